This design comes from an exercise in tuning for small area, a short achievable clock period and few clock cycles per item on the open sky130 flow, not from production work. RTL that was checked went through simulation tests only; none was proved equivalent to the original. Runs are listed by start time; runs that overlapped did not see each other's results, and the first one shown may already differ from the original design. The series may have gaps, and a smaller design here may also do less where the tests do not look. For runs 2 to 4, only the layout was checked, not whether the RTL still works. Power figures rest on the tool's default switching activity, not on a simulated workload.

--- flow/config.mk ---
export PLATFORM = sky130hd
export DESIGN_NAME = wiegand_26_parity_unit
export DESIGN_NICKNAME = wiegand_26_parity_unit
export VERILOG_FILES = /design/flow/design.v
export SDC_FILE = /design/flow/constraint.sdc
export NUM_CORES = 4
export LEC_CHECK = 0
export CAP_MARGIN = 20
export CORE_MARGIN = 2
export CORE_UTILIZATION = 30
export SLEW_MARGIN = 20
--- flow/constraint.sdc ---
create_clock -name core_clock -period 6.0 [get_ports {clk}]
set_input_delay 1.2000 -clock core_clock [delete_from_list [all_inputs] [get_ports {clk}]]
set_output_delay 1.2000 -clock core_clock [all_outputs]
set_load 0.01 [all_outputs]
--- flow/design.v ---
module wiegand_parity (
    input  wire [23:0] payload,
    output wire        even,
    output wire        odd
);
    assign even = ^payload[23:12];
    assign odd  = ~^payload[11:0];
endmodule
module credential_formatter (
    input  wire [25:0]  frame,
    output reg  [207:0] bin_txt,
    output reg  [47:0]  hex_txt
);
    integer i;
    reg [3:0] nib;
    always @(*) begin
        for (i = 0; i < 26; i = i + 1)
            bin_txt[i*8 +: 8] = frame[25 - i] ? 8'h31 : 8'h30;
        for (i = 0; i < 6; i = i + 1) begin
            nib = frame[24 - 4*i -: 4];
            hex_txt[i*8 +: 8] = (nib <= 4'd9) ? (8'h30 + {4'd0, nib})
                                              : (8'h37 + {4'd0, nib});
        end
    end
endmodule
module wiegand_26_parity_unit (
    input  wire         clk,
    input  wire         rst,
    input  wire         req_valid,
    output wire         req_ready,
    input  wire [28:0]  req_iw,
    input  wire [4:0]   req_txt_len,
    input  wire [247:0] req_txt,
    output wire         resp_valid,
    input  wire         resp_ready,
    output wire [2:0]   resp_status,
    output wire [25:0]  resp_res,
    output wire [1:0]   resp_warn,
    output wire [207:0] resp_bin_txt,
    output wire [47:0]  resp_hex_txt
);
    localparam OP_FROM_BIN24 = 3'd0;
    localparam OP_FROM_BIN26 = 3'd1;
    localparam OP_FROM_HEX   = 3'd2;
    localparam OP_FROM_DEC   = 3'd3;
    localparam OP_RENDER     = 3'd4;
    localparam OP_COMPUTE    = 3'd5;
    localparam OP_VALIDATE   = 3'd6;
    localparam ST_OK          = 3'd0;
    localparam ST_INVALID     = 3'd1;
    localparam ST_OOR_FAC     = 3'd2;
    localparam ST_OOR_CARD    = 3'd3;
    localparam ST_ILLEGAL     = 3'd4;
    localparam S_EMPTY   = 2'd0;
    localparam S_PENDING = 2'd1;
    localparam S_DONE    = 2'd2;
    reg [1:0]   state;
    reg [28:0]  iw_q;
    reg [4:0]   len_q;
    reg [247:0] txt_q;
    reg [4:0]   idx;         
    reg [25:0]  sr;          
    reg         fmt_ok;      
    reg         comma_seen;  
    reg [16:0]  acc;         
    reg         acc_ovf;     
    reg [7:0]   fac_q;       
    reg         fac_oor;     
    reg [2:0]   st_q;
    reg [25:0]  res_q;
    reg [1:0]   warn_q;
    reg [207:0] bin_q;
    reg [47:0]  hex_q;
    wire [2:0]  op  = iw_q[28:26];
    wire [25:0] arg = iw_q[25:0];
    wire is_text_op = (op == OP_FROM_BIN24) || (op == OP_FROM_BIN26) ||
                      (op == OP_FROM_HEX)   || (op == OP_FROM_DEC);
    wire illegal = (op == 3'd7) ||
                   (is_text_op && (arg != 26'd0)) ||
                   ((op == OP_COMPUTE)  && (arg[25:24] != 2'd0)) ||
                   ((op == OP_VALIDATE) && (arg[25:4]  != 22'd0));
    wire [7:0] ch = txt_q[idx*8 +: 8];
    wire ch_bin   = (ch == 8'h30) || (ch == 8'h31);
    wire ch_dec   = (ch >= 8'h30) && (ch <= 8'h39);
    wire ch_upper = (ch >= 8'h41) && (ch <= 8'h46);
    wire ch_lower = (ch >= 8'h61) && (ch <= 8'h66);
    wire ch_hex   = ch_dec || ch_upper || ch_lower;
    wire ch_comma = (ch == 8'h2C);
    reg [3:0] ch_hexval;
    always @(*) begin
        if (ch_dec)
            ch_hexval = ch[3:0];
        else
            ch_hexval = ch[3:0] + 4'd9;    
    end
    reg ch_ok;
    always @(*) begin
        case (op)
            OP_FROM_BIN24, OP_FROM_BIN26:
                ch_ok = ch_bin;
            OP_FROM_HEX:
                if (len_q == 5'd8 && idx == 5'd0)
                    ch_ok = (ch == 8'h30);
                else if (len_q == 5'd8 && idx == 5'd1)
                    ch_ok = (ch == 8'h78) || (ch == 8'h58);
                else
                    ch_ok = ch_hex;
            default:  
                if (ch_comma)
                    ch_ok = !comma_seen && (idx != 5'd0) && (idx != len_q - 5'd1);
                else
                    ch_ok = ch_dec;
        endcase
    end
    wire [20:0] acc_next = acc * 21'd10 + {17'd0, ch[3:0]};
    wire        acc_next_ovf = acc_ovf || (acc_next > 21'd65535);
    wire scanning = is_text_op && !illegal && (idx < len_q);
    reg [23:0] payload;
    reg        len_ok;
    always @(*) begin
        case (op)
            OP_FROM_BIN24: begin payload = sr[23:0];        len_ok = (len_q == 5'd24); end
            OP_FROM_BIN26: begin payload = sr[24:1];        len_ok = (len_q == 5'd26); end
            OP_FROM_HEX:   begin payload = sr[23:0];        len_ok = (len_q == 5'd6) || (len_q == 5'd8); end
            default:       begin payload = {fac_q, acc[15:0]}; len_ok = (len_q >= 5'd3); end
        endcase
    end
    wire par_even, par_odd;
    wiegand_parity u_parity (
        .payload (payload),
        .even    (par_even),
        .odd     (par_odd)
    );
    wire cp_even, cp_odd;
    wiegand_parity u_parity_op (
        .payload (arg[23:0]),
        .even    (cp_even),
        .odd     (cp_odd)
    );
    wire [207:0] fmt_bin;
    wire [47:0]  fmt_hex;
    credential_formatter u_fmt (
        .frame   (arg),
        .bin_txt (fmt_bin),
        .hex_txt (fmt_hex)
    );
    reg [2:0]   st_n;
    reg [25:0]  res_n;
    reg [1:0]   warn_n;
    reg [207:0] bin_n;
    reg [47:0]  hex_n;
    always @(*) begin
        st_n   = ST_OK;
        res_n  = 26'd0;
        warn_n = 2'd0;
        bin_n  = 208'd0;
        hex_n  = 48'd0;
        if (illegal) begin
            st_n = ST_ILLEGAL;
        end else begin
            case (op)
                OP_RENDER: begin
                    res_n = {2'b00, arg[24:1]};
                    bin_n = fmt_bin;
                    hex_n = fmt_hex;
                end
                OP_COMPUTE: begin
                    res_n = {24'd0, cp_even, cp_odd};
                end
                OP_VALIDATE: begin
                    res_n = {22'd0, arg[1], arg[0], arg[3] ^ arg[1], arg[2] ^ arg[0]};
                end
                default: begin
                    if (!fmt_ok || !len_ok || (op == OP_FROM_DEC && !comma_seen))
                        st_n = ST_INVALID;
                    else if (op == OP_FROM_DEC && fac_oor)
                        st_n = ST_OOR_FAC;
                    else if (op == OP_FROM_DEC && acc_ovf)
                        st_n = ST_OOR_CARD;
                    else begin
                        res_n = {par_even, payload, par_odd};
                        if (op == OP_FROM_BIN26)
                            warn_n = {sr[25] ^ par_even, sr[0] ^ par_odd};
                    end
                end
            endcase
        end
    end
    always @(posedge clk) begin
        if (rst) begin
            state <= S_EMPTY;
        end else begin
            case (state)
                S_EMPTY:
                    if (req_valid) begin
                        iw_q       <= req_iw;
                        len_q      <= req_txt_len;
                        txt_q      <= req_txt;
                        idx        <= 5'd0;
                        sr         <= 26'd0;
                        fmt_ok     <= 1'b1;
                        comma_seen <= 1'b0;
                        acc        <= 17'd0;
                        acc_ovf    <= 1'b0;
                        fac_q      <= 8'd0;
                        fac_oor    <= 1'b0;
                        state      <= S_PENDING;
                    end
                S_PENDING:
                    if (scanning) begin
                        idx    <= idx + 5'd1;
                        fmt_ok <= fmt_ok && ch_ok;
                        if (op == OP_FROM_HEX)
                            sr <= {sr[21:0], ch_hexval};
                        else
                            sr <= {sr[24:0], ch[0]};
                        if (op == OP_FROM_DEC) begin
                            if (ch_comma) begin
                                comma_seen <= 1'b1;
                                fac_q      <= acc[7:0];
                                fac_oor    <= acc_ovf || (acc > 17'd255);
                                acc        <= 17'd0;
                                acc_ovf    <= 1'b0;
                            end else begin
                                acc     <= acc_next_ovf ? acc : acc_next[16:0];
                                acc_ovf <= acc_next_ovf;
                            end
                        end
                    end else begin
                        st_q   <= st_n;
                        res_q  <= res_n;
                        warn_q <= warn_n;
                        bin_q  <= bin_n;
                        hex_q  <= hex_n;
                        state  <= S_DONE;
                    end
                S_DONE:
                    if (resp_ready)
                        state <= S_EMPTY;
                default:
                    state <= S_EMPTY;
            endcase
        end
    end
    wire done = (state == S_DONE) && !rst;
    assign req_ready    = (state == S_EMPTY) && !rst;
    assign resp_valid   = done;
    assign resp_status  = done ? st_q   : 3'd0;
    assign resp_res     = done ? res_q  : 26'd0;
    assign resp_warn    = done ? warn_q : 2'd0;
    assign resp_bin_txt = done ? bin_q  : 208'd0;
    assign resp_hex_txt = done ? hex_q  : 48'd0;
endmodule
--- flow/run.sh ---
#!/bin/bash
# synth_recipe.tcl (not shown) runs the flow's synth.tcl, then flattens the netlist and writes it again
# the make line also repeats each setting of config.mk as NAME=value (left out here)
make -C /OpenROAD-flow-scripts/flow DESIGN_CONFIG=/design/flow/config.mk WORK_HOME=/design/flow/orfs CLKGATE_MAP_FILE= SYNTH_SCRIPT=/design/flow/synth_recipe.tcl finish
==> flow_metrics.py, run 1 <==
metrics = {
    "run_status": {
        "status": "finished clean",
    },
    "power_and_ir_drop": {
        "vdd_drop_max_v": 0.000221,
        "power_density_over_the_cells_nw_per_um2": 267,
        "power_mw": 7.69,
        "p_leak_nw": 10.4,
    },
    "global_route": {
        "first_pass_grt_wire_length_mm": 90.2,
        "overflow": 0,
        "grt_start_max_net_pins": 72,
        "antenna_found_initial": 3,
        "global_route.usage.total_pct": 15.4,
        "grt_pass1_vias": 14509,
    },
    "drt": {
        "routed_via_density": 4.64,
        "drc": 0,
        "routed_wire_length_per_instance_um": 19.7,
        "drt_iter0_drc": 1155,
        "route.final.wire_length_mm": 61.4,
        "ant_nets": 0,
        "via_count": 14490,
        "drt_pre_antenna_iters": 5,
    },
    "cells_and_area": {
        "fraction_of_final_layout_cells_sized_beyond_drive_strength_1_pct": 7.99,
        "finalNetCount": 2482,
        "layout-area-overhead-vs-synth_pct": 28.3,
        "layout_commonest_cell": "edfxtp_1",
        "num_antenna_cells": 0,
        "layout_common_cells": "442 x edfxtp_1, 438 x clkdlybuf4s50_1, 136 x conb_1, 123 x and2_1, 122 x nor2_1",
    },
    "logic_synthesis": {
        "synth_top_area_cell": "edfxtp_1",
        "post_synth_main_area_contributors": "edfxtp_1 59%, buf_4 6.4%, mux4_2 4.4%, ha_1 4.3%, and2_1 3.5%",
        "commonest_register_cell_after_synthesis": "edfxtp_1",
        "synthDominantCellAreaShare_pct": 59.0,
        "postSynth.asyncResetShare_pct": 0,
        "edff_count_synth": 442,
        "netlist_instances": 1720,
        "synth-seq-cells": 444,
        "yosysSeqAreaShare_pct": 59.2,
        "yosys_synthesis_warning_count": 2,
        "synthesis.area_per_instance_um2": 13.1,
        "mappedNetlistArea_um2": 22500,
        "synth_cell_type_count": 68,
    },
    "sta": {
        "worst_slew_pin_slew_ps": 984,
        "min_period_ps": 5200,
        "hold_viol_final": 0,
        "report.final.slew_viol_count": 0,
        "maxClockFrequency_ghz": 0.192,
        "rsz0062_at_grt": "false",
        "slew_headroom_pct": 34.3,
        "post-route-period-util_pct": 86.7,
        "timing.clock.skew_ps": 49.2,
        "final_setup_fails": 0,
        "fin_tns_setup_ps": 0,
    },
    "clock_tree": {
        "post_cts_setup_buffers": 0,
        "cts_tree": "done",
        "post_cts_resized": 0,
        "hold_fix_buffer_count_after_cts": 0,
        "clock_latency_at_the_later_pin_of_the_worst_skew_pair_ps": 630,
        "clk_path_buf_depth": 3,
        "worst_setup_hold_path_clk_slew_ps": 60,
        "cts_made_buffers": 50,
        "cts_max_level": 2,
        "clkSinkCount": 444,
        "clk_root_buffer_cell": "clkbuf_16",
    },
    "placement": {
        "port-buffer-count": 438,
        "gp_congestion": 0.841,
        "dp_hpwl_mm": 46.7,
    },
    "floorplan": {
        "die_height_um": 278,
        "initial_core_util_pct": 30.2,
        "dieWidth_um": 278,
        "dieArea_um2": 77100,
        "rows": 100,
        "area_inside_the_core_boundary_um2": 74300,
        "ports": 575,
    },
    "critical_path": {
        "rr_startpoint": "idx[0]",
        "critical_path.endpoint_type": "flip-flop",
        "crit_start": "idx[0]",
        "cp-start-kind": "flip-flop",
        "criticalPathCategory": "flip-flop to flip-flop",
        "arrival_ps": 5540,
        "cp_max_fo": 44,
        "worst-endpoint-required_ps": 6340,
    },
    "min_path": {
        "hp-start": "iw_q[25]",
        "hold_class": "flip-flop to flip-flop",
    },
    "job": {
        "max_cap_violations": 0,
    },
}
## layer usage
metal | vias to the layer above | part of all wire (%) | global-route usage [%] | wire length, um
met1 | 6947 | 40 | 18.4 | 24300
met2 | 618 | 50 | 27.0 | 30500
met5 | - | 0.065 | 0 | 40
met3 | 88 | 8.4 | 4.38 | 5130
met4 | 6 | 2.2 | 4.17 | 1350
li1 | 6831 | - | - | -
## critical path: stages (launching register included)
cell,delay [ps]
edfxtp_1,400
buf_12,310
mux4_2,550
a22o_1,240
a211oi_1,310
or2_2,240
inv_1,120
ha_1,310
a21o_1,130
a21oi_1,110
nor2_1,250
nor4bb_1,290
nand4_1,190
nor4bb_1,360
o211ai_1,150
a21oi_1,670
buf_4,300
## worst paths after layout
| kind | to | slack [ps] | cells after the start |
|---|---|---|---|
| max | acc[14] | 800 | 16 |
| min | bin_q[0] | 570 | 1 |
| max reg2reg | acc[14] | 800 | 16 |
| min reg2reg | bin_q[0] | 570 | 1 |
## state kept, by name (all words and copies together) (netlist names)
register / flops
acc: 17
acc_ovf: 1
bin_q: 27
comma_seen: 1
fac_oor: 1
fac_q: 8
fmt_ok: 1
hex_q: 42
idx: 5
iw_q: 29
len_q: 5
res_q: 26
sr: 26
st_q: 3
state: 2
txt_q: 248
warn_q: 2
## synthesized netlist by cell type (all sizes together) (9+ instances only)
cell type / number
mux2: 9
a211oi: 14
ha: 78
a21oi: 89
o221ai: 10
nor2b: 11
mux2i: 28
inv: 55
mux4: 44
and3: 9
nor3: 15
nand2: 94
xor2: 14
nand3: 15
o21ai: 33
o22ai: 20
edfxtp: 442
clkbuf: 50
a21o: 10
a22o: 52
and2: 124
o211ai: 9
buf: 213
nor2: 123
xnor2: 52
## cell type report
cell class                 instances  area, um^2
tap                              969        1210
timing repair buffer             472        4700
clock inverter                    34         357
sequential                       444       13300
inverter                          55         206
multi-input combinational       1093        7780
fill                            7099       45500
clock buffer                      54        1270
## power by group
part | internal (mW) | switching [mW] | leakage (nW)
Combinational | 0.481 | 0.533 | 5.50
Clock | 1.75 | 1.29 | 0.788
Sequential | 3.57 | 0.0685 | 4.09
Total | 5.80 | 1.89 | 10.4
## stage by stage
stage	worst slack [ps]	utilization, %	hold slack (ps)	area, um^2	std cells
global route	402	38.8	597	28800	3121
floorplan	106	-	488	23000	1855
finish	795	38.8	567	28800	3121
global placement	928	36.6	541	27200	3033
detailed placement	797	36.6	566	27200	3033
CTS	842	38.8	584	28800	3121
## cell families after synthesis
family                     synth area share, %
DFF                                       59.2
and+or+nand+nor                           9.63
buffers and inverters                     8.65
AOI/OAI and AO/OA                         9.09
muxes                                     6.11
adders and majority gates                 4.52
xor gates and xnor gates                  2.77
other                                   0.0167
Testbench counts, summed over its fixed seeds: cycles 31,059, items 2,400.
==> run 2: changes to the inputs <==
==> flow/design.v (replaced) <==
module wiegand_parity (
    input  wire [23:0] payload,
    output wire        even,
    output wire        odd
);
    assign even = ^payload[23:12];
    assign odd  = ~^payload[11:0];
endmodule
module credential_formatter (
    input  wire [25:0]  frame,
    output reg  [207:0] bin_txt,
    output reg  [47:0]  hex_txt
);
    integer i;
    reg [3:0] nib;
    always @(*) begin
        for (i = 0; i < 26; i = i + 1)
            bin_txt[i*8 +: 8] = frame[25 - i] ? 8'h31 : 8'h30;
        for (i = 0; i < 6; i = i + 1) begin
            nib = frame[24 - 4*i -: 4];
            hex_txt[i*8 +: 8] = (nib <= 4'd9) ? (8'h30 + {4'd0, nib})
                                              : (8'h37 + {4'd0, nib});
        end
    end
endmodule
module wiegand_26_parity_unit (
    input  wire         clk,
    input  wire         rst,
    input  wire         req_valid,
    output wire         req_ready,
    input  wire [28:0]  req_iw,
    input  wire [4:0]   req_txt_len,
    input  wire [247:0] req_txt,
    output wire         resp_valid,
    input  wire         resp_ready,
    output wire [2:0]   resp_status,
    output wire [25:0]  resp_res,
    output wire [1:0]   resp_warn,
    output wire [207:0] resp_bin_txt,
    output wire [47:0]  resp_hex_txt
);
    localparam OP_FROM_BIN24 = 3'd0;
    localparam OP_FROM_BIN26 = 3'd1;
    localparam OP_FROM_HEX   = 3'd2;
    localparam OP_FROM_DEC   = 3'd3;
    localparam OP_RENDER     = 3'd4;
    localparam OP_COMPUTE    = 3'd5;
    localparam OP_VALIDATE   = 3'd6;
    localparam ST_OK          = 3'd0;
    localparam ST_INVALID     = 3'd1;
    localparam ST_OOR_FAC     = 3'd2;
    localparam ST_OOR_CARD    = 3'd3;
    localparam ST_ILLEGAL     = 3'd4;
    wire [2:0]  op  = req_iw[28:26];
    wire [25:0] arg = req_iw[25:0];
    wire [4:0]  len = req_txt_len;
    wire is_text_op = (op[2] == 1'b0);
    wire illegal = (op == 3'd7) ||
                   (is_text_op && (arg != 26'd0)) ||
                   ((op == OP_COMPUTE)  && (arg[25:24] != 2'd0)) ||
                   ((op == OP_VALIDATE) && (arg[25:4]  != 22'd0));
    reg [31:0] in_len;     
    reg [31:0] is_last;    
    reg [30:0] c_bin, c_dec, c_hex, c_comma, c_nz;
    reg [7:0]  c;
    reg [3:0]  c_val    [0:30];
    reg [3:0]  c_hexval [0:30];
    integer i, j;
    always @(*) begin
        for (i = 0; i < 32; i = i + 1) begin
            in_len[i]  = (i < len);
            is_last[i] = (i + 1 == len);
        end
        for (i = 0; i < 31; i = i + 1) begin
            c = req_txt[8*i +: 8];
            c_val[i]    = c[3:0];
            c_bin[i]    = (c[7:1] == 7'b0011000);
            c_dec[i]    = (c[7:4] == 4'h3) && (!c[3] || (c[2:1] == 2'b00));
            c_hex[i]    = c_dec[i] ||
                          ((c[7:6] == 2'b01) && (c[4:3] == 2'b00) &&
                           (c[2:0] != 3'd0) && (c[2:0] != 3'd7));
            c_comma[i]  = (c == 8'h2C) && in_len[i];
            c_nz[i]     = (c[3:0] != 4'd0);
            c_hexval[i] = c_dec[i] ? c[3:0] : ({1'b0, c[2:0]} + 4'd9);
        end
    end
    reg [23:0] pl_b24, pl_b26;
    always @(*) begin
        for (i = 0; i < 24; i = i + 1) begin
            pl_b24[23-i] = req_txt[8*i];
            pl_b26[23-i] = req_txt[8*(i+1)];
        end
    end
    wire ok_b24 = (len == 5'd24) && (&c_bin[23:0]);
    wire ok_b26 = (len == 5'd26) && (&c_bin[25:0]);
    wire sup_even = req_txt[0];
    wire sup_odd  = req_txt[8*25];
    wire hex_pfx = (len == 5'd8);
    reg [23:0] pl_hex;
    always @(*) begin
        for (i = 0; i < 6; i = i + 1)
            pl_hex[23-4*i -: 4] = hex_pfx ? c_hexval[i+2] : c_hexval[i];
    end
    wire ok_hex = ((len == 5'd6) && (&c_hex[5:0])) ||
                  (hex_pfx && (req_txt[7:0] == 8'h30) &&
                   ((req_txt[15:8] == 8'h78) || (req_txt[15:8] == 8'h58)) &&
                   (&c_hex[7:2]));
    reg [30:0] cm_before;   
    reg [31:0] cm_from;     
    reg        dec_chars_ok, cm_two, cm_end_ok;
    reg        fac_hi, card_hi;
    reg [4:0]  cm_pos;      
    reg [123:0] c_vals;
    always @(*) begin
        cm_from[31] = 1'b0;
        for (i = 30; i >= 0; i = i - 1)
            cm_from[i] = cm_from[i+1] | c_comma[i];
        cm_before[0] = 1'b0;
        for (i = 1; i < 31; i = i + 1)
            cm_before[i] = cm_before[i-1] | c_comma[i-1];
        cm_two = 1'b0;
        dec_chars_ok = 1'b1;
        cm_end_ok = 1'b0;    
        fac_hi = 1'b0;
        card_hi = 1'b0;
        cm_pos = 5'd0;
        for (i = 0; i < 31; i = i + 1) begin
            c_vals[4*i +: 4] = c_val[i];
            cm_two = cm_two | (c_comma[i] & cm_before[i]);
            if (in_len[i] && !c_dec[i] && !c_comma[i])
                dec_chars_ok = 1'b0;
            cm_end_ok = cm_end_ok | (c_comma[i] & in_len[i+1]);
            if (i + 4 <= 31)
                fac_hi = fac_hi | (c_nz[i] & cm_from[i+4]);
            if (i + 5 <= 31)
                card_hi = card_hi | (c_nz[i] & cm_before[i] & in_len[i+5]);
            cm_pos = cm_pos | ({5{c_comma[i]}} & i[4:0]);
        end
    end
    wire ok_dec = dec_chars_ok && cm_from[0] && !cm_two && !c_comma[0] && cm_end_ok;
    wire [11:0] fac_d;      
    wire [19:0] card_d;     
    digit_pick #(.N(3)) u_pick_fac (
        .v   (c_vals),
        .sel (cm_pos),
        .o   (fac_d)
    );
    digit_pick #(.N(5)) u_pick_card (
        .v   (c_vals),
        .sel (len),
        .o   (card_d)
    );
    wire [4:0] card_n = len - 5'd1 - cm_pos;
    reg [19:0] card_dm;
    always @(*) begin
        for (j = 0; j < 5; j = j + 1)
            card_dm[4*j +: 4] = (card_n > j) ? card_d[4*j +: 4] : 4'd0;
    end
    reg [23:0] pl;
    always @(*) begin
        case (op)
            OP_FROM_BIN24: pl = pl_b24;
            OP_FROM_BIN26: pl = pl_b26;
            OP_FROM_HEX:   pl = pl_hex;
            default:       pl = arg[23:0];
        endcase
    end
    wire par_even, par_odd;
    wiegand_parity u_parity (
        .payload (pl),
        .even    (par_even),
        .odd     (par_odd)
    );
    reg [2:0]  st_n;
    reg [25:0] res_n;
    reg [1:0]  w_n;
    reg [5:0]  x_n;
    reg        rend_n, dec_n;
    always @(*) begin
        st_n   = ST_OK;
        res_n  = 26'd0;
        w_n    = 2'd0;
        x_n    = 6'd0;
        rend_n = 1'b0;
        dec_n  = 1'b0;
        if (illegal) begin
            st_n = ST_ILLEGAL;
        end else begin
            case (op)
                OP_FROM_BIN24: begin
                    if (ok_b24) res_n = {par_even, pl, par_odd};
                    else        st_n  = ST_INVALID;
                end
                OP_FROM_BIN26: begin
                    if (ok_b26) begin
                        res_n = {par_even, pl, par_odd};
                        w_n   = {sup_even ^ par_even, sup_odd ^ par_odd};
                    end else
                        st_n = ST_INVALID;
                end
                OP_FROM_HEX: begin
                    if (ok_hex) res_n = {par_even, pl, par_odd};
                    else        st_n  = ST_INVALID;
                end
                OP_FROM_DEC: begin
                    if (!ok_dec)
                        st_n = ST_INVALID;
                    else begin
                        dec_n = 1'b1;
                        {x_n, w_n, res_n} = {fac_hi, card_hi, fac_d, card_dm};
                    end
                end
                OP_RENDER: begin
                    rend_n = 1'b1;
                    res_n  = {2'b00, arg[24:1]};
                    w_n    = {arg[25], arg[0]};
                end
                OP_COMPUTE: begin
                    res_n = {24'd0, par_even, par_odd};
                end
                default: begin  
                    res_n = {22'd0, arg[1], arg[0], arg[3] ^ arg[1], arg[2] ^ arg[0]};
                end
            endcase
        end
    end
    reg [25:0] res_q;
    reg [1:0]  w_q;
    reg [5:0]  x_q;
    reg [2:0]  st_q;
    reg        rend_q;
    wire       fac_hi_q  = x_q[5];
    wire       card_hi_q = x_q[4];
    wire [3:0] f2 = x_q[3:0];
    wire [3:0] f1 = {w_q, res_q[25:24]};
    wire [3:0] f0 = res_q[23:20];
    wire [3:0] k4 = res_q[19:16];
    wire [3:0] k3 = res_q[15:12];
    wire [3:0] k2 = res_q[11:8];
    wire [3:0] k1 = res_q[7:4];
    wire [3:0] k0 = res_q[3:0];
    wire dec_fac_oor  = fac_hi_q  || ({f2, f1, f0} > {4'd2, 4'd5, 4'd5});
    wire dec_card_oor = card_hi_q || ({k4, k3, k2, k1, k0} > {4'd6, 4'd5, 4'd5, 4'd3, 4'd5});
    wire [7:0]  fac_bin  = f2 * 8'd100 + f1 * 8'd10 + {4'd0, f0};
    wire [15:0] card_bin = k4 * 16'd10000 + k3 * 16'd1000 + k2 * 16'd100 +
                           k1 * 16'd10 + {12'd0, k0};
    wire dec_even, dec_odd;
    wiegand_parity u_parity_dec (
        .payload ({fac_bin, card_bin}),
        .even    (dec_even),
        .odd     (dec_odd)
    );
    reg full;     
    reg rv;       
    reg conv;     
    always @(posedge clk) begin
        if (rst) begin
            full <= 1'b0;
            rv   <= 1'b0;
            conv <= 1'b0;
        end else if (!full) begin
            if (req_valid) begin
                full <= 1'b1;
                rv   <= !dec_n;
                conv <= dec_n;
            end
        end else if (conv) begin
            conv <= 1'b0;
            rv   <= 1'b1;
        end else if (rv && resp_ready) begin
            full <= 1'b0;
            rv   <= 1'b0;
        end
    end
    always @(posedge clk) begin
        if (!full) begin
            st_q   <= st_n;
            res_q  <= res_n;
            w_q    <= w_n;
            x_q    <= x_n;
            rend_q <= rend_n;
        end else if (conv) begin
            if (dec_fac_oor) begin
                st_q  <= ST_OOR_FAC;
                res_q <= 26'd0;
            end else if (dec_card_oor) begin
                st_q  <= ST_OOR_CARD;
                res_q <= 26'd0;
            end else
                res_q <= {dec_even, fac_bin, card_bin, dec_odd};
            w_q <= 2'd0;
        end
    end
    wire [207:0] fmt_bin;
    wire [47:0]  fmt_hex;
    credential_formatter u_fmt (
        .frame   ({w_q[1], res_q[23:0], w_q[0]}),
        .bin_txt (fmt_bin),
        .hex_txt (fmt_hex)
    );
    wire done = rv && !rst;
    wire done_rend = done && rend_q;
    assign req_ready    = !full && !rst;
    assign resp_valid   = done;
    assign resp_status  = done ? st_q : 3'd0;
    assign resp_res     = done ? res_q : 26'd0;
    assign resp_warn    = (done && !rend_q) ? w_q : 2'd0;
    assign resp_bin_txt = done_rend ? fmt_bin : 208'd0;
    assign resp_hex_txt = done_rend ? fmt_hex : 48'd0;
endmodule
module digit_pick #(
    parameter N = 5
) (
    input  wire [123:0]   v,
    input  wire [4:0]     sel,
    output reg  [4*N-1:0] o
);
    localparam OFF = N - 1;        
    localparam W   = 4 * (32 + OFF);
    reg [W-1:0] a [0:5];
    integer x, s, j;
    always @(*) begin
        a[0] = {W{1'b0}};
        for (x = 1; x <= 31; x = x + 1)
            a[0][4*(x+OFF) +: 4] = v[4*(x-1) +: 4];
        for (s = 0; s < 5; s = s + 1) begin
            a[s+1] = {W{1'b0}};
            for (x = -OFF; x <= 31; x = x + 1)
                if (x + (16 >> s) <= 31)
                    a[s+1][4*(x+OFF) +: 4] = sel[4-s] ? a[s][4*(x+(16>>s)+OFF) +: 4]
                                                      : a[s][4*(x+OFF) +: 4];
                else
                    a[s+1][4*(x+OFF) +: 4] = sel[4-s] ? 4'd0 : a[s][4*(x+OFF) +: 4];
        end
        for (j = 0; j < N; j = j + 1)
            o[4*j +: 4] = a[5][4*(OFF-j) +: 4];
    end
endmodule
--- a/flow/config.mk
+++ b/flow/config.mk
@@ -8,4 +8,5 @@
 export CAP_MARGIN = 20
 export CORE_MARGIN = 2
-export CORE_UTILIZATION = 30
+export CORE_UTILIZATION = 50
+export SETUP_SLACK_MARGIN = 2.0
 export SLEW_MARGIN = 20
==> flow_metrics.py, run 2 <==
metrics = {
    "run_status": {
        "status": "aborted with a tool error",
        "haltStage": "global routing",
        "error_message": "[ERROR GRT-0116] Global routing finished with congestion. Check the congestion regions in the DRC Viewer.",
    },
    "logic_synthesis": {
        "post_synth_most_frequent_cells": "205 x nand2_1, 189 x buf_4, 184 x a21oi_1",
        "synth_top_area_cell": "ha_1",
        "synth-seq-cells": 41,
        "post_synth_main_area_contributors": "ha_1 9.5%, buf_4 8.0%, edfxtp_1 6.4%, a21oi_1 5.2%, mux2i_1 5.2%",
        "yosysMostFrequentCell": "nand2_1",
        "netlist_instances": 2478,
        "yosysSeqAreaShare_pct": 6.73,
        "synthDominantCellAreaShare_pct": 9.47,
        "postSynth.asyncResetShare_pct": 0,
        "mappedNetlistArea_um2": 17800,
        "synth_cell_type_count": 96,
        "commonest_register_cell_after_synthesis": "edfxtp_1",
        "synthesis.area_per_instance_um2": 7.20,
        "yosys_synthesis_warning_count": 8,
        "edff_count_synth": 38,
    },
    "global_route": {
        "global_route.usage.total_pct": 69.4,
        "grt_start_max_net_pins": 46,
        "first_pass_grt_wire_length_mm": 190,
        "overflow": 141,
        "grt_pass1_vias": 26970,
    },
    "placement": {
        "placement.cell_area_um2": 23200,
        "gp_congestion": 1.32,
        "port-buffer-count": 438,
        "dp_hpwl_mm": 85.7,
    },
    "clock_tree": {
        "clkSinkCount": 41,
        "clk_root_buffer_cell": "clkbuf_16",
        "cts_made_buffers": 5,
        "hold_fix_buffer_count_after_cts": 0,
        "cts_max_level": 2,
        "clk_path_buf_depth": 2,
    },
    "floorplan": {
        "die_height_um": 193,
        "initial_core_util_pct": 50.4,
        "rows": 69,
        "ports": 575,
        "dieWidth_um": 193,
    },
}
## run 2: per-layer routing
layer | track usage [%] | overflow
met5 | 9.95 | 0
met4 | 69.4 | 65
met3 | 49.8 | 2
met2 | 90.4 | 72
met1 | 69.5 | 2
## run 2: per-stage QoR
| stage | setup WS [ps] | utilization (%) | cells |
|---|---|---|---|
| detailed placement | 190 | 65.7 | 3391 |
| global placement | 188 | 65.7 | 3391 |
| CTS | 699 | 75.3 | 3593 |
| floorplan | 1010 | - | 2613 |
## run 2: power groups by stage
| stage | logic (mW) | registers [mW] | clock network (mW) |
|---|---|---|---|
| 4_1_cts | 9.42 | 0.510 | 0.273 |
| 3_5_place_dp | 7.83 | 0.536 | 0 |
| 2_1_floorplan | 6.21 | 0.482 | 0 |
| 3_3_place_gp | 7.51 | 0.530 | 0 |
## run 2: how the worst max path moves through the flow
stage / slack, ps / end / cells past startpoint
floorplan: 1010 / res_q[25] / 20
global placement: 190 / res_q[0] / 18
detailed placement: 190 / res_q[0] / 18
CTS: 700 / res_q[25] / 21
## run 2: what timing repair did
action	CTS
gates cloned	9
setup endpoints to repair	189
gates resized for setup	702
pin swaps	167
setup buffers	185
## run 2: logic make-up after synthesis
kind of cell	synth area share, %
other cells	0.0210
xor+xnor	5.04
compound gates	26.1
buf+inv	13.8
mux	8.57
fa+ha+maj	13.1
simple gates	26.7
flops	6.73
==> run 3: changes to the inputs <==
--- a/flow/config.mk
+++ b/flow/config.mk
@@ -6,4 +6,5 @@
 export NUM_CORES = 4
 export LEC_CHECK = 0
+export ABC_CLOCK_PERIOD_IN_PS = 3000
 export CAP_MARGIN = 20
 export CORE_MARGIN = 2
==> flow_metrics.py, run 3 <==
metrics = {
    "logic_synthesis": {
        "synthDominantCellAreaShare_pct": 9.47,
        "synth-seq-cells": 41,
        "post_synth_main_area_contributors": "ha_1 9.5%, buf_4 8.0%, edfxtp_1 6.4%, a21oi_1 5.2%, mux2i_1 5.2%",
        "synth_cell_type_count": 96,
        "commonest_register_cell_after_synthesis": "edfxtp_1",
        "yosysSeqAreaShare_pct": 6.73,
        "yosys_synthesis_warning_count": 8,
        "edff_count_synth": 38,
        "netlist_instances": 2478,
        "post_synth_most_frequent_cells": "205 x nand2_1, 189 x buf_4, 184 x a21oi_1",
        "yosysMostFrequentCell": "nand2_1",
        "synth_top_area_cell": "ha_1",
        "postSynth.asyncResetShare_pct": 0,
        "mappedNetlistArea_um2": 17800,
        "synthesis.area_per_instance_um2": 7.20,
    },
    "run_status": {
        "status": "aborted with a tool error",
        "error_message": "[ERROR GRT-0116] Global routing finished with congestion. Check the congestion regions in the DRC Viewer.",
        "haltStage": "global routing",
    },
    "global_route": {
        "global_route.usage.total_pct": 69.4,
        "overflow": 141,
        "grt_start_max_net_pins": 46,
        "first_pass_grt_wire_length_mm": 190,
        "grt_pass1_vias": 26970,
    },
    "placement": {
        "dp_hpwl_mm": 85.7,
        "port-buffer-count": 438,
        "gp_congestion": 1.32,
    },
    "clock_tree": {
        "clkSinkCount": 41,
        "clk_root_buffer_cell": "clkbuf_16",
        "clk_path_buf_depth": 2,
        "cts_max_level": 2,
        "cts_made_buffers": 5,
        "hold_fix_buffer_count_after_cts": 0,
    },
    "floorplan": {
        "ports": 575,
        "rows": 69,
        "initial_core_util_pct": 50.4,
        "die_height_um": 193,
        "dieWidth_um": 193,
    },
}
[run 3: timing repair]
item	in CTS
pin swaps	167
setup buffers	185
endpoints found under the setup margin	189
gates resized for setup	702
cloned	9
[run 3: cells by family after synthesis]
family	synth area share [%]
XOR/XNOR	5.04
adder cells (fa/ha/maj)	13.1
AO/OA/AOI/OAI	26.1
buffers and inverters	13.8
other	0.0210
multiplexers	8.57
AND/OR/NAND/NOR	26.7
flip-flops	6.73
[run 3: metrics by stage]
step | power, mW | instances | worst slack (ps) | instance area (um^2)
floorplan | 6.69 | 2613 | 1010 | 18900
global placement | 8.04 | 3391 | 188 | 23200
detailed placement | 8.37 | 3391 | 190 | 23200
CTS | 10.2 | 3593 | 699 | 26700
[run 3: power groups by stage]
| stage | clock, mW | sequential, mW | combinational, mW |
|---|---|---|---|
| after CTS | 0.273 | 0.510 | 9.42 |
| after detailed placement | 0 | 0.536 | 7.83 |
| after floorplan | 0 | 0.482 | 6.21 |
| after global placement | 0 | 0.530 | 7.51 |
[run 3: routing by layer]
metal  overflow  global-route usage (%)
met2         72                    90.4
met4         65                    69.4
met3          2                    49.8
met5          0                    9.95
met1          2                    69.5
[run 3: worst max-delay path by stage]
stage	startpoint	end	slack, ps	cells past startpoint
3_3_place_gp	req_txt[108]	res_q[0]	190	18
2_1_floorplan	res_q[13]	res_q[25]	1010	20
3_5_place_dp	req_txt[108]	res_q[0]	190	18
4_1_cts	res_q[13]	res_q[25]	700	21
==> run 4: changes to the inputs <==
==> flow/design.v (replaced) <==
module wiegand_parity (
    input  wire [23:0] payload,
    output wire        even,
    output wire        odd
);
    assign even = ^payload[23:12];
    assign odd  = ~^payload[11:0];
endmodule
module credential_formatter (
    input  wire [25:0]  frame,
    output reg  [207:0] bin_txt,
    output reg  [47:0]  hex_txt
);
    integer i;
    reg [3:0] nib;
    always @(*) begin
        for (i = 0; i < 26; i = i + 1)
            bin_txt[i*8 +: 8] = frame[25 - i] ? 8'h31 : 8'h30;
        for (i = 0; i < 6; i = i + 1) begin
            nib = frame[24 - 4*i -: 4];
            hex_txt[i*8 +: 8] = (nib <= 4'd9) ? (8'h30 + {4'd0, nib})
                                              : (8'h37 + {4'd0, nib});
        end
    end
endmodule
module wiegand_26_parity_unit (
    input  wire         clk,
    input  wire         rst,
    input  wire         req_valid,
    output wire         req_ready,
    input  wire [28:0]  req_iw,
    input  wire [4:0]   req_txt_len,
    input  wire [247:0] req_txt,
    output wire         resp_valid,
    input  wire         resp_ready,
    output wire [2:0]   resp_status,
    output wire [25:0]  resp_res,
    output wire [1:0]   resp_warn,
    output wire [207:0] resp_bin_txt,
    output wire [47:0]  resp_hex_txt
);
    localparam OP_FROM_BIN24 = 3'd0;
    localparam OP_FROM_BIN26 = 3'd1;
    localparam OP_FROM_HEX   = 3'd2;
    localparam OP_FROM_DEC   = 3'd3;
    localparam OP_RENDER     = 3'd4;
    localparam OP_COMPUTE    = 3'd5;
    localparam OP_VALIDATE   = 3'd6;
    localparam ST_OK          = 3'd0;
    localparam ST_INVALID     = 3'd1;
    localparam ST_OOR_FAC     = 3'd2;
    localparam ST_OOR_CARD    = 3'd3;
    localparam ST_ILLEGAL     = 3'd4;
    wire [2:0]  op  = req_iw[28:26];
    wire [25:0] arg = req_iw[25:0];
    wire [4:0]  len = req_txt_len;
    wire is_text_op = (op[2] == 1'b0);
    wire illegal = (op == 3'd7) ||
                   (is_text_op && (arg != 26'd0)) ||
                   ((op == OP_COMPUTE)  && (arg[25:24] != 2'd0)) ||
                   ((op == OP_VALIDATE) && (arg[25:4]  != 22'd0));
    reg [31:0]  in_len;     
    reg [30:0]  c_bin, c_dec, c_hex, c_comma, c_nz;
    reg [123:0] c_vals;     
    reg [123:0] c_hexv;     
    reg [7:0]   c;
    integer i, j;
    always @(*) begin
        for (i = 0; i < 32; i = i + 1)
            in_len[i] = (i < len);
        for (i = 0; i < 31; i = i + 1) begin
            c = req_txt[8*i +: 8];
            c_vals[4*i +: 4] = c[3:0];
            c_bin[i]   = (c[7:1] == 7'b0011000);
            c_dec[i]   = (c[7:4] == 4'h3) && (!c[3] || (c[2:1] == 2'b00));
            c_hex[i]   = c_dec[i] ||
                         ((c[7:6] == 2'b01) && (c[4:3] == 2'b00) &&
                          (c[2:0] != 3'd0) && (c[2:0] != 3'd7));
            c_comma[i] = (c == 8'h2C) && in_len[i];
            c_nz[i]    = (c[3:0] != 4'd0);
            c_hexv[4*i +: 4] = c[6] ? ({1'b0, c[2:0]} + 4'd9) : c[3:0];
        end
    end
    reg [23:0] pl_b24, pl_b26, pl_hex;
    wire hex_pfx = (len == 5'd8);
    always @(*) begin
        for (i = 0; i < 24; i = i + 1) begin
            pl_b24[23-i] = req_txt[8*i];
            pl_b26[23-i] = req_txt[8*(i+1)];
        end
        for (i = 0; i < 6; i = i + 1)
            pl_hex[23-4*i -: 4] = hex_pfx ? c_hexv[4*(i+2) +: 4] : c_hexv[4*i +: 4];
    end
    wire ok_b24 = (len == 5'd24) && (&c_bin[23:0]);
    wire ok_b26 = (len == 5'd26) && (&c_bin[25:0]);
    wire ok_hex = ((len == 5'd6) && (&c_hex[5:0])) ||
                  (hex_pfx && (req_txt[7:0] == 8'h30) &&
                   ((req_txt[15:8] == 8'h78) || (req_txt[15:8] == 8'h58)) &&
                   (&c_hex[7:2]));
    wire [31:0] c_comma4 = {4'd0, c_comma[30:4]};              
    wire [31:0] card_far = {1'b0, c_nz & (in_len[31:1] >> 4)};  
    wire cm_two, fac_hi, card_hi;
    pair_any #(.STRICT(1)) u_two (           
        .a   ({1'b0, c_comma}),
        .b   ({1'b0, c_comma}),
        .hit (cm_two)
    );
    pair_any #(.STRICT(0)) u_fac_hi (        
        .a   ({1'b0, c_nz}),
        .b   (c_comma4),
        .hit (fac_hi)
    );
    pair_any #(.STRICT(1)) u_card_hi (       
        .a   ({1'b0, c_comma}),
        .b   (card_far),
        .hit (card_hi)
    );
    reg        dec_chars_ok;
    reg [11:0] fac_d;       
    always @(*) begin
        dec_chars_ok = 1'b1;
        for (i = 0; i < 31; i = i + 1)
            if (in_len[i] && !c_dec[i] && !c_comma[i])
                dec_chars_ok = 1'b0;
        for (j = 0; j < 3; j = j + 1) begin
            fac_d[4*j +: 4] = 4'd0;
            for (i = 0; i + j + 1 < 31; i = i + 1)
                fac_d[4*j +: 4] = fac_d[4*j +: 4] | ({4{c_comma[i+j+1]}} & c_vals[4*i +: 4]);
        end
    end
    wire dec_ok1 = dec_chars_ok && (|c_comma) && !c_comma[0];
    wire [19:0] card_raw;   
    digit_pick #(.N(5)) u_pick_card (
        .v   (c_vals),
        .sel (len),
        .o   (card_raw)
    );
    wire cp_even, cp_odd;
    wiegand_parity u_parity_cp (
        .payload (arg[23:0]),
        .even    (cp_even),
        .odd     (cp_odd)
    );
    reg [2:0]  st_n;
    reg [25:0] res_n;
    reg [1:0]  w_n;
    reg [7:0]  x_n;
    reg        ok_n;
    always @(*) begin
        w_n = 2'd0;
        x_n = 8'd0;
        case (op)
            OP_FROM_BIN24: res_n = {1'b0, pl_b24, 1'b0};
            OP_FROM_BIN26: begin
                res_n = {1'b0, pl_b26, 1'b0};
                w_n   = {req_txt[0], req_txt[8*25]};
            end
            OP_FROM_HEX:   res_n = {1'b0, pl_hex, 1'b0};
            OP_FROM_DEC:   {x_n, w_n, res_n} = {dec_ok1, cm_two, fac_hi, card_hi,
                                                fac_d, card_raw};
            OP_RENDER: begin
                res_n = {2'b00, arg[24:1]};
                w_n   = {arg[25], arg[0]};
            end
            OP_COMPUTE:    res_n = {24'd0, cp_even, cp_odd};
            default:       res_n = {22'd0, arg[1], arg[0], arg[3] ^ arg[1], arg[2] ^ arg[0]};
        endcase
        if (illegal) begin
            st_n = ST_ILLEGAL;
            ok_n = 1'b0;
        end else if ((op == OP_FROM_BIN24 && !ok_b24) ||
                     (op == OP_FROM_BIN26 && !ok_b26) ||
                     (op == OP_FROM_HEX   && !ok_hex)) begin
            st_n = ST_INVALID;
            ok_n = 1'b0;
        end else begin
            st_n = ST_OK;
            ok_n = 1'b1;
        end
    end
    reg [2:0]  st_q;
    reg [25:0] res_q;
    reg [1:0]  w_q;
    reg [7:0]  x_q;
    reg [2:0]  y_q;
    reg        ok_q, rend_q, b26_q, par_q;
    reg [19:0] kd;
    reg        seen_c;
    always @(*) begin
        seen_c = 1'b0;
        for (j = 0; j < 5; j = j + 1) begin
            seen_c = seen_c | (res_q[4*j +: 4] == 4'hC);
            kd[4*j +: 4] = seen_c ? 4'd0 : res_q[4*j +: 4];
        end
    end
    wire [11:0] fd = {x_q[3:0], w_q, res_q[25:20]};
    wire dec_ok   = x_q[7] && !x_q[6] && (res_q[3:0] != 4'hC);
    wire fac_oor  = x_q[5] || (fd > {4'd2, 4'd5, 4'd5});
    wire card_oor = x_q[4] || (kd > {4'd6, 4'd5, 4'd5, 4'd3, 4'd5});
    wire [7:0]  fac_bin;
    wire [15:0] card_s, card_c;
    dec_partial u_partial (
        .fd   (fd),
        .kd   (kd),
        .fac  (fac_bin),
        .s    (card_s),
        .c    (card_c)
    );
    wire [15:0] card_bin;
    add16 u_add (
        .a (res_q[16:1]),
        .b ({w_q, x_q, y_q, res_q[25], res_q[0], 1'b0}),
        .s (card_bin)
    );
    reg full;     
    reg rv;       
    reg conv1;    
    reg conv2;    
    wire is_dec = (op == OP_FROM_DEC) && !illegal;
    always @(posedge clk) begin
        if (rst) begin
            full  <= 1'b0;
            rv    <= 1'b0;
            conv1 <= 1'b0;
            conv2 <= 1'b0;
        end else if (!full) begin
            if (req_valid) begin
                full  <= 1'b1;
                rv    <= !is_dec;
                conv1 <= is_dec;
            end
        end else if (conv1) begin
            conv1 <= 1'b0;
            conv2 <= 1'b1;
        end else if (conv2) begin
            conv2 <= 1'b0;
            rv    <= 1'b1;
        end else if (rv && resp_ready) begin
            full <= 1'b0;
            rv   <= 1'b0;
        end
    end
    always @(posedge clk) begin
        if (!full) begin
            st_q   <= st_n;
            ok_q   <= ok_n;
            res_q  <= res_n;
            w_q    <= w_n;
            x_q    <= x_n;
            rend_q <= (op == OP_RENDER);
            b26_q  <= (op == OP_FROM_BIN26);
            par_q  <= is_text_op;
        end else if (conv1) begin
            if (!dec_ok) begin
                st_q <= ST_INVALID;
                ok_q <= 1'b0;
            end else if (fac_oor) begin
                st_q <= ST_OOR_FAC;
                ok_q <= 1'b0;
            end else if (card_oor) begin
                st_q <= ST_OOR_CARD;
                ok_q <= 1'b0;
            end
            res_q[24:1] <= {fac_bin, card_s};
            {w_q, x_q, y_q, res_q[25], res_q[0]} <= card_c[15:1];
        end else if (conv2) begin
            res_q[16:1] <= card_bin;
        end
    end
    wire par_even, par_odd;
    wiegand_parity u_parity (
        .payload (res_q[24:1]),
        .even    (par_even),
        .odd     (par_odd)
    );
    wire [207:0] fmt_bin;
    wire [47:0]  fmt_hex;
    credential_formatter u_fmt (
        .frame   ({w_q[1], res_q[23:0], w_q[0]}),
        .bin_txt (fmt_bin),
        .hex_txt (fmt_hex)
    );
    wire done      = rv && !rst;
    wire done_ok   = done && ok_q;
    wire done_rend = done && rend_q;
    assign req_ready    = !full && !rst;
    assign resp_valid   = done;
    assign resp_status  = done ? st_q : 3'd0;
    assign resp_res     = done_ok ? {par_q ? par_even : res_q[25], res_q[24:1],
                                     par_q ? par_odd  : res_q[0]} : 26'd0;
    assign resp_warn    = (done_ok && b26_q) ? (w_q ^ {par_even, par_odd}) : 2'd0;
    assign resp_bin_txt = done_rend ? fmt_bin : 208'd0;
    assign resp_hex_txt = done_rend ? fmt_hex : 48'd0;
endmodule
module pair_any #(
    parameter STRICT = 1
) (
    input  wire [31:0] a,
    input  wire [31:0] b,
    output wire        hit
);
    reg [31:0] ha [0:5];
    reg [31:0] hb [0:5];
    reg [31:0] hh [0:5];
    integer l, n;
    always @(*) begin
        ha[0] = a;
        hb[0] = b;
        hh[0] = STRICT ? 32'd0 : (a & b);
        for (l = 0; l < 5; l = l + 1) begin
            ha[l+1] = 32'd0;
            hb[l+1] = 32'd0;
            hh[l+1] = 32'd0;
            for (n = 0; n < (16 >> l); n = n + 1) begin
                ha[l+1][n] = ha[l][2*n] | ha[l][2*n+1];
                hb[l+1][n] = hb[l][2*n] | hb[l][2*n+1];
                hh[l+1][n] = hh[l][2*n] | hh[l][2*n+1] | (ha[l][2*n] & hb[l][2*n+1]);
            end
        end
    end
    assign hit = hh[5][0];
endmodule
module dec_partial (
    input  wire [11:0] fd,      
    input  wire [19:0] kd,      
    output wire [7:0]  fac,
    output wire [15:0] s,
    output wire [15:0] c
);
    function [15:0] tab;        
        input [3:0]  d;
        input [31:0] w;
        integer k;
        begin
            tab = 16'd0;
            for (k = 1; k < 10; k = k + 1)
                if (d == k)
                    tab = k * w;
        end
    endfunction
    assign fac = tab(fd[11:8], 100) + tab(fd[7:4], 10) + {4'd0, fd[3:0]};
    wire [15:0] e  = tab(kd[19:16], 10000);
    wire [15:0] d1 = tab(kd[15:12], 1000);
    wire [15:0] d2 = tab(kd[11:8], 100);
    wire [15:0] b1 = tab(kd[7:4], 10);
    wire [15:0] b0 = {12'd0, kd[3:0]};
    wire [15:0] s1 = e ^ d1 ^ d2;
    wire [15:0] c1 = {(e[14:0] & d1[14:0]) | (e[14:0] & d2[14:0]) | (d1[14:0] & d2[14:0]), 1'b0};
    wire [15:0] s2 = b1 ^ b0 ^ s1;
    wire [15:0] c2 = {(b1[14:0] & b0[14:0]) | (b1[14:0] & s1[14:0]) | (b0[14:0] & s1[14:0]), 1'b0};
    assign s = s2 ^ c2 ^ c1;
    assign c = {(s2[14:0] & c2[14:0]) | (s2[14:0] & c1[14:0]) | (c2[14:0] & c1[14:0]), 1'b0};
endmodule
module add16 (
    input  wire [15:0] a,
    input  wire [15:0] b,
    output wire [15:0] s
);
    reg [15:0] g [0:4];
    reg [15:0] p [0:4];
    integer l, n, m;
    always @(*) begin
        g[0] = a & b;
        p[0] = a ^ b;
        for (l = 0; l < 4; l = l + 1) begin
            g[l+1] = g[l];
            p[l+1] = p[l];
            for (n = 0; n < 16; n = n + 1)
                if (n[l]) begin
                    m = ((n >> l) << l) - 1;    
                    g[l+1][n] = g[l][n] | (p[l][n] & g[l][m]);
                    p[l+1][n] = p[l][n] & p[l][m];
                end
        end
    end
    assign s = p[0] ^ {g[4][14:0], 1'b0};
endmodule
module digit_pick #(
    parameter N = 5
) (
    input  wire [123:0]   v,
    input  wire [4:0]     sel,
    output reg  [4*N-1:0] o
);
    localparam OFF = N - 1;        
    localparam W   = 4 * (32 + OFF);
    reg [W-1:0] a [0:5];
    integer x, s, j;
    always @(*) begin
        a[0] = {W{1'b0}};
        for (x = 1; x <= 31; x = x + 1)
            a[0][4*(x+OFF) +: 4] = v[4*(x-1) +: 4];
        for (s = 0; s < 5; s = s + 1) begin
            a[s+1] = {W{1'b0}};
            for (x = -OFF; x <= 31; x = x + 1)
                if (x + (16 >> s) <= 31)
                    a[s+1][4*(x+OFF) +: 4] = sel[4-s] ? a[s][4*(x+(16>>s)+OFF) +: 4]
                                                      : a[s][4*(x+OFF) +: 4];
                else
                    a[s+1][4*(x+OFF) +: 4] = sel[4-s] ? 4'd0 : a[s][4*(x+OFF) +: 4];
        end
        for (j = 0; j < N; j = j + 1)
            o[4*j +: 4] = a[5][4*(OFF-j) +: 4];
    end
endmodule
==> flow/flow/run.sh (new file) <==
#!/bin/bash
# The standard layout (standard.sh), with two changes to how it is made:
# - the port buffers are sky130_fd_sc_hd__buf_2 cells (the resizer may then
#   size them within the buf footprint) instead of the delay buffers that
#   buffer_ports picks by default;
# - synthesis leaves adders to ABC (no ADDER_MAP_FILE), so that they are
#   mapped with the rest of the logic rather than into fa/ha cells.
# make's full output goes to standard_flow.log here; the ORFS step logs are
# under orfs/logs.
set -euo pipefail
export BUFFER_PORTS_ARGS="-buffer_cell sky130_fd_sc_hd__buf_2"
bash standard.sh ADDER_MAP_FILE= finish > standard_flow.log 2>&1
==> flow/standard.sh (new file) <==
#!/bin/bash
# synth_recipe.tcl (not shown) runs the flow's synth.tcl, then flattens the netlist and writes it again
# the make line also repeats each setting of config.mk as NAME=value (left out here)
make -C /OpenROAD-flow-scripts/flow DESIGN_CONFIG=/design/flow/config.mk WORK_HOME=/design/flow/orfs CLKGATE_MAP_FILE= SYNTH_SCRIPT=/design/flow/synth_recipe.tcl "${@:-finish}"
--- a/flow/config.mk
+++ b/flow/config.mk
@@ -6,8 +6,7 @@
 export NUM_CORES = 4
 export LEC_CHECK = 0
-export ABC_CLOCK_PERIOD_IN_PS = 3000
 export CAP_MARGIN = 20
 export CORE_MARGIN = 2
-export CORE_UTILIZATION = 50
-export SETUP_SLACK_MARGIN = 2.0
+export CORE_UTILIZATION = 35
+export SETUP_SLACK_MARGIN = 2.5
 export SLEW_MARGIN = 20
removed: flow/run.sh
==> flow_metrics.py, run 4 <==
metrics = {
    "logic_synthesis": {
        "postSynth.asyncResetShare_pct": 0,
        "edff_count_synth": 46,
        "post_synth_main_area_contributors": "buf_4 8.7%, edfxtp_1 8.3%, xnor2_1 5.6%, nor2_1 5.2%, a21oi_1 4.2%",
        "yosysMostFrequentCell": "nor2_1",
        "synth-seq-cells": 50,
        "synth_cell_type_count": 94,
        "post_synth_most_frequent_cells": "230 x nor2_1, 192 x buf_4, 173 x nand2_1",
        "synthesis.area_per_instance_um2": 6.98,
        "yosys_synthesis_warning_count": 16,
        "mappedNetlistArea_um2": 16600,
        "synth_top_area_cell": "buf_4",
        "netlist_instances": 2383,
        "synthDominantCellAreaShare_pct": 8.66,
        "yosysSeqAreaShare_pct": 8.78,
        "commonest_register_cell_after_synthesis": "edfxtp_1",
    },
    "floorplan": {
        "ports": 575,
        "dieArea_um2": 49300,
        "initial_core_util_pct": 35.6,
        "area_inside_the_core_boundary_um2": 46800,
        "rows": 79,
        "dieWidth_um": 222,
        "die_height_um": 222,
    },
    "placement": {
        "dp_hpwl_mm": 89.9,
        "gp_congestion": 1.12,
        "port-buffer-count": 438,
        "inst_count_dp": 3230,
    },
    "critical_path": {
        "criticalPathCategory": "input port to flip-flop",
        "cp-start-kind": "input port",
        "worst_path_largest_cell_delay_ps": 570,
        "cp_slowest_cell": "nor3_2",
        "worstRegToRegCells": 7,
        "crit_start": "req_txt[209]",
        "regToRegEndpoint": "res_q[7]",
        "cp_max_fo": 6,
        "crit_path_cell_trace": "buf_2 > or2_2 > nor3_2 > nand3_1 > a221o_1 > nor4_2 > o211ai_1 > nor4b_2 > o31ai_1",
        "arrival_ps": 3750,
        "crit_path_end": "x_q[5]",
        "setup.reg_to_reg.worst_slack_ps": 2560,
        "critical_path.endpoint_type": "flip-flop",
        "rr_startpoint": "res_q[2]",
        "worst-endpoint-required_ps": 6060,
    },
    "sta": {
        "worst_slew_pin_slew_ps": 911,
        "timing.clock.skew_ps": 15.7,
        "report.final.slew_viol_count": 0,
        "fin_tns_setup_ps": 0,
        "min_period_ps": 3690,
        "hold_viol_final": 0,
        "post-route-period-util_pct": 61.5,
        "final_setup_fails": 0,
        "rsz0062_at_grt": "true",
        "slew_headroom_pct": 38.7,
        "maxClockFrequency_ghz": 0.271,
    },
    "power_and_ir_drop": {
        "vdd_drop_max_v": 0.000165,
        "power_density_over_the_cells_nw_per_um2": 172,
        "p_leak_nw": 9.15,
    },
    "clock_tree": {
        "clock_latency_at_the_later_pin_of_the_worst_skew_pair_ps": 320,
        "cts_max_level": 2,
        "clk_path_buf_depth": 2,
        "hold_fix_buffer_count_after_cts": 0,
        "worst_setup_hold_path_clk_slew_ps": 90,
        "cts_tree": "done",
        "clkSinkCount": 50,
        "clk_root_buffer_cell": "clkbuf_16",
        "cts_made_buffers": 5,
    },
    "cells_and_area": {
        "finalNetCount": 3059,
        "n_fill_cell": 4805,
        "layout-area-overhead-vs-synth_pct": 30.6,
        "reg_top3": "res_q (26), x_q (8)",
        "fraction_of_final_layout_cells_sized_beyond_drive_strength_1_pct": 34.3,
        "registers.top_by_ff_count": "res_q",
        "layoutNonFillerInstCount": 3386,
        "layout_commonest_cell": "buf_2",
        "layout_common_cells": "412 x buf_2, 219 x nor2_1, 166 x nand2_1, 165 x buf_4, 137 x a21oi_1",
        "largest_register_ffs": 26,
    },
    "global_route": {
        "grt_start_max_net_pins": 45,
        "overflow": 0,
        "global_route.usage.total_pct": 47.3,
        "grt_pass1_vias": 21411,
        "antenna_found_initial": 7,
        "first_pass_grt_wire_length_mm": 167,
    },
    "job": {
        "max_cap_violations": 0,
    },
    "drt": {
        "drt_iter0_drc": 3311,
        "route.final.wire_length_mm": 125,
        "routed_via_density": 6.91,
        "drc": 0,
        "routed_wire_length_per_instance_um": 36.8,
        "via_count": 23404,
        "drt_pre_antenna_iters": 11,
        "ant_nets": 0,
    },
    "min_path": {
        "hold_class": "flip-flop to flip-flop",
    },
    "run_status": {
        "status": "finished clean",
    },
}
run 4: repair_timing:
| item | in CTS | in global routing |
|---|---|---|
| endpoints found under the setup margin | 163 | 61 |
| gates resized for setup | 215 | 106 |
| pin swaps | 37 | 41 |
| gates cloned | 11 | 6 |
| setup buffers | 64 | 62 |
run 4: layout make-up:
| cell class | count | area (um^2) | share of cell area [%] |
|---|---|---|---|
| multi-input cells | 2008 | 14500 | 66.5 |
| diodes | 5 | 12.5 | 0.0576 |
| clock buffers | 6 | 129 | 0.593 |
| clock inverters | 2 | 37.5 | 0.173 |
| inverters | 50 | 199 | 0.915 |
| repair buffers | 655 | 4650 | 21.4 |
| repair inverters | 3 | 22.5 | 0.104 |
| well taps | 607 | 759 | 3.49 |
| flip-flops and latches | 50 | 1460 | 6.72 |
run 4: worst min path at each step:
stage           from     to  slack [ps]  depth (start not counted)
2_1_floorplan     rv   full         420                          1
3_3_place_gp      rv   full         460                          1
3_5_place_dp      rv   full         470                          1
4_1_cts           rv   full         550                          1
5_1_grt        conv2  conv2         580                          2
6_report       conv2  conv2         550                          2
run 4: layer usage:
metal  vias to the layer above  global-route usage, %  part of all wire (%)
met1                     11082                   55.2                    35
met3                       653                   13.1                    12
li1                       9477                      -                     -
met4                         4                   36.1                    10
met2                      2188                   73.6                    43
met5                         -                      0                 0.022
run 4: critical path: cells and delay by family:
kind / cells / cell delay (ps)
buf+inv: 1 / 210
compound gates: 3 / 610
simple gates: 5 / 1720
run 4: logic make-up (layout without fill, tap and decap cells):
logic type / count (synthesis) / after routing / share of synthesized area, %
simple gates: 889 / 892 / 28.8
compound gates: 696 / 696 / 29.0
buf+inv: 463 / 716 / 15.1
xor+xnor: 146 / 146 / 7.69
mux: 123 / 123 / 9.77
flops: 50 / 50 / 8.78
fa+ha+maj: 15 / 15 / 0.910
other cells: 1 / 141 / 0.0225
run 4: where the power goes:
| group | leakage [nW] | switching (mW) | total, mW | internal, mW |
|---|---|---|---|---|
| clock | 0.0771 | 0.158 | 0.356 | 0.198 |
| sequential | 0.517 | 0.119 | 0.579 | 0.460 |
| combinational | 8.56 | 1.77 | 2.80 | 1.03 |
| total | 9.15 | 2.05 | 3.74 | 1.69 |
run 4: through the flow:
| step | hold WS, ps | area [um^2] | power [mW] | setup WS, ps | util (%) |
|---|---|---|---|---|---|
| after CTS | 547 | 20600 | 3.53 | 2390 | 44.0 |
| after global placement | 457 | 18600 | 3.03 | 839 | 39.8 |
| after floorplan | 420 | 17500 | 2.25 | 2270 | - |
| after detailed placement | 467 | 18600 | 3.05 | 1100 | 39.8 |
| final | 553 | 21700 | 3.74 | 2310 | 46.5 |
| after global routing | 579 | 21700 | 3.86 | 2300 | 46.5 |
==> run 5: changes to the inputs <==
--- a/flow/design.v
+++ b/flow/design.v
@@ -183,5 +183,4 @@
     reg [1:0]  w_q;
     reg [7:0]  x_q;
-    reg [2:0]  y_q;
     reg        ok_q, rend_q, b26_q, par_q;
     reg [19:0] kd;
@@ -209,31 +208,26 @@
     wire [15:0] card_bin;
     add16 u_add (
-        .a (res_q[16:1]),
-        .b ({w_q, x_q, y_q, res_q[25], res_q[0], 1'b0}),
+        .a (card_s),
+        .b (card_c),
         .s (card_bin)
     );
     reg full;     
     reg rv;       
-    reg conv1;    
-    reg conv2;    
+    reg conv;     
     wire is_dec = (op == OP_FROM_DEC) && !illegal;
     always @(posedge clk) begin
         if (rst) begin
-            full  <= 1'b0;
-            rv    <= 1'b0;
-            conv1 <= 1'b0;
-            conv2 <= 1'b0;
+            full <= 1'b0;
+            rv   <= 1'b0;
+            conv <= 1'b0;
         end else if (!full) begin
             if (req_valid) begin
-                full  <= 1'b1;
-                rv    <= !is_dec;
-                conv1 <= is_dec;
+                full <= 1'b1;
+                rv   <= !is_dec;
+                conv <= is_dec;
             end
-        end else if (conv1) begin
-            conv1 <= 1'b0;
-            conv2 <= 1'b1;
-        end else if (conv2) begin
-            conv2 <= 1'b0;
-            rv    <= 1'b1;
+        end else if (conv) begin
+            conv <= 1'b0;
+            rv   <= 1'b1;
         end else if (rv && resp_ready) begin
             full <= 1'b0;
@@ -251,5 +245,5 @@
             b26_q  <= (op == OP_FROM_BIN26);
             par_q  <= is_text_op;
-        end else if (conv1) begin
+        end else if (conv) begin
             if (!dec_ok) begin
                 st_q <= ST_INVALID;
@@ -262,8 +256,5 @@
                 ok_q <= 1'b0;
             end
-            res_q[24:1] <= {fac_bin, card_s};
-            {w_q, x_q, y_q, res_q[25], res_q[0]} <= card_c[15:1];
-        end else if (conv2) begin
-            res_q[16:1] <= card_bin;
+            res_q[24:1] <= {fac_bin, card_bin};
         end
     end
--- a/flow/config.mk
+++ b/flow/config.mk
@@ -9,4 +9,4 @@
 export CORE_MARGIN = 2
 export CORE_UTILIZATION = 35
-export SETUP_SLACK_MARGIN = 2.5
+export SETUP_SLACK_MARGIN = 2.0
 export SLEW_MARGIN = 20
==> flow_metrics.py, run 5 <==
metrics = {
    "sta": {
        "setup_ws_ps": 1950,
        "report.final.slew_viol_count": 0,
        "hold_viol_final": 0,
        "timing.clock.skew_ps": 17.1,
        "slew_headroom_pct": 23.7,
        "maxClockFrequency_ghz": 0.247,
        "rsz0062_at_grt": "true",
        "final_setup_fails": 0,
        "post-route-period-util_pct": 67.5,
        "min_period_ps": 4050,
        "worst_slew_pin_slew_ps": 1140,
        "fin_tns_setup_ps": 0,
    },
    "clock_tree": {
        "cts_tree": "done",
        "clk_root_buffer_cell": "clkbuf_16",
        "cts_max_level": 2,
        "worst_setup_hold_path_clk_slew_ps": 80,
        "clk_path_buf_depth": 2,
        "cts_made_buffers": 5,
        "clock_latency_at_the_later_pin_of_the_worst_skew_pair_ps": 320,
        "clkSinkCount": 46,
    },
    "global_route": {
        "global_route.usage.total_pct": 47.1,
        "grt_start_max_net_pins": 53,
        "antenna_found_initial": 14,
        "grt_pass1_vias": 20937,
        "overflow": 0,
        "first_pass_grt_wire_length_mm": 160,
    },
    "cells_and_area": {
        "reg_top3": "res_q (26), x_q (8), st_q (3)",
        "final_cell_area_um2": 19600,
        "layout_common_cells": "436 x buf_2, 245 x nor2_1, 173 x nand2_1, 144 x buf_4, 138 x a21oi_1",
        "n_fill_cell": 4819,
        "registers.top_by_ff_count": "res_q",
        "regArea_um2": 1350,
        "fraction_of_final_layout_cells_sized_beyond_drive_strength_1_pct": 29.7,
        "largest_register_ffs": 26,
        "layout-area-overhead-vs-synth_pct": 19.8,
        "layout_commonest_cell": "buf_2",
        "finalNetCount": 3010,
        "multi_input_comb_area_um2": 13600,
    },
    "logic_synthesis": {
        "yosys_synthesis_warning_count": 16,
        "post_synth_most_frequent_cells": "252 x nor2_1, 192 x buf_4, 179 x nand2_1",
        "synth_cell_type_count": 109,
        "largest_family_of_logic_cells_by_synthesized_area": "compound AO/OA/AOI/OAI gates",
        "share_of_the_synthesized_area_in_compound_gates_ao_oa_aoi_oai_pct": 29.5,
        "synth_top_area_cell": "buf_4",
        "postSynth.asyncResetShare_pct": 0,
        "edff_count_synth": 43,
        "synthDominantCellAreaShare_pct": 8.79,
        "commonest_register_cell_after_synthesis": "edfxtp_1",
        "synth-seq-cells": 46,
        "yosysMostFrequentCell": "nor2_1",
        "yosysSeqAreaShare_pct": 8.24,
        "netlist_instances": 2387,
        "post_synth_and_or_nand_nor_area_fraction_pct": 29.5,
        "synthesis.area_per_instance_um2": 6.87,
        "synth_xor_xnor_area_share_pct": 7.40,
        "synth.area.mux_share_pct": 9.49,
        "mappedNetlistArea_um2": 16400,
        "synth-adder-area-share_pct": 0.870,
        "post_synth_main_area_contributors": "buf_4 8.8%, edfxtp_1 7.9%, nor2_1 5.8%, xnor2_1 4.9%, a22oi_1 4.8%",
    },
    "drt": {
        "routed_via_density": 6.87,
        "ant_nets": 0,
        "via_count": 22973,
        "drc": 0,
        "routed_wire_length_per_instance_um": 35.4,
        "drt_pre_antenna_iters": 10,
        "route.final.wire_length_mm": 118,
        "drt_iter0_drc": 3573,
    },
    "power_and_ir_drop": {
        "vdd_drop_max_v": 0.000402,
        "p_leak_nw": 8.18,
        "power_density_over_the_cells_nw_per_um2": 296,
        "power_mw": 5.81,
    },
    "placement": {
        "placement.cell_area_um2": 18400,
        "dpl_worst_slack_ps": 1120,
        "port-buffer-count": 438,
        "dp_hpwl_mm": 89.9,
        "gp_congestion": 1.16,
    },
    "floorplan": {
        "die_height_um": 220,
        "dieArea_um2": 48600,
        "dieWidth_um": 220,
        "area_inside_the_core_boundary_um2": 46400,
        "ports": 575,
        "rows": 79,
        "initial_core_util_pct": 35.4,
    },
    "critical_path": {
        "regToRegEndpoint": "res_q[15]",
        "arrival_ps": 4100,
        "worstRegToRegCells": 15,
        "critical_path.endpoint_type": "flip-flop",
        "worst-endpoint-required_ps": 6040,
        "cp-start-kind": "input port",
        "setup.reg_to_reg.worst_slack_ps": 1990,
        "cp_max_fo": 10,
        "criticalPathCategory": "input port to flip-flop",
        "rr_startpoint": "res_q[13]",
    },
    "min_path": {
        "hp-start": "conv",
        "hold_path_end": "conv",
        "hold_class": "flip-flop to flip-flop",
        "worstHoldPathCells": 2,
    },
    "job": {
        "max_cap_violations": 0,
    },
    "run_status": {
        "status": "finished clean",
    },
}
==> run 5: cell types whose count changed after synthesis, moves of 11 or more <==
cell,delta
a22o_1,-14
nand3_1,+14
nor2_1,+22
xnor2_1,-15
a22oi_1,+23
a31oi_1,+12
or3_1,+12
nand4bb_1,-11
==> run 5: worst max-delay path, stage by stage <==
cell	delay, ps
clkbuf_4	220
or2_2	360
nor2_4	190
buf_4	190
nor3_1	70
a22o_1	200
a221oi_2	330
nand3_2	180
nor2_1	170
nand4_1	100
mux4_2	490
a221oi_1	320
a21oi_1	70
==> run 5: cells by family (layout without fill, tap and decap cells) <==
family / count (synthesis) / after routing
other: 1 / 149
flip-flops: 46 / 46
multiplexers: 113 / 113
AND/OR/NAND/NOR: 928 / 928
AO/OA/AOI/OAI: 703 / 703
XOR/XNOR: 133 / 133
adder cells (fa/ha/maj): 14 / 14
buffers and inverters: 449 / 652
==> run 5: area by class of cell <==
cell class                 count  area share [%]
sequential                    46            6.88
clock inverter                 3           0.147
clock buffer                   5           0.637
inverter                      47           0.899
antenna                       13           0.166
timing repair buffer         597            17.9
tap                          607            3.87
multi-input combinational   2027            69.5
==> run 5: how the worst max path moves through the flow <==
stage                   start                to  slack, ps  cells after the start
2_1_floorplan             rst  resp_hex_txt[16]       2020                      5
3_3_place_gp   req_txt_len[4]          res_q[5]       1160                     11
3_5_place_dp   req_txt_len[1]         res_q[21]       1120                     13
4_1_cts             res_q[16]         res_q[15]       1880                     13
5_1_grt              res_q[7]         res_q[15]       1860                     17
6_report       req_txt_len[2]         res_q[21]       1950                     13
==> run 5: through the flow <==
step | instances | util [%] | hold WS (ps)
floorplan | 2522 | - | 451
global placement | 3253 | 39.6 | 481
detailed placement | 3254 | 39.6 | 493
CTS | 3292 | 40.8 | 504
global route | 3335 | 42.3 | 552
finish | 3345 | 42.3 | 503
==> run 5: power breakdown <==
group | leakage, nW | total (mW) | internal (mW) | switching (mW)
Combinational | 7.62 | 4.98 | 1.95 | 3.03
Sequential | 0.480 | 0.528 | 0.445 | 0.0826
Clock | 0.0764 | 0.312 | 0.160 | 0.151
==> run 5: layer usage <==
| metal | vias to the layer above | global-route usage, % | wire length, um |
|---|---|---|---|
| met1 | 10846 | 52.2 | 40900 |
| met4 | 2 | 38.2 | 12300 |
| met2 | 2098 | 72.9 | 50700 |
| li1 | 9388 | - | - |
| met3 | 639 | 16.7 | 14600 |
| met5 | - | 0.101 | 13 |
==> run 5: repair_timing <==
item | CTS | global route
setup buffers | 30 | 40
hold buffers | 0 | 0
endpoints found under the hold margin | 0 | 0
pin swaps | 5 | 19
setup endpoints to repair | 36 | 74
resized for setup | 44 | 80
Testbench counts for the RTL of run 5, summed over its fixed seeds: cycles 5,247, items 2,400.
==> run 6: changes to the inputs <==
--- a/flow/design.v
+++ b/flow/design.v
@@ -129,5 +129,4 @@
         end
     end
-    wire dec_ok1 = dec_chars_ok && (|c_comma) && !c_comma[0];
     wire [19:0] card_raw;   
     digit_pick #(.N(5)) u_pick_card (
@@ -136,4 +135,15 @@
         .o   (card_raw)
     );
+    reg [19:0] card_d;
+    reg        seen_c;
+    always @(*) begin
+        seen_c = 1'b0;
+        for (j = 0; j < 5; j = j + 1) begin
+            seen_c = seen_c | (card_raw[4*j +: 4] == 4'hC);
+            card_d[4*j +: 4] = seen_c ? 4'd0 : card_raw[4*j +: 4];
+        end
+    end
+    wire dec_ok1 = dec_chars_ok && (|c_comma) && !c_comma[0] &&
+                   (card_raw[3:0] != 4'hC);    
     wire cp_even, cp_odd;
     wiegand_parity u_parity_cp (
@@ -145,9 +155,9 @@
     reg [25:0] res_n;
     reg [1:0]  w_n;
-    reg [7:0]  x_n;
+    reg [35:0] x_n;
     reg        ok_n;
     always @(*) begin
         w_n = 2'd0;
-        x_n = 8'd0;
+        x_n = {dec_ok1, cm_two, fac_hi, card_hi, fac_d, card_d};
         case (op)
             OP_FROM_BIN24: res_n = {1'b0, pl_b24, 1'b0};
@@ -157,6 +167,5 @@
             end
             OP_FROM_HEX:   res_n = {1'b0, pl_hex, 1'b0};
-            OP_FROM_DEC:   {x_n, w_n, res_n} = {dec_ok1, cm_two, fac_hi, card_hi,
-                                                fac_d, card_raw};
+            OP_FROM_DEC:   res_n = 26'd0;
             OP_RENDER: begin
                 res_n = {2'b00, arg[24:1]};
@@ -182,19 +191,11 @@
     reg [25:0] res_q;
     reg [1:0]  w_q;
-    reg [7:0]  x_q;
+    reg [35:0] x_q;
     reg        ok_q, rend_q, b26_q, par_q;
-    reg [19:0] kd;
-    reg        seen_c;
-    always @(*) begin
-        seen_c = 1'b0;
-        for (j = 0; j < 5; j = j + 1) begin
-            seen_c = seen_c | (res_q[4*j +: 4] == 4'hC);
-            kd[4*j +: 4] = seen_c ? 4'd0 : res_q[4*j +: 4];
-        end
-    end
-    wire [11:0] fd = {x_q[3:0], w_q, res_q[25:20]};
-    wire dec_ok   = x_q[7] && !x_q[6] && (res_q[3:0] != 4'hC);
-    wire fac_oor  = x_q[5] || (fd > {4'd2, 4'd5, 4'd5});
-    wire card_oor = x_q[4] || (kd > {4'd6, 4'd5, 4'd5, 4'd3, 4'd5});
+    wire [19:0] kd = x_q[19:0];
+    wire [11:0] fd = x_q[31:20];
+    wire dec_ok   = x_q[35] && !x_q[34];
+    wire fac_oor  = x_q[33] || (fd > {4'd2, 4'd5, 4'd5});
+    wire card_oor = x_q[32] || (kd > {4'd6, 4'd5, 4'd5, 4'd3, 4'd5});
     wire [7:0]  fac_bin;
     wire [15:0] card_s, card_c;
@@ -235,4 +236,6 @@
         end
     end
+    always @(posedge clk)
+        x_q <= x_n;
     always @(posedge clk) begin
         if (!full) begin
@@ -241,5 +244,4 @@
             res_q  <= res_n;
             w_q    <= w_n;
-            x_q    <= x_n;
             rend_q <= (op == OP_RENDER);
             b26_q  <= (op == OP_FROM_BIN26);
==> flow_metrics.py, run 6 <==
metrics = {
    "run_status": {
        "status": "finished clean",
    },
    "critical_path": {
        "critical_path.endpoint_type": "flip-flop",
        "worst-endpoint-required_ps": 6280,
        "criticalPathCategory": "input port to flip-flop",
        "rr_startpoint": "x_q[12]",
        "regToRegEndpoint": "res_q[16]",
        "worstRegToRegCells": 11,
        "cp_max_fo": 38,
        "setup.reg_to_reg.worst_slack_ps": 2090,
        "cp-start-kind": "input port",
        "arrival_ps": 4410,
    },
    "cells_and_area": {
        "n_fill_cell": 5083,
        "reg_top3": "x_q (36), res_q (25), st_q (3)",
        "layout-area-overhead-vs-synth_pct": 12.7,
        "layout_common_cells": "434 x buf_2, 200 x nor2_1, 160 x nand2_1, 158 x a21oi_1, 136 x conb_1",
        "multi_input_comb_area_um2": 13300,
        "largest_register_ffs": 36,
        "layout_commonest_cell": "buf_2",
        "registers.top_by_ff_count": "x_q",
        "fraction_of_final_layout_cells_sized_beyond_drive_strength_1_pct": 24.9,
        "finalNetCount": 2926,
        "regArea_um2": 1810,
    },
    "logic_synthesis": {
        "yosys_synthesis_warning_count": 16,
        "netlist_instances": 2398,
        "synth_xor_xnor_area_share_pct": 7.71,
        "post_synth_most_frequent_cells": "205 x buf_4, 203 x nor2_1, 160 x nand2_1",
        "commonest_register_cell_after_synthesis": "dfxtp_1",
        "post_synth_main_area_contributors": "buf_4 9.1%, edfxtp_1 6.0%, xnor2_1 4.9%, a21oi_1 4.7%, dfxtp_1 4.6%",
        "synth.area.mux_share_pct": 8.64,
        "yosysSeqAreaShare_pct": 10.6,
        "synth_top_area_cell": "buf_4",
        "synth_cell_type_count": 102,
        "postSynth.asyncResetShare_pct": 0,
        "edff_count_synth": 34,
        "yosysMostFrequentCell": "buf_4",
        "synth-adder-area-share_pct": 0.547,
        "synth-seq-cells": 73,
        "largest_family_of_logic_cells_by_synthesized_area": "simple AND/OR/NAND/NOR gates",
        "synthDominantCellAreaShare_pct": 9.09,
        "post_synth_and_or_nand_nor_area_fraction_pct": 29.5,
        "synthesis.area_per_instance_um2": 7.06,
        "mappedNetlistArea_um2": 16900,
        "share_of_the_synthesized_area_in_compound_gates_ao_oa_aoi_oai_pct": 28.0,
    },
    "drt": {
        "drc": 0,
        "routed_via_density": 6.74,
        "ant_nets": 0,
        "drt_pre_antenna_iters": 9,
        "routed_wire_length_per_instance_um": 36.4,
        "route.final.wire_length_mm": 119,
        "drt_iter0_drc": 2843,
        "via_count": 22028,
    },
    "job": {
        "max_cap_violations": 0,
    },
    "floorplan": {
        "initial_core_util_pct": 35.5,
        "ports": 575,
        "dieArea_um2": 50200,
        "rows": 80,
        "area_inside_the_core_boundary_um2": 47700,
        "die_height_um": 224,
        "dieWidth_um": 224,
    },
    "global_route": {
        "grt_start_max_net_pins": 69,
        "antenna_found_initial": 20,
        "first_pass_grt_wire_length_mm": 160,
        "overflow": 0,
        "grt_pass1_vias": 20483,
        "global_route.usage.total_pct": 45.3,
    },
    "sta": {
        "timing.clock.skew_ps": 6.96,
        "hold_viol_final": 0,
        "slew_headroom_pct": 18.0,
        "setup_ws_ps": 1870,
        "rsz0062_at_grt": "true",
        "final_setup_fails": 0,
        "worst_hold_slack_ps": 483,
        "report.final.slew_viol_count": 0,
        "post-route-period-util_pct": 68.8,
        "min_period_ps": 4130,
        "worst_slew_pin_slew_ps": 1220,
        "fin_tns_setup_ps": 0,
        "maxClockFrequency_ghz": 0.242,
    },
    "placement": {
        "port-buffer-count": 438,
        "dp_hpwl_mm": 91.5,
        "gp_congestion": 1.12,
        "dpl_worst_slack_ps": 1200,
    },
    "clock_tree": {
        "clk_root_buffer_cell": "clkbuf_16",
        "cts_tree": "done",
        "worst_setup_hold_path_clk_slew_ps": 60,
        "clock_latency_at_the_later_pin_of_the_worst_skew_pair_ps": 360,
        "cts_max_level": 3,
        "hold_fix_buffer_count_after_cts": 0,
        "clk_path_buf_depth": 2,
        "cts_made_buffers": 9,
        "clkSinkCount": 73,
    },
    "min_path": {
        "hold_path_end": "full",
        "hp-start": "rv",
        "worstHoldPathCells": 1,
        "hold_class": "flip-flop to flip-flop",
    },
    "power_and_ir_drop": {
        "vdd_drop_max_v": 0.000174,
        "p_leak_nw": 8.02,
        "power_density_over_the_cells_nw_per_um2": 223,
    },
}
-- run 6: logic make-up after synthesis --
kind of cell,count (synthesis)
compound gates,694
xor+xnor,140
fa+ha+maj,9
buf+inv,446
flops,73
mux,115
other cells,1
simple gates,920
-- run 6: worst max path at each step --
| stage | endpoint | cells after the start | startpoint | slack, ps |
|---|---|---|---|---|
| 4_1_cts | x_q[19] | 11 | req_txt_len[4] | 1920 |
| 3_5_place_dp | x_q[19] | 11 | req_txt_len[3] | 1200 |
| 2_1_floorplan | res_q[20] | 13 | req_txt_len[2] | 2010 |
| 6_report | x_q[35] | 10 | req_txt_len[1] | 1870 |
| 5_1_grt | x_q[19] | 11 | req_txt_len[3] | 1890 |
| 3_3_place_gp | x_q[19] | 13 | req_txt_len[4] | 1170 |
-- run 6: repair_timing --
item	in CTS	in global routing
setup buffers	0	1
cloned	1	1
endpoints found under the setup margin	73	80
resized for setup	10	24
-- run 6: layout make-up --
class	count	share of cell area, %
repair buffers	495	14.1
diodes	10	0.131
repair inverters	1	0.0393
multi-input cells	2014	69.5
clock buffers	12	1.34
flip-flops and latches	73	9.48
well taps	615	4.03
clock inverters	4	0.393
inverters	46	0.925
-- run 6: worst max-delay path, stage by stage --
cell	delay (ps)
clkbuf_4	330
o31ai_1	1060
a311oi_1	150
a21oi_1	370
o311ai_0	230
nor4_1	370
nand3_1	130
a21oi_1	140
o2111ai_1	190
nor3_1	210
-- run 6: routing by layer --
| layer | GRT usage [%] | vias to the layer above | routed length [um] |
|---|---|---|---|
| met5 | 1.56 | - | 84 |
| met4 | 38.1 | 12 | 11800 |
| met3 | 14.3 | 589 | 13700 |
| met2 | 69.7 | 1879 | 51100 |
| met1 | 51.1 | 10390 | 42400 |
| li1 | - | 9158 | - |
-- run 6: power breakdown --
part           leakage [nW]  internal (mW)  switching, mW  total [mW]
registers             0.685          0.636          0.246       0.882
logic                  7.17           1.09           1.68        2.77
clock network         0.163          0.388          0.220       0.608
total                  8.02           2.11           2.14        4.26
-- run 6: stage by stage --
stage	utilization, %	total power, mW	instance area (um^2)	std cells
floorplan	-	2.80	17400	2533
global placement	38.9	3.53	18600	3241
detailed placement	38.9	3.57	18600	3241
CTS	39.7	4.19	18900	3258
global route	39.9	4.46	19100	3262
finish	40.0	4.26	19100	3270
Testbench counts for the RTL of run 6, summed over its fixed seeds: cycles 5,247, items 2,400.
==> run 7: changes to the inputs <==
--- a/flow/config.mk
+++ b/flow/config.mk
@@ -9,4 +9,4 @@
 export CORE_MARGIN = 2
 export CORE_UTILIZATION = 35
-export SETUP_SLACK_MARGIN = 2.0
+export SETUP_SLACK_MARGIN = 2.4
 export SLEW_MARGIN = 20
==> flow_metrics.py, run 7 <==
metrics = {
    "run_status": {
        "status": "finished clean",
    },
    "cells_and_area": {
        "layout_commonest_cell": "buf_2",
        "finalNetCount": 2966,
        "n_fill_cell": 4987,
        "largest_register_ffs": 36,
        "registers.top_by_ff_count": "x_q",
        "reg_top3": "x_q (36), res_q (25), st_q (3)",
        "layout-area-overhead-vs-synth_pct": 17.5,
        "layout_common_cells": "432 x buf_2, 193 x nor2_1, 158 x nand2_1, 155 x a21oi_1, 136 x conb_1",
        "fraction_of_final_layout_cells_sized_beyond_drive_strength_1_pct": 28.8,
    },
    "logic_synthesis": {
        "commonest_register_cell_after_synthesis": "dfxtp_1",
        "post_synth_and_or_nand_nor_area_fraction_pct": 29.5,
        "synth_cell_type_count": 102,
        "share_of_the_synthesized_area_in_compound_gates_ao_oa_aoi_oai_pct": 28.0,
        "largest_family_of_logic_cells_by_synthesized_area": "simple AND/OR/NAND/NOR gates",
        "synth_xor_xnor_area_share_pct": 7.71,
        "edff_count_synth": 34,
        "yosysSeqAreaShare_pct": 10.6,
        "synth-seq-cells": 73,
        "yosysMostFrequentCell": "buf_4",
        "synth-adder-area-share_pct": 0.547,
        "synth_top_area_cell": "buf_4",
        "synth.area.mux_share_pct": 8.64,
        "mappedNetlistArea_um2": 16900,
        "synthesis.area_per_instance_um2": 7.06,
        "postSynth.asyncResetShare_pct": 0,
        "synthDominantCellAreaShare_pct": 9.09,
        "post_synth_most_frequent_cells": "205 x buf_4, 203 x nor2_1, 160 x nand2_1",
        "post_synth_main_area_contributors": "buf_4 9.1%, edfxtp_1 6.0%, xnor2_1 4.9%, a21oi_1 4.7%, dfxtp_1 4.6%",
        "yosys_synthesis_warning_count": 16,
        "netlist_instances": 2398,
    },
    "clock_tree": {
        "clock_latency_at_the_later_pin_of_the_worst_skew_pair_ps": 370,
        "cts_max_level": 3,
        "worst_setup_hold_path_clk_slew_ps": 60,
        "clk_path_buf_depth": 2,
        "clkSinkCount": 73,
        "clk_root_buffer_cell": "clkbuf_16",
        "cts_tree": "done",
        "cts_made_buffers": 9,
    },
    "power_and_ir_drop": {
        "power.switching_mw": 2.29,
        "part_of_the_total_power_dissipated_in_sequential_elements_pct": 18.8,
        "internal_power_mw": 2.25,
        "vdd_drop_max_v": 0.000174,
        "p_clk_share_pct": 11.5,
        "power_density_over_the_cells_nw_per_um2": 228,
        "p_leak_nw": 8.36,
        "power.combinational.fraction_pct": 69.8,
        "netSwitchingFraction_pct": 50.4,
    },
    "critical_path": {
        "cp_top_family": "simple AND/OR/NAND/NOR gates",
        "worstPathBufferInverterCount": 2,
        "cp_max_fo": 18,
        "cp_slowest_cell": "or4bb_1",
        "cp-start-kind": "input port",
        "critical_path.endpoint_type": "flip-flop",
        "worst-endpoint-required_ps": 6280,
        "regToRegEndpoint": "res_q[16]",
        "crit_path_cell_trace": "clkbuf_4 > or4bb_1 > nor3_4 > buf_12 > a31oi_1 > a21oi_2 > o311ai_2 > nor4_2 > nand3_1 > a21oi_1 > o2111ai_1 > nor3_1",
        "worst_path_largest_cell_delay_ps": 550,
        "criticalPathCategory": "input port to flip-flop",
        "arrival_ps": 3970,
        "setup.reg_to_reg.worst_slack_ps": 2440,
        "rr_startpoint": "x_q[15]",
        "worstRegToRegCells": 12,
    },
    "sta": {
        "rsz0062_at_grt": "true",
        "min_period_ps": 3680,
        "maxClockFrequency_ghz": 0.272,
        "hold_viol_final": 0,
        "setup_ws_ps": 2320,
        "report.final.slew_viol_count": 0,
        "fin_tns_setup_ps": 0,
        "slew_headroom_pct": 25.4,
        "worst_slew_pin_slew_ps": 1110,
        "post-route-period-util_pct": 61.4,
        "timing.clock.skew_ps": 9.64,
        "final_setup_fails": 0,
    },
    "drt": {
        "drt_iter0_drc": 2936,
        "ant_nets": 0,
        "routed_via_density": 6.74,
        "drc": 0,
        "drt_pre_antenna_iters": 9,
        "via_count": 22280,
        "routed_wire_length_per_instance_um": 34.0,
        "route.final.wire_length_mm": 112,
    },
    "global_route": {
        "grt_start_max_net_pins": 47,
        "first_pass_grt_wire_length_mm": 153,
        "grt_pass1_vias": 20404,
        "global_route.usage.total_pct": 42.6,
        "antenna_found_initial": 14,
        "overflow": 0,
    },
    "job": {
        "max_cap_violations": 0,
    },
    "placement": {
        "gp_congestion": 1.11,
        "port-buffer-count": 438,
        "dp_hpwl_mm": 85.3,
        "dpl_worst_slack_ps": 1360,
    },
    "floorplan": {
        "initial_core_util_pct": 35.5,
        "ports": 575,
        "dieArea_um2": 50200,
        "die_height_um": 224,
        "rows": 80,
        "dieWidth_um": 224,
        "area_inside_the_core_boundary_um2": 47700,
    },
    "min_path": {
        "hp-start": "conv",
        "hold_path_end": "conv",
        "worstHoldPathCells": 2,
        "hold_class": "flip-flop to flip-flop",
    },
}
-- run 7: cell count changes in the layout (fill, tap and decap cells not counted), sizes merged --
cell,previous run,this run
clkinvlp,2,4
clkinv,2,4
diode,10,5
buf,492,527
clkbuf,15,14
inv,45,47
bufinv,2,0
bufbuf,0,1
nor2b,39,40
-- run 7: area by class of cell --
cell class	instances	area [um^2]	share of cell area, %
multi-input cells	2015	13700	69.0
repair buffers	532	3070	15.4
flip-flops and latches	73	1840	9.26
well taps	615	769	3.87
clock buffers	10	230	1.16
inverters	46	176	0.887
clock inverters	6	40.0	0.201
repair inverters	3	22.5	0.113
diodes	5	12.5	0.0629
-- run 7: worst max-delay path by stage --
stage | start | depth (start not counted) | endpoint
after floorplan | rst | 6 | resp_bin_txt[100]
after global placement | req_txt_len[4] | 12 | x_q[35]
after detailed placement | req_txt_len[4] | 12 | x_q[35]
after CTS | req_txt[91] | 12 | x_q[35]
after global routing | req_txt[91] | 12 | x_q[35]
final | req_txt[91] | 12 | x_q[35]
-- run 7: power by group through the flow --
stage	sequential, mW	clock, mW	combinational [mW]
floorplan	0.711	0	2.12
global placement	0.868	0	2.65
detailed placement	0.874	0	2.70
CTS	0.864	0.525	2.83
global route	0.865	0.544	3.37
finish	0.851	0.521	3.17
-- run 7: repair_timing --
item,4_1_cts,5_1_grt
setup buffers,10,31
gates cloned,3,3
gates resized for setup,51,74
hold buffers,0,0
pin swaps,3,20
endpoints found under the setup margin,161,90
endpoints found under the hold margin,0,0
-- run 7: cells by family after synthesis --
family / count (synthesis)
flip-flops: 73
AO/OA/AOI/OAI: 694
adder cells (fa/ha/maj): 9
AND/OR/NAND/NOR: 920
other: 1
multiplexers: 115
XOR/XNOR: 140
buffers and inverters: 446
-- run 7: metrics by stage --
| step | power, mW | hold WS, ps | util, % | instances | instance area [um^2] |
|---|---|---|---|---|---|
| after CTS | 4.21 | 520 | 40.4 | 3266 | 19300 |
| final | 4.54 | 546 | 41.7 | 3305 | 19900 |
| after global routing | 4.78 | 536 | 41.6 | 3301 | 19900 |
| after global placement | 3.51 | 460 | 39.2 | 3237 | 18700 |
| after detailed placement | 3.58 | 472 | 39.2 | 3237 | 18700 |
| after floorplan | 2.83 | 436 | - | 2533 | 17900 |
-- run 7: layer usage --
layer	wire, um	vias to the layer above	GRT usage (%)	part of all wire, %
met5	97	-	0	0.086
met1	40400	10497	50.0	36
met2	48300	1956	65.6	43
met4	10300	14	32.6	9.2
li1	-	9245	-	-
met3	13200	568	12.3	12
-- run 7: worst reg2reg max path, cell delays in order, from the launching register on --
cell	delay, ps
dfxtp_4	370
buf_12	150
nor4_4	350
nor2_4	80
maj3_2	360
xor3_2	440
xnor2_2	240
a211oi_1	80
and3_4	170
a21oi_4	220
a211oi_4	110
or4_4	530
a31o_1	230
==> run 8: changes to the inputs <==
==> flow/flow/run.sh (replaced) <==
#!/bin/bash
# The standard layout (standard.sh), with two changes to how it is made:
# - the port buffers are sky130_fd_sc_hd__buf_1 cells (the resizer may then
#   size them within the buf footprint) instead of the delay buffers that
#   buffer_ports picks by default;
# - synthesis leaves adders to ABC (no ADDER_MAP_FILE), so that they are
#   mapped with the rest of the logic rather than into fa/ha cells.
# make's full output goes to standard_flow.log here; the ORFS step logs are
# under orfs/logs.
set -euo pipefail
export BUFFER_PORTS_ARGS="-buffer_cell sky130_fd_sc_hd__buf_1"
bash standard.sh ADDER_MAP_FILE= finish > standard_flow.log 2>&1
--- a/flow/config.mk
+++ b/flow/config.mk
@@ -9,4 +9,4 @@
 export CORE_MARGIN = 2
 export CORE_UTILIZATION = 35
-export SETUP_SLACK_MARGIN = 2.4
+export SETUP_SLACK_MARGIN = 2.2
 export SLEW_MARGIN = 20
==> flow_metrics.py, run 8 <==
metrics = {
    "critical_path": {
        "worst-endpoint-required_ps": 6250,
        "rr_startpoint": "x_q[12]",
        "criticalPathCategory": "input port to flip-flop",
        "cp-start-kind": "input port",
        "cp_max_fo": 10,
        "worstRegToRegCells": 12,
        "regToRegEndpoint": "res_q[16]",
        "setup.reg_to_reg.worst_slack_ps": 2350,
        "critical_path.endpoint_type": "flip-flop",
        "arrival_ps": 4250,
    },
    "cells_and_area": {
        "largest_register_ffs": 36,
        "final_cell_area_um2": 19200,
        "layout_common_cells": "403 x buf_1, 197 x nor2_1, 159 x nand2_1, 156 x a21oi_1, 136 x conb_1",
        "layoutNonFillerInstCount": 3331,
        "reg_top3": "x_q (36), res_q (25), st_q (3)",
        "finalNetCount": 2985,
        "final_core_util_pct": 40.3,
        "fraction_of_final_layout_cells_sized_beyond_drive_strength_1_pct": 13.0,
        "layout_commonest_cell": "buf_1",
        "n_fill_cell": 5091,
        "layout-area-overhead-vs-synth_pct": 13.6,
        "registers.top_by_ff_count": "x_q",
    },
    "placement": {
        "inst_count_dp": 3284,
        "dp_hpwl_mm": 88.4,
        "placement.cell_area_um2": 18400,
        "gp_congestion": 1.11,
        "port-buffer-count": 438,
        "dpl_worst_slack_ps": 1280,
    },
    "drt": {
        "via_count": 22601,
        "route.final.wire_length_mm": 115,
        "ant_nets": 0,
        "drt_pre_antenna_iters": 6,
        "routed_via_density": 6.79,
        "routed_wire_length_per_instance_um": 34.6,
        "drt_iter0_drc": 3525,
        "drc": 0,
    },
    "global_route": {
        "antenna_found_initial": 23,
        "grt_start_max_net_pins": 71,
        "grt_pass1_vias": 20481,
        "first_pass_grt_wire_length_mm": 155,
        "global_route.usage.total_pct": 43.5,
        "overflow": 0,
    },
    "logic_synthesis": {
        "yosys_synthesis_warning_count": 16,
        "synth-seq-cells": 73,
        "post_synth_most_frequent_cells": "205 x buf_4, 203 x nor2_1, 160 x nand2_1",
        "synthDominantCellAreaShare_pct": 9.09,
        "edff_count_synth": 34,
        "synth_cell_type_count": 102,
        "synth_top_area_cell": "buf_4",
        "synthesis.area_per_instance_um2": 7.06,
        "post_synth_main_area_contributors": "buf_4 9.1%, edfxtp_1 6.0%, xnor2_1 4.9%, a21oi_1 4.7%, dfxtp_1 4.6%",
        "postSynth.asyncResetShare_pct": 0,
        "yosysSeqAreaShare_pct": 10.6,
        "yosysMostFrequentCell": "buf_4",
        "mappedNetlistArea_um2": 16900,
        "netlist_instances": 2398,
        "commonest_register_cell_after_synthesis": "dfxtp_1",
    },
    "sta": {
        "maxClockFrequency_ghz": 0.250,
        "fin_tns_setup_ps": 0,
        "rsz0062_at_grt": "true",
        "post-route-period-util_pct": 66.6,
        "report.final.slew_viol_count": 0,
        "timing.clock.skew_ps": 8.47,
        "hold_viol_final": 0,
        "min_period_ps": 3990,
        "final_setup_fails": 0,
        "setup_ws_ps": 2010,
        "worst_slew_pin_slew_ps": 1120,
        "worst_hold_slack_ps": 499,
        "slew_headroom_pct": 24.9,
    },
    "clock_tree": {
        "cts_max_level": 3,
        "clk_path_buf_depth": 2,
        "worst_setup_hold_path_clk_slew_ps": 60,
        "clkSinkCount": 73,
        "cts_made_buffers": 9,
        "clock_latency_at_the_later_pin_of_the_worst_skew_pair_ps": 360,
        "cts_tree": "done",
        "clk_root_buffer_cell": "clkbuf_16",
    },
    "power_and_ir_drop": {
        "vdd_drop_max_v": 0.000154,
        "power_mw": 4.29,
        "p_leak_nw": 7.00,
        "power_density_over_the_cells_nw_per_um2": 223,
    },
    "floorplan": {
        "die_height_um": 224,
        "rows": 80,
        "area_inside_the_core_boundary_um2": 47700,
        "initial_core_util_pct": 35.5,
        "dieArea_um2": 50200,
        "dieWidth_um": 224,
        "ports": 575,
    },
    "min_path": {
        "worstHoldPathCells": 1,
        "hold_path_end": "full",
        "hp-start": "rv",
        "hold_class": "flip-flop to flip-flop",
    },
    "run_status": {
        "status": "finished clean",
    },
    "job": {
        "max_cap_violations": 0,
    },
}
[run 8: cell count changes in the layout (fill, tap and decap cells not counted), moves of 6 or more]
cell,previous run,this run
buf_1,0,403
buf_4,82,104
buf_12,6,0
buf_2,432,7
diode_2,5,12
clkbuf_2,1,23
[run 8: what timing repair did]
action | 4_1_cts | 5_1_grt
resized for setup | 50 | 80
cloned | 1 | 4
pin swaps | 0 | 6
setup endpoints to repair | 93 | 85
hold buffers | 0 | 0
setup buffers | 0 | 14
[run 8: how the worst max path moves through the flow]
stage	startpoint	endpoint	slack (ps)	depth (start not counted)
final	req_txt[54]	x_q[29]	2010	10
after global routing	rst	resp_bin_txt[28]	2090	5
after CTS	rst	resp_bin_txt[93]	2150	5
after detailed placement	req_txt_len[4]	x_q[19]	1280	11
after global placement	req_txt_len[1]	x_q[34]	1330	10
after floorplan	req_txt_len[3]	x_q[19]	2190	12
[run 8: power by group]
part           total [mW]  internal [mW]  switching [mW]
registers           0.869          0.640           0.229
clock network       0.548          0.324           0.224
logic                2.87           1.14            1.74
[run 8: cell type report]
class                   instances  area [um^2]  area share [%]
multi-input cells            2014        13500            70.0
repair buffers                552         2640            13.7
flip-flops and latches         73         1830            9.51
well taps                     615          769            4.00
clock buffers                  10          229            1.19
inverters                      46          176           0.917
clock inverters                 6         65.1           0.338
diodes                         12         30.0           0.156
repair inverters                3         22.5           0.117
[run 8: cells by family (layout without fill, tap and decap cells)]
logic type	count (synthesis)	count (layout)	synth area share (%)
other cells	1	148	0.0221
flops	73	73	10.6
buf+inv	446	617	14.9
xor+xnor	140	140	7.71
simple gates	920	920	29.5
compound gates	694	694	28.0
mux	115	115	8.64
fa+ha+maj	9	9	0.547
[run 8: worst max-delay path: stages]
cell and delay (ps):
buf_1 230, nor3b_2 510, nor4b_1 720, nor2b_2 640
buf_4 340, a22o_1 170, a221oi_1 50, nand3_1 120
nor2_1 60, nand4_1 190
[run 8: routing by layer]
layer  vias up  GRT usage [%]  wire (um)  share of wire [%]
li1       9274              -          -                  -
met1     10622           49.5      40500                 35
met2      2063           66.6      49000                 43
met3       630           13.6      14200                 12
met4        12           36.5      11400                9.9
met5         -              0         70              0.061
==> run 9: changes to the inputs <==
--- a/flow/design.v
+++ b/flow/design.v
@@ -100,27 +100,35 @@
     wire [31:0] c_comma4 = {4'd0, c_comma[30:4]};              
     wire [31:0] card_far = {1'b0, c_nz & (in_len[31:1] >> 4)};  
-    wire cm_two, fac_hi, card_hi;
+    wire [3:0] cm_two_t, fac_hi_t, card_hi_t;
     pair_any #(.STRICT(1)) u_two (           
-        .a   ({1'b0, c_comma}),
-        .b   ({1'b0, c_comma}),
-        .hit (cm_two)
+        .a    ({1'b0, c_comma}),
+        .b    ({1'b0, c_comma}),
+        .hit  (),
+        .part (cm_two_t)
     );
     pair_any #(.STRICT(0)) u_fac_hi (        
-        .a   ({1'b0, c_nz}),
-        .b   (c_comma4),
-        .hit (fac_hi)
+        .a    ({1'b0, c_nz}),
+        .b    (c_comma4),
+        .hit  (),
+        .part (fac_hi_t)
     );
     pair_any #(.STRICT(1)) u_card_hi (       
-        .a   ({1'b0, c_comma}),
-        .b   (card_far),
-        .hit (card_hi)
+        .a    ({1'b0, c_comma}),
+        .b    (card_far),
+        .hit  (),
+        .part (card_hi_t)
     );
-    reg        dec_chars_ok;
+    reg        dec_chars_lo, dec_chars_hi;    
     reg [11:0] fac_d;       
     always @(*) begin
-        dec_chars_ok = 1'b1;
+        dec_chars_lo = 1'b1;
+        dec_chars_hi = 1'b1;
         for (i = 0; i < 31; i = i + 1)
-            if (in_len[i] && !c_dec[i] && !c_comma[i])
-                dec_chars_ok = 1'b0;
+            if (in_len[i] && !c_dec[i] && !c_comma[i]) begin
+                if (i < 16)
+                    dec_chars_lo = 1'b0;
+                else
+                    dec_chars_hi = 1'b0;
+            end
         for (j = 0; j < 3; j = j + 1) begin
             fac_d[4*j +: 4] = 4'd0;
@@ -144,6 +152,7 @@
         end
     end
-    wire dec_ok1 = dec_chars_ok && (|c_comma) && !c_comma[0] &&
-                   (card_raw[3:0] != 4'hC);    
+    wire dec_ok_a = dec_chars_lo && !c_comma[0];
+    wire dec_ok_b = dec_chars_hi &&
+                    (card_raw[3:0] != 4'hC);    
     wire cp_even, cp_odd;
     wiegand_parity u_parity_cp (
@@ -155,9 +164,9 @@
     reg [25:0] res_n;
     reg [1:0]  w_n;
-    reg [35:0] x_n;
+    reg [45:0] x_n;
     reg        ok_n;
     always @(*) begin
         w_n = 2'd0;
-        x_n = {dec_ok1, cm_two, fac_hi, card_hi, fac_d, card_d};
+        x_n = {dec_ok_a, dec_ok_b, cm_two_t, fac_hi_t, card_hi_t, fac_d, card_d};
         case (op)
             OP_FROM_BIN24: res_n = {1'b0, pl_b24, 1'b0};
@@ -191,11 +200,18 @@
     reg [25:0] res_q;
     reg [1:0]  w_q;
-    reg [35:0] x_q;
+    reg [45:0] x_q;
     reg        ok_q, rend_q, b26_q, par_q;
     wire [19:0] kd = x_q[19:0];
     wire [11:0] fd = x_q[31:20];
-    wire dec_ok   = x_q[35] && !x_q[34];
-    wire fac_oor  = x_q[33] || (fd > {4'd2, 4'd5, 4'd5});
-    wire card_oor = x_q[32] || (kd > {4'd6, 4'd5, 4'd5, 4'd3, 4'd5});
+    wire [3:0] two_t = x_q[43:40];
+    wire [3:0] fhi_t = x_q[39:36];
+    wire [3:0] khi_t = x_q[35:32];
+    wire cm_any   = two_t[1] || two_t[0];
+    wire cm_two   = two_t[3] || two_t[2] || (two_t[1] && two_t[0]);
+    wire fac_hi   = fhi_t[3] || fhi_t[2] || (fhi_t[1] && fhi_t[0]);
+    wire card_hi  = khi_t[3] || khi_t[2] || (khi_t[1] && khi_t[0]);
+    wire dec_ok   = x_q[45] && x_q[44] && cm_any && !cm_two;
+    wire fac_oor  = fac_hi || (fd > {4'd2, 4'd5, 4'd5});
+    wire card_oor = card_hi || (kd > {4'd6, 4'd5, 4'd5, 4'd3, 4'd5});
     wire [7:0]  fac_bin;
     wire [15:0] card_s, card_c;
@@ -291,5 +307,6 @@
     input  wire [31:0] a,
     input  wire [31:0] b,
-    output wire        hit
+    output wire        hit,
+    output wire [3:0]  part     
 );
     reg [31:0] ha [0:5];
@@ -312,5 +329,6 @@
         end
     end
-    assign hit = hh[5][0];
+    assign hit  = hh[5][0];
+    assign part = {hh[4][0], hh[4][1], ha[4][0], hb[4][1]};
 endmodule
 module dec_partial (
==> flow/flow/run.sh (replaced) <==
#!/bin/bash
# The standard layout (standard.sh), with two changes to how it is made:
# - the port buffers are sky130_fd_sc_hd__buf_2 cells (the resizer may then
#   size them within the buf footprint) instead of the delay buffers that
#   buffer_ports picks by default;
# - synthesis leaves adders to ABC (no ADDER_MAP_FILE), so that they are
#   mapped with the rest of the logic rather than into fa/ha cells.
# make's full output goes to standard_flow.log here; the ORFS step logs are
# under orfs/logs.
set -euo pipefail
export BUFFER_PORTS_ARGS="-buffer_cell sky130_fd_sc_hd__buf_2"
bash standard.sh ADDER_MAP_FILE= finish > standard_flow.log 2>&1
--- a/flow/config.mk
+++ b/flow/config.mk
@@ -9,4 +9,4 @@
 export CORE_MARGIN = 2
 export CORE_UTILIZATION = 35
-export SETUP_SLACK_MARGIN = 2.2
+export SETUP_SLACK_MARGIN = 2.6
 export SLEW_MARGIN = 20
==> flow_metrics.py, run 9 <==
metrics = {
    "run_status": {
        "status": "finished clean",
    },
    "cells_and_area": {
        "n_fill_cell": 4873,
        "layout_commonest_cell": "buf_2",
        "largest_register_ffs": 45,
        "finalNetCount": 3024,
        "layout-area-overhead-vs-synth_pct": 24.2,
        "layout_common_cells": "405 x buf_2, 206 x nor2_1, 192 x nand2_1, 146 x a21oi_1, 136 x conb_1",
        "reg_top3": "x_q (45), res_q (25), st_q (3)",
        "fraction_of_final_layout_cells_sized_beyond_drive_strength_1_pct": 30.5,
        "registers.top_by_ff_count": "x_q",
        "layoutNonFillerInstCount": 3368,
    },
    "clock_tree": {
        "worst_setup_hold_path_clk_slew_ps": 60,
        "clk_root_buffer_cell": "clkbuf_16",
        "clock_latency_at_the_later_pin_of_the_worst_skew_pair_ps": 380,
        "cts_max_level": 3,
        "cts_tree": "done",
        "clk_path_buf_depth": 2,
        "hold_fix_buffer_count_after_cts": 0,
        "clkSinkCount": 82,
        "cts_made_buffers": 9,
    },
    "global_route": {
        "antenna_found_initial": 9,
        "grt_pass1_vias": 20809,
        "global_route.usage.total_pct": 43.4,
        "first_pass_grt_wire_length_mm": 154,
        "overflow": 0,
        "grt_start_max_net_pins": 45,
    },
    "logic_synthesis": {
        "synthDominantCellAreaShare_pct": 8.65,
        "synth-seq-cells": 82,
        "synth_top_area_cell": "buf_4",
        "post_synth_main_area_contributors": "buf_4 8.6%, edfxtp_1 6.1%, dfxtp_1 5.7%, xnor2_1 5.2%, nor2_1 4.9%",
        "postSynth.asyncResetShare_pct": 0,
        "yosys_synthesis_warning_count": 16,
        "edff_count_synth": 34,
        "synth-adder-area-share_pct": 0.545,
        "synth.area.mux_share_pct": 6.91,
        "commonest_register_cell_after_synthesis": "dfxtp_1",
        "netlist_instances": 2421,
        "share_of_the_synthesized_area_in_compound_gates_ao_oa_aoi_oai_pct": 28.2,
        "synth_cell_type_count": 99,
        "yosysSeqAreaShare_pct": 11.8,
        "yosysMostFrequentCell": "nor2_1",
        "synth_xor_xnor_area_share_pct": 8.03,
        "largest_family_of_logic_cells_by_synthesized_area": "simple AND/OR/NAND/NOR gates",
        "post_synth_and_or_nand_nor_area_fraction_pct": 30.1,
        "post_synth_most_frequent_cells": "221 x nor2_1, 197 x nand2_1, 193 x buf_4",
        "synthesis.area_per_instance_um2": 6.92,
        "mappedNetlistArea_um2": 16800,
    },
    "placement": {
        "inst_count_dp": 3257,
        "gp_congestion": 1.09,
        "dp_hpwl_mm": 84.4,
        "port-buffer-count": 438,
    },
    "critical_path": {
        "worst-endpoint-required_ps": 6110,
        "arrival_ps": 3810,
        "rr_startpoint": "x_q[14]",
        "crit_start": "x_q[14]",
        "critical_path.endpoint_type": "flip-flop",
        "cp-start-kind": "flip-flop",
        "criticalPathCategory": "flip-flop to flip-flop",
        "cp_max_fo": 10,
    },
    "power_and_ir_drop": {
        "internal_power_mw": 2.50,
        "power.combinational.fraction_pct": 68.7,
        "power.switching_mw": 2.48,
        "netSwitchingFraction_pct": 49.8,
        "p_clk_share_pct": 12.9,
        "vdd_drop_max_v": 0.000206,
        "p_leak_nw": 8.58,
        "power_density_over_the_cells_nw_per_um2": 239,
        "part_of_the_total_power_dissipated_in_sequential_elements_pct": 18.4,
    },
    "sta": {
        "report.final.slew_viol_count": 0,
        "slew_headroom_pct": 23.3,
        "min_period_ps": 3700,
        "hold_viol_final": 0,
        "fin_tns_setup_ps": 0,
        "rsz0062_at_grt": "true",
        "maxClockFrequency_ghz": 0.270,
        "worst_slew_pin_slew_ps": 1150,
        "post-route-period-util_pct": 61.7,
        "final_setup_fails": 0,
        "worst_hold_slack_ps": 497,
        "timing.clock.skew_ps": 19.2,
    },
    "job": {
        "max_cap_violations": 0,
    },
    "drt": {
        "via_count": 22736,
        "drt_pre_antenna_iters": 9,
        "routed_via_density": 6.75,
        "routed_wire_length_per_instance_um": 34.0,
        "ant_nets": 0,
        "drc": 0,
        "drt_iter0_drc": 3273,
        "route.final.wire_length_mm": 115,
    },
    "floorplan": {
        "dieArea_um2": 49700,
        "area_inside_the_core_boundary_um2": 47500,
        "ports": 575,
        "die_height_um": 223,
        "dieWidth_um": 223,
        "initial_core_util_pct": 35.3,
        "rows": 80,
    },
    "min_path": {
        "hp-start": "rv",
        "hold_class": "flip-flop to flip-flop",
    },
}
-- run 9: final timing paths --
path	cells past startpoint	endpoint	slack, ps
setup / recovery	13	res_q[16]	2300
hold / removal	1	full	500
setup reg to reg	13	res_q[16]	2300
hold reg to reg	1	full	500
-- run 9: per-stage QoR --
step	instance area [um^2]	worst slack (ps)	power (mW)	utilization [%]
after detailed placement	18600	1350	3.63	39.1
after floorplan	17600	2290	2.91	-
after global placement	18600	1250	3.58	39.1
after CTS	20000	2320	4.62	42.0
after global routing	20800	2150	5.21	43.7
final	20800	2300	4.98	43.8
-- run 9: cell families (layout without fill, tap and decap cells) --
kind of cell / count (synthesis) / count (layout)
AOI/OAI and AO/OA: 695 / 695
xor gates and xnor gates: 144 / 144
adders and majority gates: 9 / 9
buffers and inverters: 440 / 623
DFF: 82 / 82
muxes: 90 / 90
other: 1 / 146
and+or+nand+nor: 960 / 964
-- run 9: final cells by class --
type / instances / area [um^2] / area share, %
Clock buffer: 11 / 243 / 1.17
Timing Repair Buffer: 560 / 3530 / 17.0
Sequential cell: 82 / 2040 / 9.79
Tap cell: 615 / 769 / 3.70
Antenna cell: 10 / 25.0 / 0.120
Clock inverter: 5 / 77.6 / 0.373
Timing Repair inverter: 7 / 50.0 / 0.240
Multi-Input combinational cell: 2038 / 13900 / 66.8
Inverter: 40 / 168 / 0.806
-- run 9: critical path, cell delays in order, from the launching register on --
cell and delay [ps]:
dfxtp_2 460, o21ai_4 110, and2_1 230, nor2_1 140
o21ai_0 100, o21ai_0 580, a21oi_2 160, o221ai_4 270
nand2_2 120, a31oi_4 250, o31ai_4 90, a2111oi_4 470
nor4_1 80, or3_1 370
-- run 9: layer usage --
| metal | wire (um) | up-vias | track usage, % |
|---|---|---|---|
| met5 | 8 | - | 0 |
| met4 | 9810 | 2 | 30.8 |
| met3 | 14400 | 524 | 14.5 |
| met2 | 48500 | 2091 | 65.4 |
| met1 | 41800 | 10760 | 51.8 |
| li1 | - | 9359 | - |
-- run 9: what timing repair did --
item | 4_1_cts | 5_1_grt
setup buffers | 52 | 16
setup endpoints to repair | 224 | 135
hold endpoints to repair | 0 | 0
gates cloned | 9 | 8
gates resized for setup | 141 | 134
pin swaps | 33 | 26
-- run 9: power by group through the flow --
stage	Clock, mW	Combinational, mW	Sequential, mW
2_1_floorplan	0	2.13	0.777
3_3_place_gp	0	2.68	0.908
3_5_place_dp	0	2.71	0.912
4_1_cts	0.647	3.07	0.907
5_1_grt	0.666	3.61	0.929
6_report	0.644	3.42	0.914
Testbench counts for the RTL of run 9, summed over its fixed seeds: cycles 5,247, items 2,400.
==> run 10: changes to the inputs <==
--- a/flow/config.mk
+++ b/flow/config.mk
@@ -9,4 +9,4 @@
 export CORE_MARGIN = 2
 export CORE_UTILIZATION = 35
-export SETUP_SLACK_MARGIN = 2.6
+export SETUP_SLACK_MARGIN = 2.4
 export SLEW_MARGIN = 20
==> flow_metrics.py, run 10 <==
metrics = {
    "sta": {
        "final_setup_fails": 0,
        "slew_headroom_pct": 18.5,
        "report.final.slew_viol_count": 0,
        "maxClockFrequency_ghz": 0.272,
        "fin_tns_setup_ps": 0,
        "setup_ws_ps": 2320,
        "post-route-period-util_pct": 61.4,
        "timing.clock.skew_ps": 24.1,
        "min_period_ps": 3680,
        "hold_viol_final": 0,
        "worst_slew_pin_slew_ps": 1210,
        "rsz0062_at_grt": "true",
    },
    "floorplan": {
        "area_inside_the_core_boundary_um2": 47500,
        "dieWidth_um": 223,
        "dieArea_um2": 49700,
        "initial_core_util_pct": 35.3,
        "ports": 575,
        "die_height_um": 223,
        "rows": 80,
    },
    "placement": {
        "dp_hpwl_mm": 90.1,
        "gp_congestion": 1.09,
        "port-buffer-count": 438,
        "dpl_worst_slack_ps": 1240,
    },
    "power_and_ir_drop": {
        "p_clk_share_pct": 14.9,
        "internal_power_mw": 2.36,
        "power.switching_mw": 2.36,
        "power_density_over_the_cells_nw_per_um2": 237,
        "p_leak_nw": 8.36,
        "part_of_the_total_power_dissipated_in_sequential_elements_pct": 19.6,
        "netSwitchingFraction_pct": 50.0,
        "vdd_drop_max_v": 0.000174,
        "power.combinational.fraction_pct": 65.5,
    },
    "critical_path": {
        "criticalPathCategory": "flip-flop to flip-flop",
        "cp_max_fo": 7,
        "rr_startpoint": "x_q[5]",
        "crit_start": "x_q[5]",
        "worst-endpoint-required_ps": 6130,
        "worstPathBufferInverterCount": 0,
        "cp_top_family": "compound AO/OA/AOI/OAI gates",
        "arrival_ps": 3820,
        "worst_path_largest_cell_delay_ps": 420,
        "crit_path_cell_trace": "or3b_4 > o21a_4 > xnor3_2 > xnor2_4 > o211ai_2 > and2_4 > a311o_1 > a21oi_2 > a31oi_4 > o31ai_4 > a2111oi_4 > o2111a_1 > or3_1",
        "cp_slowest_cell": "or3b_4",
        "critical_path.endpoint_type": "flip-flop",
        "cp-start-kind": "flip-flop",
    },
    "logic_synthesis": {
        "post_synth_main_area_contributors": "buf_4 8.6%, edfxtp_1 6.1%, dfxtp_1 5.7%, xnor2_1 5.2%, nor2_1 4.9%",
        "synth_cell_type_count": 99,
        "synthDominantCellAreaShare_pct": 8.65,
        "synthesis.area_per_instance_um2": 6.92,
        "mappedNetlistArea_um2": 16800,
        "synth_top_area_cell": "buf_4",
        "edff_count_synth": 34,
        "yosys_synthesis_warning_count": 16,
        "commonest_register_cell_after_synthesis": "dfxtp_1",
        "synth-seq-cells": 82,
        "postSynth.asyncResetShare_pct": 0,
        "netlist_instances": 2421,
        "post_synth_most_frequent_cells": "221 x nor2_1, 197 x nand2_1, 193 x buf_4",
        "yosysSeqAreaShare_pct": 11.8,
        "yosysMostFrequentCell": "nor2_1",
    },
    "clock_tree": {
        "clock_latency_at_the_later_pin_of_the_worst_skew_pair_ps": 410,
        "cts_made_buffers": 9,
        "cts_max_level": 3,
        "cts_tree": "done",
        "clkSinkCount": 82,
        "hold_fix_buffer_count_after_cts": 0,
        "clk_path_buf_depth": 2,
        "clk_root_buffer_cell": "clkbuf_16",
        "worst_setup_hold_path_clk_slew_ps": 70,
    },
    "cells_and_area": {
        "layout_commonest_cell": "buf_2",
        "layout-area-overhead-vs-synth_pct": 18.6,
        "largest_register_ffs": 45,
        "layout_common_cells": "434 x buf_2, 216 x nor2_1, 193 x nand2_1, 149 x a21oi_1, 136 x conb_1",
        "reg_top3": "x_q (45), res_q (25), st_q (3)",
        "registers.top_by_ff_count": "x_q",
        "finalNetCount": 2996,
        "fraction_of_final_layout_cells_sized_beyond_drive_strength_1_pct": 27.4,
    },
    "drt": {
        "via_count": 22799,
        "drt_pre_antenna_iters": 7,
        "ant_nets": 0,
        "drc": 0,
        "routed_wire_length_per_instance_um": 36.0,
        "route.final.wire_length_mm": 120,
        "routed_via_density": 6.82,
        "drt_iter0_drc": 3768,
    },
    "global_route": {
        "first_pass_grt_wire_length_mm": 161,
        "grt_pass1_vias": 20720,
        "grt_start_max_net_pins": 68,
        "global_route.usage.total_pct": 46.0,
        "antenna_found_initial": 19,
        "overflow": 0,
    },
    "min_path": {
        "hp-start": "rv",
        "hold_class": "flip-flop to flip-flop",
    },
    "job": {
        "max_cap_violations": 0,
    },
    "run_status": {
        "status": "finished clean",
    },
}
[run 10: cell type report]
class                           instances  area [um^2]
Clock inverter                          3         68.8
Timing Repair inverter                  4         27.5
Antenna cell                           13         32.5
Sequential cell                        82         2040
Clock buffer                           13          282
Timing Repair Buffer                  539         3110
Inverter                               40          161
Multi-Input combinational cell       2034        13400
Tap cell                              615          769
Fill cell                            4983        27700
[run 10: power groups by stage]
stage / Combinational, mW / Clock (mW) / Sequential, mW
2_1_floorplan: 2.10 / 0 / 0.777
3_3_place_gp: 2.70 / 0 / 0.917
3_5_place_dp: 2.73 / 0 / 0.919
4_1_cts: 2.87 / 0.704 / 0.911
5_1_grt: 3.28 / 0.722 / 0.934
6_report: 3.09 / 0.705 / 0.924
[run 10: worst paths after layout]
check              endpoint  slack (ps)  cells past startpoint
setup / recovery  res_q[16]        2320                     13
hold / removal         full         490                      1
setup reg to reg  res_q[16]        2320                     13
hold reg to reg        full         490                      1
[run 10: per-stage QoR]
step / area [um^2] / hold slack (ps) / utilization (%) / instances / power, mW
3_5_place_dp: 18600 / 474 / 39.1 / 3266 / 3.65
3_3_place_gp: 18600 / 464 / 39.1 / 3266 / 3.62
4_1_cts: 19300 / 481 / 40.6 / 3303 / 4.49
6_report: 19900 / 487 / 41.8 / 3343 / 4.71
5_1_grt: 19900 / 521 / 41.8 / 3337 / 4.94
2_1_floorplan: 17400 / 436 / - / 2556 / 2.88
[run 10: repair_timing]
item / 4_1_cts / 5_1_grt
setup buffers: 17 / 23
resized for setup: 78 / 61
pin swaps: 18 / 12
setup endpoints to repair: 138 / 56
cloned: 4 / 4
[run 10: cells by family (layout without fill, tap and decap cells)]
| group | Yosys count | after routing | share of synthesized area (%) |
|---|---|---|---|
| simple gates | 960 | 960 | 30.1 |
| compound gates | 695 | 695 | 28.2 |
| buf+inv | 440 | 599 | 14.3 |
| xor+xnor | 144 | 144 | 8.03 |
| mux | 90 | 90 | 6.91 |
| flops | 82 | 82 | 11.8 |
| fa+ha+maj | 9 | 9 | 0.545 |
| other cells | 1 | 149 | 0.0224 |
[run 10: layer usage]
| layer | global-route usage (%) | up-vias | part of all wire, % |
|---|---|---|---|
| met5 | 0 | - | 0.043 |
| met4 | 30.7 | 8 | 8.1 |
| met3 | 15.3 | 514 | 13 |
| met2 | 69.2 | 2116 | 42 |
| met1 | 55.7 | 10864 | 37 |
| li1 | - | 9297 | - |
[run 10: worst register-to-register path, delay by kind of cell, from the launching register on]
| kind | cells | cell delay, ps |
|---|---|---|
| AOI/OAI and AO/OA | 8 | 1670 |
| DFF | 1 | 380 |
| and+or+nand+nor | 3 | 880 |
| xor gates and xnor gates | 2 | 490 |
==> run 11: changes to the inputs <==
--- a/flow/config.mk
+++ b/flow/config.mk
@@ -9,4 +9,4 @@
 export CORE_MARGIN = 2
 export CORE_UTILIZATION = 35
-export SETUP_SLACK_MARGIN = 2.4
+export SETUP_SLACK_MARGIN = 2.3
 export SLEW_MARGIN = 20
==> flow_metrics.py, run 11 <==
metrics = {
    "logic_synthesis": {
        "commonest_register_cell_after_synthesis": "dfxtp_1",
        "postSynth.asyncResetShare_pct": 0,
        "synth.area.mux_share_pct": 6.91,
        "synth-adder-area-share_pct": 0.545,
        "post_synth_most_frequent_cells": "221 x nor2_1, 197 x nand2_1, 193 x buf_4",
        "yosysMostFrequentCell": "nor2_1",
        "largest_family_of_logic_cells_by_synthesized_area": "simple AND/OR/NAND/NOR gates",
        "post_synth_and_or_nand_nor_area_fraction_pct": 30.1,
        "synth_top_area_cell": "buf_4",
        "yosysSeqAreaShare_pct": 11.8,
        "netlist_instances": 2421,
        "synth-seq-cells": 82,
        "synthDominantCellAreaShare_pct": 8.65,
        "synth_xor_xnor_area_share_pct": 8.03,
        "mappedNetlistArea_um2": 16800,
        "synthesis.area_per_instance_um2": 6.92,
        "post_synth_main_area_contributors": "buf_4 8.6%, edfxtp_1 6.1%, dfxtp_1 5.7%, xnor2_1 5.2%, nor2_1 4.9%",
        "edff_count_synth": 34,
        "share_of_the_synthesized_area_in_compound_gates_ao_oa_aoi_oai_pct": 28.2,
        "yosys_synthesis_warning_count": 16,
        "synth_cell_type_count": 99,
    },
    "cells_and_area": {
        "fraction_of_final_layout_cells_sized_beyond_drive_strength_1_pct": 26.6,
        "layout-area-overhead-vs-synth_pct": 17.2,
        "layout_common_cells": "436 x buf_2, 213 x nor2_1, 195 x nand2_1, 152 x a21oi_1, 136 x conb_1",
        "largest_register_ffs": 45,
        "layout_commonest_cell": "buf_2",
        "reg_top3": "x_q (45), res_q (25), st_q (3)",
        "finalNetCount": 2977,
        "registers.top_by_ff_count": "x_q",
    },
    "min_path": {
        "hold_class": "flip-flop to flip-flop",
        "hp-start": "rv",
        "hold_path_end": "full",
        "worstHoldPathCells": 1,
    },
    "global_route": {
        "overflow": 0,
        "first_pass_grt_wire_length_mm": 152,
        "antenna_found_initial": 14,
        "grt_start_max_net_pins": 55,
        "grt_pass1_vias": 20189,
        "global_route.usage.total_pct": 42.8,
    },
    "placement": {
        "gp_congestion": 1.09,
        "dp_hpwl_mm": 85.1,
        "dpl_worst_slack_ps": 1410,
        "port-buffer-count": 438,
    },
    "drt": {
        "route.final.wire_length_mm": 113,
        "via_count": 22286,
        "drt_iter0_drc": 3291,
        "routed_via_density": 6.71,
        "drt_pre_antenna_iters": 7,
        "routed_wire_length_per_instance_um": 33.9,
        "drc": 0,
        "ant_nets": 0,
    },
    "floorplan": {
        "dieArea_um2": 49700,
        "rows": 80,
        "area_inside_the_core_boundary_um2": 47500,
        "initial_core_util_pct": 35.3,
        "dieWidth_um": 223,
        "ports": 575,
        "die_height_um": 223,
    },
    "run_status": {
        "status": "finished clean",
    },
    "clock_tree": {
        "clkSinkCount": 82,
        "worst_setup_hold_path_clk_slew_ps": 60,
        "clk_root_buffer_cell": "clkbuf_16",
        "cts_made_buffers": 9,
        "cts_tree": "done",
        "clock_latency_at_the_later_pin_of_the_worst_skew_pair_ps": 380,
        "cts_max_level": 3,
        "clk_path_buf_depth": 2,
    },
    "critical_path": {
        "crit_path_cell_trace": "buf_2 > nor3b_1 > and3_1 > nand3_1 > nor4_1 > a311oi_1 > a21oi_1 > a21oi_1",
        "rr_startpoint": "x_q[7]",
        "cp-start-kind": "input port",
        "worst_path_largest_cell_delay_ps": 750,
        "critical_path.endpoint_type": "flip-flop",
        "criticalPathCategory": "input port to flip-flop",
        "setup.reg_to_reg.worst_slack_ps": 2260,
        "cp_common_cell": "a21oi_1",
        "cp_max_fo": 2,
        "cp_slowest_cell": "nor3b_1",
        "worstRegToRegCells": 14,
        "arrival_ps": 3880,
        "regToRegEndpoint": "res_q[16]",
        "worst-endpoint-required_ps": 6110,
    },
    "sta": {
        "report.final.slew_viol_count": 0,
        "fin_tns_setup_ps": 0,
        "timing.clock.skew_ps": 13.4,
        "post-route-period-util_pct": 62.9,
        "rsz0062_at_grt": "true",
        "hold_viol_final": 0,
        "slew_headroom_pct": 22.8,
        "final_setup_fails": 0,
        "min_period_ps": 3770,
        "setup_ws_ps": 2230,
        "maxClockFrequency_ghz": 0.265,
        "worst_slew_pin_slew_ps": 1150,
    },
    "power_and_ir_drop": {
        "p_leak_nw": 8.23,
        "vdd_drop_max_v": 0.000161,
        "power_density_over_the_cells_nw_per_um2": 232,
    },
    "job": {
        "max_cap_violations": 0,
    },
}
[run 11: cell counts after synthesis]
No cell type changed its count.
[run 11: final cells by class]
type                    instances  area [um^2]
clock inverters                 7         70.1
repair buffers                521         3000
multi-input cells            2034        13300
clock buffers                   9          225
well taps                     615          769
inverters                      40          159
fillers                      5004        27900
flip-flops and latches         82         2040
repair inverters                3         22.5
diodes                          8         20.0
[run 11: what timing repair did]
action,in CTS,in global routing
gates resized for setup,69,64
hold endpoints to repair,0,0
hold buffers,0,0
endpoints found under the setup margin,102,47
gates cloned,4,3
pin swaps,4,21
setup buffers,9,21
[run 11: worst max-delay path by stage]
stage	start	end	slack (ps)	cells past startpoint
after global placement	req_txt_len[4]	x_q[39]	1480	7
after floorplan	req_txt_len[4]	x_q[19]	2300	10
after global routing	x_q[9]	res_q[16]	2160	14
after CTS	x_q[7]	res_q[16]	2190	13
after detailed placement	req_txt_len[4]	x_q[39]	1410	7
final	req_txt[86]	st_q[0]	2230	8
[run 11: logic make-up (layout without fill, tap and decap cells)]
group           after synthesis  after routing
buf+inv                     440            580
mux                          90             90
fa+ha+maj                     9              9
compound gates              695            695
other cells                   1            144
xor+xnor                    144            144
flops                        82             82
simple gates                960            960
[run 11: critical path: cells and delay by family]
kind | cells | cell delay, ps
simple gates | 4 | 1860
buf+inv | 1 | 100
compound gates | 3 | 710
[run 11: report_power, final]
part | total, mW | internal, mW | switching, mW
registers | 0.917 | 0.707 | 0.210
logic | 3.06 | 1.26 | 1.80
clock network | 0.575 | 0.321 | 0.254
[run 11: per-layer routing]
metal / track usage, % / vias up / wire length [um]
met1: 50.2 / 10557 / 40500
met2: 66.0 / 1980 / 48400
met5: 0 / - / 55
li1: - / 9252 / -
met3: 13.7 / 489 / 14100
met4: 30.6 / 8 / 9590
[run 11: through the flow]
| step | hold slack, ps | std cells | power, mW | utilization [%] | cell area [um^2] |
|---|---|---|---|---|---|
| 5_1_grt | 524 | 3313 | 4.77 | 41.3 | 19600 |
| 4_1_cts | 483 | 3287 | 4.25 | 40.2 | 19100 |
| 6_report | 485 | 3319 | 4.55 | 41.3 | 19600 |
| 3_3_place_gp | 458 | 3258 | 3.55 | 38.9 | 18500 |
| 2_1_floorplan | 427 | 2556 | 2.87 | - | 17300 |
| 3_5_place_dp | 474 | 3258 | 3.58 | 38.9 | 18500 |
==> run 12: changes to the inputs <==
--- a/flow/config.mk
+++ b/flow/config.mk
@@ -9,4 +9,4 @@
 export CORE_MARGIN = 2
 export CORE_UTILIZATION = 35
-export SETUP_SLACK_MARGIN = 2.3
+export SETUP_SLACK_MARGIN = 2.5
 export SLEW_MARGIN = 20
==> flow_metrics.py, run 12 <==
metrics = {
    "floorplan": {
        "ports": 575,
        "dieArea_um2": 49700,
        "initial_core_util_pct": 35.3,
        "area_inside_the_core_boundary_um2": 47500,
        "dieWidth_um": 223,
        "rows": 80,
        "die_height_um": 223,
    },
    "clock_tree": {
        "hold_fix_buffer_count_after_cts": 0,
        "cts_max_level": 3,
        "cts_tree": "done",
        "worst_setup_hold_path_clk_slew_ps": 70,
        "clk_path_buf_depth": 2,
        "clk_root_buffer_cell": "clkbuf_16",
        "cts_made_buffers": 9,
        "clkSinkCount": 82,
        "clock_latency_at_the_later_pin_of_the_worst_skew_pair_ps": 390,
    },
    "global_route": {
        "overflow": 0,
        "grt_start_max_net_pins": 67,
        "global_route.usage.total_pct": 46.1,
        "grt_pass1_vias": 20860,
        "first_pass_grt_wire_length_mm": 162,
        "antenna_found_initial": 13,
    },
    "sta": {
        "timing.clock.skew_ps": 21.4,
        "post-route-period-util_pct": 60.8,
        "setup_ws_ps": 2350,
        "hold_viol_final": 0,
        "rsz0062_at_grt": "true",
        "slew_headroom_pct": 25.3,
        "min_period_ps": 3650,
        "worst_slew_pin_slew_ps": 1120,
        "final_setup_fails": 0,
        "report.final.slew_viol_count": 0,
        "fin_tns_setup_ps": 0,
        "maxClockFrequency_ghz": 0.274,
    },
    "critical_path": {
        "critical_path.endpoint_type": "flip-flop",
        "worstRegToRegCells": 14,
        "rr_startpoint": "x_q[5]",
        "cp_top_family": "compound AO/OA/AOI/OAI gates",
        "cp_max_fo": 4,
        "worst-endpoint-required_ps": 6110,
        "arrival_ps": 3760,
        "cp-start-kind": "flip-flop",
        "crit_path_cell_trace": "or3b_4 > o21a_4 > xnor3_2 > xnor2_4 > o211ai_2 > and2_4 > a311o_1 > a21oi_4 > buf_6 > nand4_1 > a31oi_2 > a2111oi_4 > o2111a_1 > or3_1",
        "criticalPathCategory": "flip-flop to flip-flop",
        "regToRegEndpoint": "res_q[16]",
        "setup.reg_to_reg.worst_slack_ps": 2350,
        "worstPathBufferInverterCount": 1,
        "cp_slowest_cell": "or3b_4",
        "stages_on_worst_setup_path": 14,
        "worst_path_largest_cell_delay_ps": 410,
    },
    "logic_synthesis": {
        "synthDominantCellAreaShare_pct": 8.65,
        "yosysSeqAreaShare_pct": 11.8,
        "synth_cell_type_count": 99,
        "edff_count_synth": 34,
        "synth-seq-cells": 82,
        "netlist_instances": 2421,
        "mappedNetlistArea_um2": 16800,
        "post_synth_main_area_contributors": "buf_4 8.6%, edfxtp_1 6.1%, dfxtp_1 5.7%, xnor2_1 5.2%, nor2_1 4.9%",
        "yosysMostFrequentCell": "nor2_1",
        "synthesis.area_per_instance_um2": 6.92,
        "commonest_register_cell_after_synthesis": "dfxtp_1",
        "postSynth.asyncResetShare_pct": 0,
        "yosys_synthesis_warning_count": 16,
        "synth_top_area_cell": "buf_4",
        "post_synth_most_frequent_cells": "221 x nor2_1, 197 x nand2_1, 193 x buf_4",
    },
    "drt": {
        "ant_nets": 0,
        "drt_iter0_drc": 3484,
        "drc": 0,
        "routed_via_density": 6.77,
        "via_count": 22786,
        "route.final.wire_length_mm": 120,
        "routed_wire_length_per_instance_um": 35.6,
        "drt_pre_antenna_iters": 7,
    },
    "cells_and_area": {
        "finalNetCount": 3013,
        "n_fill_cell": 4982,
        "largest_register_ffs": 45,
        "multi_input_comb_area_um2": 13600,
        "regArea_um2": 2030,
        "reg_top3": "x_q (45), res_q (25), st_q (3)",
        "registers.top_by_ff_count": "x_q",
        "layout-area-overhead-vs-synth_pct": 20.6,
        "layoutNonFillerInstCount": 3364,
        "layout_common_cells": "433 x buf_2, 212 x nor2_1, 191 x nand2_1, 151 x a21oi_1, 136 x conb_1",
        "layout_commonest_cell": "buf_2",
        "fraction_of_final_layout_cells_sized_beyond_drive_strength_1_pct": 28.4,
    },
    "run_status": {
        "status": "finished clean",
    },
    "placement": {
        "dpl_worst_slack_ps": 1350,
        "port-buffer-count": 438,
        "inst_count_dp": 3262,
        "gp_congestion": 1.10,
        "dp_hpwl_mm": 88.5,
    },
    "min_path": {
        "hp-start": "rv",
        "hold_path_end": "full",
        "worstHoldPathCells": 1,
        "hold_class": "flip-flop to flip-flop",
    },
    "power_and_ir_drop": {
        "power_density_over_the_cells_nw_per_um2": 239,
        "vdd_drop_max_v": 0.000190,
        "p_leak_nw": 8.49,
    },
    "job": {
        "max_cap_violations": 0,
    },
}
## run 12: cells by family after synthesis
logic type,share of synthesized area (%)
adder cells (fa/ha/maj),0.545
flip-flops,11.8
buffers and inverters,14.3
AO/OA/AOI/OAI,28.2
AND/OR/NAND/NOR,30.1
multiplexers,6.91
XOR/XNOR,8.03
other,0.0224
## run 12: layout make-up
type                    instances  share of cell area (%)
well taps                     615                    3.81
diodes                         17                   0.210
inverters                      40                   0.798
repair inverters                4                   0.136
multi-input cells            2035                    67.0
repair buffers                555                    16.5
flip-flops and latches         82                    10.0
clock buffers                  10                    1.18
clock inverters                 6                   0.328
## run 12: worst reg2reg max path: cells and delay by family (launching register included)
kind                   cells  cell delay (ps)
AO/OA/AOI/OAI              7             1400
XOR/XNOR                   2              470
buffers and inverters      1              120
flip-flops                 1              370
AND/OR/NAND/NOR            4             1030
## run 12: routing by layer
layer,share of wire [%],vias to the layer above,track usage (%),routed length [um]
met5,0.062,-,0,74
met4,9.7,6,36.1,11700
met3,13,545,15.6,15300
met2,41,2095,67.8,49200
met1,36,10808,54.8,43400
li1,-,9332,-,-
## run 12: repair_timing
item	in CTS	in global routing
setup buffers	43	16
pin swaps	33	13
setup endpoints to repair	146	67
gates resized for setup	110	56
cloned	7	3
## run 12: how the worst max path moves through the flow
stage                         from           endpoint  slack [ps]
detailed placement  req_txt_len[3]            x_q[44]        1350
finish                      x_q[5]          res_q[16]        2350
global route               x_q[12]          res_q[16]        2200
floorplan                      rst  resp_bin_txt[100]        2290
global placement    req_txt_len[2]            x_q[39]        1300
CTS                         x_q[5]          res_q[16]        2350
## run 12: stage by stage
step	power (mW)	hold slack (ps)	util, %	cell area (um^2)
5_1_grt	5.07	500	42.5	20200
6_report	4.84	483	42.5	20200
4_1_cts	4.63	478	41.6	19800
2_1_floorplan	2.90	436	-	17500
3_5_place_dp	3.64	467	39.2	18600
3_3_place_gp	3.61	453	39.2	18600
## run 12: power by group
group | switching, mW | internal, mW
registers | 0.210 | 0.707
logic | 1.93 | 1.38
clock network | 0.272 | 0.334

## what the ideal ports hide
Ports are ideal in the flow. The routed layouts listed here were re-timed in OpenROAD.
Step 1, drivers: a clkbuf_16 drives clk and a buf_2 each remaining input, both assumed.
Step 2 moves the port delays by t, midway between the first and last clock arrival at a register: inputs arrive t later, outputs are due t later. That takes back most of the time a late clock gives input paths.
a / b / c = ideal ports / drivers / drivers and shift; a / b = the first two.
| run | shift t [ns] | setup slack, ns | hold WS [ns] | worst setup path after step 2 |
|---|---|---|---|---|
| run 1 | 0.668 | 0.795 / 0.795 / 0.795 | 0.567 / 0.567 / 0.567 | register to register |
| run 4 | 0.369 | 2.309 / 2.239 / 1.870 | 0.553 / 0.553 / 0.553 | input to register |
| run 5 | 0.355 | 1.947 / 1.974 / 1.619 | 0.503 / 0.503 / 0.503 | input to register |
| run 6 | 0.397 | 1.874 / 1.896 / 1.499 | 0.483 / 0.483 / 0.483 | input to register |
| run 7 | 0.404 | 2.317 / 2.321 / 1.916 | 0.546 / 0.546 / 0.546 | input to register |
| run 8 | 0.400 | 2.006 / 2.022 / 1.622 | 0.499 / 0.499 / 0.499 | input to register |
| run 9 | 0.417 | 2.299 / 2.299 / 2.130 | 0.497 / 0.497 / 0.497 | input to register |
| run 10 | 0.442 | 2.317 / 2.317 / 1.957 | 0.487 / 0.487 / 0.487 | input to register |
| run 11 | 0.413 | 2.229 / 2.254 / 1.841 | 0.485 / 0.485 / 0.485 | input to register |
| run 12 | 0.424 | 2.350 / 2.350 / 2.007 | 0.483 / 0.484 / 0.484 | input to register |
After both steps setup and hold are still met in every run listed. For run 4, which loses most, drivers alone change the setup slack by -0.070 ns; drivers and shift together by -0.439 ns.
